Background: an optimization exercise with open tools, aiming at small area. Do not read the settings as production practice. Function was checked by simulation only, so behaviour that the tests miss may differ from the original. Runs are listed by start time; runs that overlapped did not see each other's results, and the first one shown may already differ from the original design. The series may have gaps, and a smaller design here may also do less where the tests do not look.

==> flow/design.v <==
module isa_core (
    input  wire         clk,
    input  wire         rst,
    output wire         mem_req,
    output wire         mem_we,
    output wire [15:0]  mem_addr,
    output wire [15:0]  mem_wdata,
    input  wire [15:0]  mem_rdata,
    input  wire         mem_ready,
    input  wire         bp_we,
    input  wire [1:0]   bp_idx,
    input  wire         bp_valid,
    input  wire [17:0]  bp_addr,
    output wire         halted,
    output wire         bp_hit,
    output wire [17:0]  pc,
    output wire         flag_z,
    output wire         flag_n,
    output wire         flag_c,
    output wire [31:0]  icount,
    output wire [127:0] regs
);
    localparam [2:0] S_CLR = 3'd0,
                     S_F   = 3'd1,
                     S_E   = 3'd2,
                     S_M   = 3'd3,
                     S_W   = 3'd4;
    reg [2:0]  state;
    reg [4:0]  cnt;
    reg [15:0] ir;
    reg [15:0] ar;
    reg [17:0] pc_r;
    reg [31:0] ic;
    reg        halted_r, ffail;
    reg        z_r, n_r, c_r;
    reg        cy, pcy, icy, ones;
    reg [15:0] rf [0:7];
    reg        bp_v [0:3];
    reg [17:0] bp_a [0:3];
    integer b;
    always @(posedge clk) begin
        for (b = 0; b < 4; b = b + 1) begin
            if (bp_we) begin
                if (bp_idx == b[1:0]) begin
                    bp_v[b] <= bp_valid;
                    bp_a[b] <= bp_addr;
                end
            end else if (rst) begin
                bp_v[b] <= 1'b0;
            end
        end
    end
    wire bp_match = (bp_v[0] && bp_a[0] == pc_r) || (bp_v[1] && bp_a[1] == pc_r) ||
                    (bp_v[2] && bp_a[2] == pc_r) || (bp_v[3] && bp_a[3] == pc_r);
    wire pc_ok    = (pc_r[17:16] == 2'b00) && (pc_r[15:0] != 16'hFFFF);
    wire [3:0] op  = ffail ? 4'h0 : ir[15:12];
    wire [2:0] rd  = ir[11:9];
    wire [2:0] rs1 = ir[8:6];
    wire [2:0] rs2 = ir[5:3];
    wire is_add  = (op == 4'h1);
    wire is_sub  = (op == 4'h2);
    wire is_and  = (op == 4'h3);
    wire is_or   = (op == 4'h4);
    wire is_ld   = (op == 4'h6);
    wire is_st   = (op == 4'h7);
    wire is_jmp  = (op == 4'h8);
    wire is_brz  = (op == 4'h9);
    wire is_halt = (op == 4'hA);
    wire is_alu  = (op >= 4'h1) && (op <= 4'h5);
    wire is_rr   = (op >= 4'h1) && (op <= 4'h4);
    wire is_mem  = is_ld || is_st;
    wire st_clr = (state == S_CLR);
    wire st_e   = (state == S_E);
    wire st_w   = (state == S_W);
    wire st_m   = (state == S_M);
    wire st_f   = (state == S_F);
    wire busy   = st_clr || st_e || st_w;        
    wire rrot   = busy && !cnt[4];               
    wire first  = (cnt == 5'd0);
    wire last   = (cnt == 5'd17);
    wire imm_bit = ir[(cnt < 5'd5) ? cnt[2:0] : 3'd5];
    wire off_bit = ir[(cnt < 5'd9) ? cnt[3:0] : 4'd9];
    wire [2:0] bsel = is_st ? rd : rs2;
    wire a_bit  = rf[rs1][0];
    wire b_reg  = rf[bsel][0];
    wire b_op   = is_rr ? b_reg : imm_bit;
    wire b_eff  = b_op ^ is_sub;
    wire cin    = first ? is_sub : cy;
    wire sum    = a_bit ^ b_eff ^ cin;
    wire cout   = (a_bit & b_eff) | (a_bit & cin) | (b_eff & cin);
    wire res    = is_and ? (a_bit & b_reg) : is_or ? (a_bit | b_reg) : sum;
    wire take    = is_jmp || (is_brz && z_r);
    wire pc_add  = (st_e && is_mem) ? 1'b0 :
                   (st_e && take)   ? off_bit :
                   (st_e && is_halt) ? 1'b0 :
                   (cnt == 5'd1);
    wire pcin    = first ? 1'b0 : pcy;
    wire pc_sum  = pc_r[0] ^ pc_add ^ pcin;
    wire pc_cout = (pc_r[0] & pc_add) | (pc_r[0] & pcin) | (pc_add & pcin);
    wire pc_in   = st_clr ? 1'b0 : pc_sum;
    wire icin = first ? 1'b1 : icy;
    wire ic_s0 = ic[0] ^ icin;
    wire ic_c1 = ic[0] & icin;
    wire ic_s1 = ic[1] ^ ic_c1;
    wire ic_c2 = ic[1] & ic_c1;
    wire ld_wr = st_w && is_ld && !ones;
    wire swap  = (st_e || st_w) && is_st;
    wire wbit  = st_clr ? 1'b0 : (st_e && is_alu) ? res : ld_wr ? ar[0] : rf[7][0];
    wire wen   = st_clr || (st_e && is_alu) || ld_wr || swap;
    integer i;
    always @(posedge clk) begin
        if (rrot) begin
            for (i = 0; i < 8; i = i + 1) begin
                if (st_clr || (wen && rd == i[2:0]))
                    rf[i] <= {wbit, rf[i][15:1]};
                else if (i == 7 && swap)
                    rf[i] <= {b_reg, rf[i][15:1]};
                else
                    rf[i] <= {rf[i][0], rf[i][15:1]};
            end
        end
    end
    always @(posedge clk) begin
        if (busy)
            pc_r <= {pc_in, pc_r[17:1]};
        pcy <= pc_cout;
        if (rrot)
            ar <= {(st_e && is_mem) ? res : pc_in, ar[15:1]};
        else if (st_m && is_ld && mem_ready)
            ar <= mem_rdata;
        if (rrot && !st_w) begin
            ic  <= {st_clr ? 2'b00 : {ic_s1, ic_s0}, ic[31:2]};
            icy <= ic_c2;
        end
        if (rrot && st_e) begin
            cy <= cout;
            if (is_mem)
                ones <= (first | ones) & res;
        end
        if (st_f && mem_ready)
            ir <= mem_rdata;
    end
    always @(posedge clk) begin
        if (rst) begin
            state    <= S_CLR;
            cnt      <= 5'd0;
            halted_r <= 1'b0;
            ffail    <= 1'b0;
            z_r      <= 1'b0;
            n_r      <= 1'b0;
            c_r      <= 1'b0;
        end else begin
            if (busy)
                cnt <= last ? 5'd0 : cnt + 5'd1;
            if (rrot && st_e && is_alu) begin
                z_r <= (first | z_r) & !res;
                n_r <= res;
                if (is_add && cnt == 5'd15)
                    c_r <= cout;
            end
            case (state)
                S_CLR: if (last) state <= S_F;
                S_F: begin
                    if (!halted_r && !bp_match) begin
                        if (!pc_ok) begin
                            ffail <= 1'b1;
                            state <= S_E;
                        end else if (mem_ready) begin
                            state <= S_E;
                        end
                    end
                end
                S_E: begin
                    if (last) begin
                        if (is_mem) begin
                            state <= ones ? S_W : S_M;
                        end else begin
                            state <= S_F;
                            if (is_halt || ffail)
                                halted_r <= 1'b1;
                            ffail <= 1'b0;
                        end
                    end
                end
                S_M: if (mem_ready) state <= S_W;
                S_W: if (last) state <= S_F;
                default: state <= S_F;
            endcase
        end
    end
    assign mem_req   = 1'b1;
    assign mem_we    = st_m && is_st;
    assign mem_addr  = ar;
    assign mem_wdata = rf[7];
    assign halted = halted_r;
    assign bp_hit = st_f && !halted_r && bp_match;
    assign pc     = pc_r;
    assign flag_z = z_r;
    assign flag_n = n_r;
    assign flag_c = c_r;
    assign icount = ic;
    genvar g;
    generate
        for (g = 0; g < 8; g = g + 1) begin : g_regs
            assign regs[16*g +: 16] = rf[g];
        end
    endgenerate
endmodule
==> flow/run.sh <==
#!/bin/bash
# synth_recipe.tcl (not shown) runs the flow's synth.tcl, then flattens the netlist and writes it again
# the make line also repeats each setting of config.mk as NAME=value (left out here)
make -C /OpenROAD-flow-scripts/flow DESIGN_CONFIG=/design/flow/config.mk WORK_HOME=/design/flow/orfs CLKGATE_MAP_FILE= SYNTH_SCRIPT=/design/flow/synth_recipe.tcl finish
==> flow/config.mk <==
export PLATFORM = sky130hd
export DESIGN_NAME = isa_core
export DESIGN_NICKNAME = isa_core
export VERILOG_FILES = /design/flow/design.v
export SDC_FILE = /design/flow/constraint.sdc
export NUM_CORES = 4
export LEC_CHECK = 0
export CAP_MARGIN = 20
export CORE_MARGIN = 2
export CORE_UTILIZATION = 40
export SLEW_MARGIN = 20
==> flow/constraint.sdc <==
create_clock -name core_clock -period 10.0 [get_ports {clk}]
set_input_delay 2.0000 -clock core_clock [delete_from_list [all_inputs] [get_ports {clk}]]
set_output_delay 2.0000 -clock core_clock [all_outputs]
set_load 0.01 [all_outputs]
==> flow_metrics.env, run 1 <==
export IMPL_core_area_um2=29400
export IMPL_yosysWarnings=4
export IMPL_clock_skew_ns=0.0124
export IMPL_cts_root_buffer="clkbuf_16"
export IMPL_synth_area_um2=11900
export IMPL_layout_min_cycle_time_ns=4.93
export IMPL_ys_types=66
export IMPL_cp_required_ns=8.00
export IMPL_gr_total_overflow=0
export IMPL_fill_cells=2422
export IMPL_h_tree_depth=2
export IMPL_drt_initial_drc_count=577
export IMPL_synth_top_area_cell="edfxtp_1"
export IMPL_timing_fmax_mhz=203
export IMPL_ys_seq_area_frac=0.754
export IMPL_ioPinCount=258
export IMPL_hold_ws_ns=0.447
export IMPL_path_clk_slew_ns=0.06
export IMPL_grt_pass1_wl_mm=42.6
export IMPL_globalplace_congestion=0.940
export IMPL_most_common_layout_cells="289 x edfxtp_1, 256 x clkdlybuf4s50_1, 75 x xnor2_1, 37 x clkbuf_16"
export IMPL_synth_top_area_frac=0.730
export IMPL_ys_flop_type="edfxtp_1"
export IMPL_num_vias=6915
export IMPL_hpwl_mm=19.7
export IMPL_seq_area_um2=8960
export IMPL_crit_slowest_cell="edfxtp_1"
export IMPL_max_cap_viol_count=0
export IMPL_criticalPathCategory="reg2out"
export IMPL_wl_per_cell_um=20.7
export IMPL_setup_violations=0
export IMPL_grt_setup_unrepaired="no"
export IMPL_critPathMaxStageDelay_ns=0.55
export IMPL_ys_seq_elements=303
export IMPL_relSlewSlack=0.300
export IMPL_regToRegStartpoint="ir[12]"
export IMPL_port_buffers=256
export IMPL_critPathCaptureType="primary output"
export IMPL_multi_input_area_um2=2630
export IMPL_cp_common_cell="nand4_1"
export IMPL_grt_util_all_layers=0.181
export IMPL_ctsResizeCount=0
export IMPL_drt_first_pass_iters=4
export IMPL_initial_core_util=0.404
export IMPL_ant_nets=0
export IMPL_worst_pin_slew_ns=1.05
export IMPL_antenna_found_initial=0
export IMPL_clk_latency_ns=0.50
export IMPL_synth_area_leaders="edfxtp_1 73%, xnor2_1 5.5%, dfxtp_1 2.4%"
export IMPL_cp_arrival_ns=2.93
export IMPL_drive_gt1_frac=0.0988
export IMPL_path_max_fanout=7
export IMPL_synthArstFlopShare=0
export IMPL_syn_instance_count=712
export IMPL_antennaDiodeCount=0
export IMPL_hold_buffers=0
export IMPL_cts_tree="built"
export IMPL_viasPerCell=5.04
export IMPL_hold_viol=0
export IMPL_grt_pass1_vias=6959
export IMPL_cts_made_buffers=35
export IMPL_cp_cell_sequence="xnor2_1 > nand4_1 > nor4_1 > nand4_1 > nand4_1 > and2_1 > clkdlybuf4s50_1"
export IMPL_final_common_cell="edfxtp_1"
export IMPL_hp_start="rf[5][5]"
export IMPL_hold_class="reg2reg"
export IMPL_cts_path_max_buffers=3
export IMPL_period_share=0.493
export IMPL_syn_avg_cell_area_um2=16.7
export IMPL_report_final_slew_viol_count=0
export IMPL_outcome="complete, no violations"
export IMPL_post_cts_buffers=0
export IMPL_grt_max_degree=88
export IMPL_dieHeight_um=176
export IMPL_drc=0
export IMPL_rows=63
export IMPL_critPathLaunch="pc_r[15]"
export IMPL_critPathLaunchType="register"
export IMPL_die_w_um=176
export IMPL_setup_tns_ns=0
export IMPL_synth_edf_count=289
export IMPL_layout_area_overhead_vs_synth_pct=33.2
export IMPL_cts_sink_count=303
export IMPL_die_area_um2=31100
export IMPL_final_nets=1005
export IMPL_routed_wl_mm=28.4
path summary, 6_finish.rpt:
check,to,slack (ns),cells after the start
max,bp_hit,5.07,7
min,rf[5][4],0.45,0
max reg2reg,rf[1][15],5.94,12
min reg2reg,rf[5][4],0.45,0
state kept, by name, indices dropped and copies added, names as in the netlist, 3 cells and up:
register  count
rf          128
bp_a         72
ic           32
pc_r         18
ar           16
ir           16
cnt           5
bp_v          4
state         3
metrics by stage:
stage	area (um2)	cells	worst slack, ns	util
final	15800	1372	5.07	0.538
after global routing	15800	1372	4.88	0.538
after CTS	15800	1372	5.02	0.538
after detailed placement	14700	1309	5.57	0.501
after global placement	14700	1309	5.58	0.501
after floorplan	11900	712	4.26	-
final cells by class:
class	instances	share of cell area
Clock buffer	45	0.0617
Clock inverter	18	0.00751
Inverter	13	0.00308
Multi-Input combinational cell	342	0.166
Sequential cell	303	0.566
Tap cell	390	0.0308
Timing Repair Buffer	261	0.165
layer usage:
layer,routed length (um),global-route usage
met1,12300,0.247
met2,13100,0.276
met3,2490,0.0592
met4,597,0.0541
met5,0,0
cell usage after synthesis (2+ instances only):
cell,instances
a21oi_1,16
a22oi_1,2
a311oi_1,2
a31oi_1,6
a41oi_1,2
and2_1,6
and3_1,5
and3b_1,2
buf_1,2
buf_2,2
buf_4,18
clkbuf_1,31
dfxtp_1,14
edfxtp_1,289
fa_1,2
ha_1,6
inv_1,13
mux2_2,18
mux2i_1,12
mux4_2,5
nand2_1,25
nand2b_1,8
nand3_1,8
nand3b_1,3
nand4_1,29
nor2_1,30
nor2b_1,9
nor3_1,8
nor3b_1,4
nor4_1,8
o211ai_1,3
o21ai_0,12
o22ai_1,2
or3_1,2
or4_1,2
xnor2_1,75
xor2_1,2
worst max-delay path: cells and delay by family (launching register included):
family	cells	cell delay [ns]
AND/OR/NAND/NOR	5	0.98
flip-flops	1	0.55
buffers and inverters	1	0.55
XOR/XNOR	1	0.35
kinds of logic after synthesis:
family	count (synthesis)	synth area share
DFF	303	0.754
and+or+nand+nor	158	0.0763
xor gates and xnor gates	77	0.0568
buffers and inverters	67	0.0277
AOI/OAI and AO/OA	61	0.0363
muxes	36	0.0379
adders and majority gates	9	0.0106
other	1	0.000316
Power of run 1 is not shown: the default activity estimate is doubtful for this run.
==> run 2, diff against run 1 <==
==> flow/flow/run.sh (new file) <==
#!/bin/bash
set -euo pipefail
bash standard.sh \
  'BUFFER_PORTS_ARGS=-buffer_cell sky130_fd_sc_hd__buf_1' \
  'CTS_ARGS=-sink_clustering_enable -repair_clock_nets -buf_list sky130_fd_sc_hd__clkbuf_4 -dont_use_dummy_load' \
  finish > flow.log 2>&1
==> flow/standard.sh (new file) <==
#!/bin/bash
# synth_recipe.tcl (not shown) runs the flow's synth.tcl, then flattens the netlist and writes it again
# the make line also repeats each setting of config.mk as NAME=value (left out here)
make -C /OpenROAD-flow-scripts/flow DESIGN_CONFIG=/design/flow/config.mk WORK_HOME=/design/flow/orfs CLKGATE_MAP_FILE= SYNTH_SCRIPT=/design/flow/synth_recipe.tcl "${@:-finish}"
removed: flow/run.sh
==> run 2 against run 1 <==
Still clean. First-iteration DRC count is 13% lower. Final area is 13% lower. Hold slack worse by 0.037 ns. Non-clock buffer count stayed put.
==> flow_metrics.env, run 2 <==
export IMPL_setup_violations=0
export IMPL_critPathMaxStageDelay_ns=0.57
export IMPL_hold_class="reg2reg"
export IMPL_initial_core_util=0.404
export IMPL_cts_root_buffer="clkbuf_4"
export IMPL_grt_pass1_wl_mm=40.8
export IMPL_place_inst=1308
export IMPL_cts_made_buffers=80
export IMPL_cp_cell_sequence="xnor2_1 > nand4_1 > nor4_1 > nand4_1 > nand4_1 > and2_1 > buf_1"
export IMPL_post_cts_buffers=0
export IMPL_synthMuxAreaShare=0.0379
export IMPL_grt_max_degree=86
export IMPL_worst_pin_slew_ns=1.03
export IMPL_layout_min_cycle_time_ns=4.71
export IMPL_synth_compound_area_frac=0.0363
export IMPL_port_buffers=256
export IMPL_cts_path_max_buffers=3
export IMPL_ys_flop_type="edfxtp_1"
export IMPL_grt_setup_unrepaired="no"
export IMPL_clock_skew_ns=0.113
export IMPL_timing_fmax_mhz=212
export IMPL_clk_latency_ns=0.69
export IMPL_grt_use_met3=0.0620
export IMPL_viasPerCell=5.06
export IMPL_path_clk_slew_ns=0.06
export IMPL_die_area_um2=31100
export IMPL_drt_first_pass_iters=5
export IMPL_final_cells=1390
export IMPL_grt_pass1_vias=7064
export IMPL_yosys_cell_count_top_type="edfxtp_1"
export IMPL_most_common_layout_cells="289 x edfxtp_1, 256 x buf_1, 80 x clkbuf_4, 75 x xnor2_1"
export IMPL_synth_area_leaders="edfxtp_1 73%, xnor2_1 5.5%, dfxtp_1 2.4%"
export IMPL_setup_tns_ns=0
export IMPL_synthTopCellsByCount="289 x edfxtp_1, 75 x xnor2_1, 31 x clkbuf_1, 30 x nor2_1, 29 x nand4_1"
export IMPL_crit_slowest_cell="edfxtp_1"
export IMPL_top_register="rf"
export IMPL_final_nets=1050
export IMPL_ant_nets=0
export IMPL_yosys_area_share_simple=0.0763
export IMPL_ctsResizeCount=0
export IMPL_synth_area_um2=11900
export IMPL_hold_viol=0
export IMPL_antenna_found_initial=1
export IMPL_cp_arrival_ns=2.71
export IMPL_path_max_fanout=7
export IMPL_synth_edf_count=289
export IMPL_ys_types=66
export IMPL_final_common_cell="edfxtp_1"
export IMPL_num_vias=7036
export IMPL_yosysWarnings=4
export IMPL_h_tree_depth=3
export IMPL_routed_wl_mm=27.4
export IMPL_drt_initial_drc_count=500
export IMPL_crit_buf_inv=1
export IMPL_globalplace_congestion=0.879
export IMPL_cp_common_cell="nand4_1"
export IMPL_hpwl_mm=18.8
export IMPL_ioPinCount=258
export IMPL_drc=0
export IMPL_cp_required_ns=8.00
export IMPL_gr_total_overflow=0
export IMPL_ys_seq_elements=303
export IMPL_die_w_um=176
export IMPL_wl_per_cell_um=19.7
export IMPL_top_regs="rf (128), bp_a (72), ic (32)"
export IMPL_syn_avg_cell_area_um2=16.7
export IMPL_outcome="complete, no violations"
export IMPL_cpLargestDelayFamily="simple AND/OR/NAND/NOR gates"
export IMPL_critPathLaunchType="register"
export IMPL_multi_input_area_um2=2630
export IMPL_rows=63
export IMPL_use_met2=0.266
export IMPL_use_met1=0.231
export IMPL_max_cap_viol_count=0
export IMPL_synthArstFlopShare=0
export IMPL_dieHeight_um=176
export IMPL_seq_area_um2=8960
export IMPL_largest_reg_flops=128
export IMPL_hold_buffers=0
export IMPL_cts_tree="built"
export IMPL_criticalPathCategory="reg2out"
export IMPL_synth_xor_area_frac=0.0568
export IMPL_critPathCaptureType="primary output"
export IMPL_core_area_um2=29400
export IMPL_synthAdderAreaFrac=0.0106
export IMPL_drive_gt1_frac=0.127
export IMPL_cts_sink_count=303
export IMPL_placed_area_um2=13100
export IMPL_synth_top_area_cell="edfxtp_1"
export IMPL_synth_comb_area_leader="simple AND/OR/NAND/NOR gates"
export IMPL_syn_instance_count=712
export IMPL_layout_area_overhead_vs_synth_pct=15.6
export IMPL_fin_area_um2=13700
export IMPL_ys_seq_area_frac=0.754
export IMPL_synth_top_area_frac=0.730
export IMPL_grt_util_all_layers=0.174
export IMPL_relSlewSlack=0.311
export IMPL_report_final_slew_viol_count=0
export IMPL_period_share=0.471
export IMPL_fill_cells=2623
export IMPL_busiest_layer="met2"
[run 2: routing by layer]
metal / vias to the layer above / part of all wire
met5: - / 0
met4: 0 / 0.024
met3: 64 / 0.083
met2: 308 / 0.46
met1: 3409 / 0.43
li1: 3255 / -
[run 2: cells by family after synthesis]
kind of cell / after synthesis
fa+ha+maj: 9
flops: 303
other cells: 1
compound gates: 61
xor+xnor: 77
mux: 36
buf+inv: 67
simple gates: 158
[run 2: layout make-up]
cell class,instances,share of cell area
diodes,1,0.000182
clock buffers,80,0.0437
inverters,13,0.00355
multi-input cells,342,0.191
flip-flops and latches,303,0.653
well taps,390,0.0355
repair buffers,261,0.0730
[run 2: path summary, 6_finish.rpt]
check	slack (ns)	cells after the start	startpoint	end
setup reg to reg	5.84	12	ir[12]	rf[7][15]
hold / removal	0.41	0	ic[26]	ic[24]
setup / recovery	5.29	7	pc_r[7]	bp_hit
hold reg to reg	0.41	0	ic[26]	ic[24]
[run 2: metrics by stage]
stage               setup slack (ns)  hold slack [ns]   util
floorplan                       4.26            0.481      -
global placement                5.97            0.428  0.446
detailed placement              5.87            0.429  0.446
CTS                             5.21            0.386  0.466
global route                    5.12            0.401  0.467
finish                          5.29            0.410  0.467
Power of run 2 is not shown: the default activity estimate is doubtful for this run.
==> run 3, diff against run 2 <==
==> flow/flow/run.sh (replaced) <==
#!/bin/bash
set -euo pipefail
bash standard.sh \
  'BUFFER_PORTS_ARGS=-buffer_cell sky130_fd_sc_hd__buf_1' \
  'CTS_ARGS=-sink_clustering_enable -repair_clock_nets -buf_list sky130_fd_sc_hd__clkbuf_8 -dont_use_dummy_load -sink_clustering_size 15 -sink_clustering_max_diameter 100' \
  finish > flow.log 2>&1
==> run 3 against run 2 <==
Fmax rose by 1.4%. Still clean. Critical path type unchanged. Utilization fell by 0.92 points. Count of clock-buffer cells in the layout fell by 56. Hold slack got worse by 0.0037 ns. Wire length decreased by 2.1%. Final area shrank 2.0%. Critical endpoint unchanged. Die area unchanged. Via count shrank 4.3%.
==> flow_metrics.env, run 3 <==
export IMPL_max_cap_viol_count=0
export IMPL_final_nets=994
export IMPL_cp_required_ns=8.00
export IMPL_gr_total_overflow=0
export IMPL_grt_pass1_wl_mm=39.6
export IMPL_hpwl_mm=18.8
export IMPL_ctsResizeCount=0
export IMPL_grt_util_all_layers=0.168
export IMPL_synth_edf_count=289
export IMPL_grt_max_degree=86
export IMPL_globalplace_congestion=0.879
export IMPL_drt_first_pass_iters=5
export IMPL_initial_core_util=0.404
export IMPL_worst_pin_slew_ns=1.05
export IMPL_drive_gt1_frac=0.0753
export IMPL_core_area_um2=29400
export IMPL_synth_area_leaders="edfxtp_1 73%, xnor2_1 5.5%, dfxtp_1 2.4%"
export IMPL_drc=0
export IMPL_outcome="complete, no violations"
export IMPL_ant_nets=0
export IMPL_fin_ws_ns=5.35
export IMPL_synth_top_area_cell="edfxtp_1"
export IMPL_cts_root_buffer="clkbuf_8"
export IMPL_rows=63
export IMPL_cp_arrival_ns=2.65
export IMPL_hold_buffers=0
export IMPL_layout_min_cycle_time_ns=4.65
export IMPL_die_w_um=176
export IMPL_ys_seq_area_frac=0.754
export IMPL_routed_wl_mm=26.9
export IMPL_grt_setup_unrepaired="no"
export IMPL_final_common_cell="edfxtp_1"
export IMPL_setup_violations=0
export IMPL_syn_avg_cell_area_um2=16.7
export IMPL_relSlewSlack=0.303
export IMPL_ys_seq_elements=303
export IMPL_cts_tree="built"
export IMPL_clock_skew_ns=0.0585
export IMPL_ys_types=66
export IMPL_holdPathStages=0
export IMPL_top_regs="rf (128), bp_a (72), ic (32)"
export IMPL_path_clk_slew_ns=0.10
export IMPL_cts_path_max_buffers=3
export IMPL_critPathCaptureType="primary output"
export IMPL_cts_sink_count=303
export IMPL_path_max_fanout=7
export IMPL_grt_pass1_vias=6629
export IMPL_port_buffers=256
export IMPL_cts_made_buffers=24
export IMPL_criticalPathCategory="reg2out"
export IMPL_dpl_worst_slack_ns=5.87
export IMPL_wl_per_cell_um=20.1
export IMPL_hold_viol=0
export IMPL_h_tree_depth=1
export IMPL_report_final_slew_viol_count=0
export IMPL_synth_top_area_frac=0.730
export IMPL_die_area_um2=31100
export IMPL_rr_worst_depth=12
export IMPL_synth_area_um2=11900
export IMPL_ys_flop_type="edfxtp_1"
export IMPL_period_share=0.465
export IMPL_drt_initial_drc_count=501
export IMPL_layout_area_overhead_vs_synth_pct=13.3
export IMPL_yosysWarnings=4
export IMPL_dieHeight_um=176
export IMPL_largest_reg_flops=128
export IMPL_setup_tns_ns=0
export IMPL_clk_latency_ns=0.57
export IMPL_post_cts_buffers=0
export IMPL_yosys_cell_count_top_type="edfxtp_1"
export IMPL_critPathLaunchType="register"
export IMPL_ioPinCount=258
export IMPL_most_common_layout_cells="289 x edfxtp_1, 256 x buf_1, 75 x xnor2_1, 29 x nor2_1, 29 x nand4_1"
export IMPL_hold_class="reg2reg"
export IMPL_syn_instance_count=712
export IMPL_top_register="rf"
export IMPL_viasPerCell=5.05
export IMPL_antenna_found_initial=1
export IMPL_timing_fmax_mhz=215
export IMPL_synthArstFlopShare=0
export IMPL_synthTopCellsByCount="289 x edfxtp_1, 75 x xnor2_1, 31 x clkbuf_1, 30 x nor2_1, 29 x nand4_1"
export IMPL_num_vias=6736
## run 3: cell counts after synthesis
Identical to the previous run, type by type.
## run 3: routing by layer
layer  up-vias  GRT usage  wire length [um]
met5         -          0                 0
met4         0     0.0434               620
met3        34     0.0403              1840
met2       259      0.266             12400
met1      3325      0.233             12000
li1       3118          -                 -
## run 3: layout make-up
cell class,count,area [um2]
fill,2639,15900
multi-input combinational,342,2630
antenna,1,2.50
sequential,303,8960
timing repair buffer,261,1000
tap,390,488
inverter,13,48.8
clock buffer,24,330
## run 3: path summary, 6_finish.rpt
check	start	slack, ns	end
worst max-delay path	pc_r[7]	5.35	bp_hit
worst min-delay path	rf[1][13]	0.41	rf[1][12]
worst max register to register	ir[12]	5.83	rf[1][15]
worst min register to register	rf[1][13]	0.41	rf[1][12]
## run 3: per-stage QoR
| step | utilization | hold slack, ns | area, um2 | std cells |
|---|---|---|---|---|
| after global placement | 0.446 | 0.428 | 13100 | 1308 |
| after floorplan | - | 0.481 | 11900 | 712 |
| final | 0.458 | 0.406 | 13500 | 1334 |
| after CTS | 0.457 | 0.414 | 13400 | 1332 |
| after detailed placement | 0.446 | 0.429 | 13100 | 1308 |
| after global routing | 0.458 | 0.414 | 13500 | 1334 |
## run 3: worst max-delay path, stage by stage (launching register included)
cell and delay (ns):
edfxtp_1 0.59, xnor2_1 0.32, nand4_1 0.13, nor4_1 0.35
nand4_1 0.14, nand4_1 0.21, and2_1 0.21, buf_1 0.16
## run 3: cell families after synthesis
logic type,after synthesis,share of synthesized area
xor gates and xnor gates,77,0.0568
and+or+nand+nor,158,0.0763
adders and majority gates,9,0.0106
buffers and inverters,67,0.0277
AOI/OAI and AO/OA,61,0.0363
muxes,36,0.0379
DFF,303,0.754
other,1,0.000316
Power of run 3 is not shown: the default activity estimate is doubtful for this run.
==> run 4, diff against run 3 <==
--- a/flow/config.mk
+++ b/flow/config.mk
@@ -7,5 +7,5 @@
 export LEC_CHECK = 0
 export CAP_MARGIN = 20
 export CORE_MARGIN = 2
-export CORE_UTILIZATION = 40
+export CORE_UTILIZATION = 65
 export SLEW_MARGIN = 20
==> run 4 against run 3 <==
Still clean. Final cell count shrank 12%. Area after synthesis is the same. Die area shrank 38%. Utilization grew 28 points. Count of clock-buffer cells in the layout is the same. Final area shrank 1.5%. Clock skew grew 0.00093 ns. Wire length shrank 3.9%. Worst setup slack lost 0.091 ns. Sequential share of layout area grew 1.0 points. Non-clock buffer count shrank 1. Critical endpoint unchanged.
==> flow_metrics.env, run 4 <==
export IMPL_num_vias=6903
export IMPL_cp_num_cells=7
export IMPL_cp_cell_sequence="xnor2_1 > nand4_1 > nor4_1 > nand4_1 > nand4_1 > and2_1 > buf_1"
export IMPL_utilization=0.738
export IMPL_cts_path_max_buffers=3
export IMPL_synth_area_leaders="edfxtp_1 73%, xnor2_1 5.5%, dfxtp_1 2.4%"
export IMPL_report_final_slew_viol_count=0
export IMPL_critPathLaunchType="register"
export IMPL_criticalPathCategory="reg2out"
export IMPL_rows=49
export IMPL_syn_instance_count=712
export IMPL_hpwl_mm=18.3
export IMPL_post_cts_buffers=0
export IMPL_dieHeight_um=139
export IMPL_ys_seq_elements=303
export IMPL_cts_made_buffers=24
export IMPL_top_regs="rf (128), bp_a (72), ic (32)"
export IMPL_antennaDiodeCount=0
export IMPL_gr_total_overflow=0
export IMPL_viasPerCell=5.89
export IMPL_cts_sink_count=303
export IMPL_cp_common_cell="nand4_1"
export IMPL_synthTopCellsByCount="289 x edfxtp_1, 75 x xnor2_1, 31 x clkbuf_1, 30 x nor2_1, 29 x nand4_1"
export IMPL_crit_buf_inv=1
export IMPL_relSlewSlack=0.313
export IMPL_fin_ws_ns=5.26
export IMPL_drt_first_pass_iters=5
export IMPL_cts_tree="built"
export IMPL_synth_top_area_frac=0.730
export IMPL_clk_latency_ns=0.55
export IMPL_hold_buffers=0
export IMPL_port_buffers=256
export IMPL_grt_pass1_wl_mm=39.8
export IMPL_ant_nets=0
export IMPL_yosysWarnings=4
export IMPL_setup_violations=0
export IMPL_grt_setup_unrepaired="no"
export IMPL_layout_min_cycle_time_ns=4.74
export IMPL_yosys_cell_count_top_type="edfxtp_1"
export IMPL_timing_fmax_mhz=211
export IMPL_synthArstFlopShare=0
export IMPL_wl_per_cell_um=22.0
export IMPL_routed_wl_mm=25.8
export IMPL_synth_edf_count=289
export IMPL_most_common_layout_cells="289 x edfxtp_1, 256 x buf_1, 75 x xnor2_1, 29 x nor2_1, 29 x nand4_1"
export IMPL_syn_avg_cell_area_um2=16.7
export IMPL_ioPinCount=258
export IMPL_grt_max_degree=80
export IMPL_rr_worst_depth=12
export IMPL_drc=0
export IMPL_fin_area_um2=13300
export IMPL_h_tree_depth=1
export IMPL_cp_arrival_ns=2.74
export IMPL_outcome="complete, no violations"
export IMPL_globalplace_congestion=0.955
export IMPL_core_area_um2=18000
export IMPL_period_share=0.474
export IMPL_hold_class="reg2reg"
export IMPL_cp_required_ns=8.00
export IMPL_clock_skew_ns=0.0594
export IMPL_path_max_fanout=7
export IMPL_cts_root_buffer="clkbuf_8"
export IMPL_antenna_found_initial=0
export IMPL_final_common_cell="edfxtp_1"
export IMPL_placed_area_um2=12900
export IMPL_synth_top_area_cell="edfxtp_1"
export IMPL_die_area_um2=19400
export IMPL_initial_core_util=0.661
export IMPL_critPathMaxStageDelay_ns=0.58
export IMPL_worst_pin_slew_ns=1.03
export IMPL_setup_tns_ns=0
export IMPL_die_w_um=139
export IMPL_drt_initial_drc_count=526
export IMPL_ctsResizeCount=0
export IMPL_final_nets=993
export IMPL_synth_area_um2=11900
export IMPL_cpLargestDelayFamily="simple AND/OR/NAND/NOR gates"
export IMPL_top_register="rf"
export IMPL_critPathCaptureType="primary output"
export IMPL_max_cap_viol_count=0
export IMPL_ys_flop_type="edfxtp_1"
export IMPL_path_clk_slew_ns=0.09
export IMPL_largest_reg_flops=128
export IMPL_ys_types=66
export IMPL_ys_seq_area_frac=0.754
export IMPL_fill_cells=1142
export IMPL_hold_viol=0
export IMPL_holdPathStages=0
export IMPL_crit_slowest_cell="edfxtp_1"
export IMPL_grt_pass1_vias=6929
export IMPL_dpl_worst_slack_ns=5.72
export IMPL_layout_area_overhead_vs_synth_pct=11.6
export IMPL_drive_gt1_frac=0.0743
export IMPL_grt_util_all_layers=0.265
==> run 4: per-stage QoR <==
| step | hold WS [ns] | instances |
|---|---|---|
| after floorplan | 0.481 | 712 |
| after global routing | 0.461 | 1171 |
| after detailed placement | 0.431 | 1146 |
| final | 0.446 | 1171 |
| after global placement | 0.430 | 1146 |
| after CTS | 0.447 | 1170 |
==> run 4: final timing paths <==
path / from / slack [ns] / to
hold reg to reg: rf[1][7] / 0.45 / rf[1][6]
setup reg to reg: ir[12] / 5.63 / rf[7][15]
setup / recovery: pc_r[16] / 5.26 / bp_hit
hold / removal: rf[1][7] / 0.45 / rf[1][6]
==> run 4: cells by family after synthesis <==
family,synth area share
buffers and inverters,0.0277
adder cells (fa/ha/maj),0.0106
AND/OR/NAND/NOR,0.0763
other,0.000316
multiplexers,0.0379
AO/OA/AOI/OAI,0.0363
XOR/XNOR,0.0568
flip-flops,0.754
==> run 4: cell type report <==
class	instances	area (um2)	share of cell area
tap	229	287	0.0216
sequential	303	8960	0.676
timing repair buffer	260	995	0.0751
clock buffer	24	330	0.0249
inverter	13	48.8	0.00368
multi-input combinational	342	2630	0.199
==> run 4: worst reg2reg max path, delay by kind of cell (launching register included) <==
family | cells | cell delay (ns)
AND/OR/NAND/NOR | 3 | 1.25
AO/OA/AOI/OAI | 6 | 1.18
flip-flops | 1 | 0.74
adder cells (fa/ha/maj) | 1 | 0.54
buffers and inverters | 1 | 0.26
XOR/XNOR | 1 | 0.15
==> run 4: metal layers <==
| layer | GRT usage | share of wire | routed length, um | up-vias |
|---|---|---|---|---|
| li1 | - | - | - | 3121 |
| met1 | 0.359 | 0.40 | 10400 | 3414 |
| met2 | 0.456 | 0.50 | 13000 | 326 |
| met3 | 0.0532 | 0.075 | 1930 | 42 |
| met4 | 0.0569 | 0.018 | 465 | 0 |
| met5 | 0 | 0 | 0 | - |
Power of run 4 is not shown: the default activity estimate is doubtful for this run.
==> run 5, diff against run 4 <==
==> flow/design.v (replaced) <==
module isa_core (
    input  wire         clk,
    input  wire         rst,
    output wire         mem_req,
    output wire         mem_we,
    output wire [15:0]  mem_addr,
    output wire [15:0]  mem_wdata,
    input  wire [15:0]  mem_rdata,
    input  wire         mem_ready,
    input  wire         bp_we,
    input  wire [1:0]   bp_idx,
    input  wire         bp_valid,
    input  wire [17:0]  bp_addr,
    output wire         halted,
    output wire         bp_hit,
    output wire [17:0]  pc,
    output wire         flag_z,
    output wire         flag_n,
    output wire         flag_c,
    output wire [31:0]  icount,
    output wire [127:0] regs
);
    localparam [2:0] S_CLR = 3'd0,
                     S_F   = 3'd1,
                     S_E   = 3'd2,
                     S_EF  = 3'd3,
                     S_M   = 3'd4,
                     S_W   = 3'd5,
                     S_WS  = 3'd6;
    reg [2:0]  state;
    reg [3:0]  cnt;
    reg [15:0] ir;
    reg [15:0] ar;
    reg [15:0] pc_lo;
    reg [1:0]  pc_hi;
    reg [31:0] ic;
    reg        halted_r;
    reg        z_r, n_r, c_r;
    reg        cy, pcy, icy, ones;
    reg [15:0] rf [0:7];
    reg        bp_v [0:3];
    reg [17:0] bp_a [0:3];
    wire [17:0] pc_r = {pc_hi, pc_lo};
    integer b;
    always @(posedge clk) begin
        for (b = 0; b < 4; b = b + 1) begin
            if (bp_we) begin
                if (bp_idx == b[1:0]) begin
                    bp_v[b] <= bp_valid;
                    bp_a[b] <= bp_addr;
                end
            end else if (rst) begin
                bp_v[b] <= 1'b0;
            end
        end
    end
    wire bp_match = (bp_v[0] && bp_a[0] == pc_r) || (bp_v[1] && bp_a[1] == pc_r) ||
                    (bp_v[2] && bp_a[2] == pc_r) || (bp_v[3] && bp_a[3] == pc_r);
    wire pc_ok    = (pc_hi == 2'b00) && (pc_lo != 16'hFFFF);
    wire st_clr = (state == S_CLR);
    wire st_f   = (state == S_F);
    wire st_e   = (state == S_E) || (state == S_EF);
    wire st_m   = (state == S_M);
    wire st_w   = (state == S_W) || (state == S_WS);
    wire [3:0] op  = (state == S_EF) ? 4'h0 : ir[15:12];
    wire [2:0] rd  = ir[11:9];
    wire [2:0] rs1 = ir[8:6];
    wire [2:0] rs2 = ir[5:3];
    wire is_add  = (op == 4'h1);
    wire is_sub  = (op == 4'h2);
    wire is_and  = (op == 4'h3);
    wire is_or   = (op == 4'h4);
    wire is_ld   = (op == 4'h6);
    wire is_st   = (op == 4'h7);
    wire is_jmp  = (op == 4'h8);
    wire is_brz  = (op == 4'h9);
    wire is_halt = (op == 4'hA);
    wire is_alu  = (op >= 4'h1) && (op <= 4'h5);
    wire is_rr   = (op >= 4'h1) && (op <= 4'h4);
    wire is_mem  = is_ld || is_st;
    wire busy   = st_clr || st_e || st_w;        
    wire first  = (cnt == 4'd0);
    wire last   = (cnt == 4'd15);
    wire imm_bit = ir[(cnt < 4'd5) ? cnt[2:0] : 3'd5];
    wire off_bit = ir[(cnt < 4'd9) ? cnt : 4'd9];
    wire [2:0] bsel = is_st ? rd : rs2;
    wire a_bit  = rf[rs1][0];
    wire b_reg  = rf[bsel][0];
    wire b_op   = is_rr ? b_reg : imm_bit;
    wire b_eff  = b_op ^ is_sub;
    wire cin    = first ? is_sub : cy;
    wire sum    = a_bit ^ b_eff ^ cin;
    wire cout   = (a_bit & b_eff) | (a_bit & cin) | (b_eff & cin);
    wire res    = is_and ? (a_bit & b_reg) : is_or ? (a_bit | b_reg) : sum;
    wire take    = is_jmp || (is_brz && z_r);
    wire pc_off  = st_e && take;
    wire pc_add  = (st_e && (is_mem || is_halt)) ? 1'b0 :
                   pc_off ? off_bit :
                   (cnt == 4'd1);
    wire pcin    = first ? 1'b0 : pcy;
    wire pc_sum  = pc_lo[0] ^ pc_add ^ pcin;
    wire pc_cout = (pc_lo[0] & pc_add) | (pc_lo[0] & pcin) | (pc_add & pcin);
    wire pc_in   = st_clr ? 1'b0 : pc_sum;
    wire [1:0] pc_hi_next = pc_hi + {1'b0, pc_cout} + ((pc_off && ir[9]) ? 2'b11 : 2'b00);
    wire icin = first ? 1'b1 : icy;
    wire ic_s0 = ic[0] ^ icin;
    wire ic_c1 = ic[0] & icin;
    wire ic_s1 = ic[1] ^ ic_c1;
    wire ic_c2 = ic[1] & ic_c1;
    wire ld_wr = (state == S_W) && is_ld;
    wire swap  = (st_e || st_w) && is_st;
    wire wbit  = st_clr ? 1'b0 : (st_e && is_alu) ? res : ld_wr ? ar[0] : rf[7][0];
    wire wen   = (st_e && is_alu) || ld_wr || swap;
    integer i;
    always @(posedge clk) begin
        if (busy) begin
            for (i = 0; i < 8; i = i + 1) begin
                if (st_clr || (wen && rd == i[2:0]))
                    rf[i] <= {wbit, rf[i][15:1]};
                else if (i == 7 && swap)
                    rf[i] <= {b_reg, rf[i][15:1]};
                else
                    rf[i] <= {rf[i][0], rf[i][15:1]};
            end
        end
    end
    always @(posedge clk) begin
        if (busy) begin
            pc_lo <= {pc_in, pc_lo[15:1]};
            pcy   <= pc_cout;
            if (last)
                pc_hi <= st_clr ? 2'b00 : pc_hi_next;
        end
        if (busy)
            ar <= {(st_e && is_mem) ? res : pc_in, ar[15:1]};
        else if (st_m && is_ld && mem_ready)
            ar <= mem_rdata;
        if (st_clr || st_e) begin
            ic  <= {st_clr ? 2'b00 : {ic_s1, ic_s0}, ic[31:2]};
            icy <= ic_c2;
        end
        if (st_e) begin
            cy <= cout;
            ones <= (first | ones) & res;
        end
        if (st_f && mem_ready)
            ir <= mem_rdata;
    end
    always @(posedge clk) begin
        if (rst) begin
            state    <= S_CLR;
            cnt      <= 4'd0;
            halted_r <= 1'b0;
            z_r      <= 1'b0;
            n_r      <= 1'b0;
            c_r      <= 1'b0;
        end else begin
            if (busy)
                cnt <= cnt + 4'd1;
            if (st_e && is_alu) begin
                z_r <= (first | z_r) & !res;
                n_r <= res;
                if (is_add && last)
                    c_r <= cout;
            end
            case (state)
                S_CLR: if (last) state <= S_F;
                S_F: begin
                    if (!halted_r && !bp_match) begin
                        if (!pc_ok)
                            state <= S_EF;
                        else if (mem_ready)
                            state <= S_E;
                    end
                end
                S_E, S_EF: begin
                    if (last) begin
                        if (is_mem) begin
                            state <= (ones && res) ? (is_ld ? S_WS : S_W) : S_M;
                        end else begin
                            state <= S_F;
                            if (is_halt || state == S_EF)
                                halted_r <= 1'b1;
                        end
                    end
                end
                S_M: if (mem_ready) state <= S_W;
                S_W, S_WS: if (last) state <= S_F;
                default: state <= S_F;
            endcase
        end
    end
    assign mem_req   = 1'b1;
    assign mem_we    = st_m && is_st;
    assign mem_addr  = ar;
    assign mem_wdata = rf[7];
    assign halted = halted_r;
    assign bp_hit = st_f && !halted_r && bp_match;
    assign pc     = pc_r;
    assign flag_z = z_r;
    assign flag_n = n_r;
    assign flag_c = c_r;
    assign icount = ic;
    genvar g;
    generate
        for (g = 0; g < 8; g = g + 1) begin : g_regs
            assign regs[16*g +: 16] = rf[g];
        end
    endgenerate
endmodule
==> flow/flow/run.sh (replaced) <==
#!/bin/bash
set -euo pipefail
bash standard.sh \
  'BUFFER_PORTS_ARGS=-buffer_cell sky130_fd_sc_hd__buf_1' \
  'CTS_ARGS=-sink_clustering_enable -repair_clock_nets -buf_list sky130_fd_sc_hd__clkbuf_4 -dont_use_dummy_load -sink_clustering_size 10 -sink_clustering_max_diameter 60' \
  finish > flow.log 2>&1
==> run 5 against run 4 <==
Wire length down 0.71%. Area after synthesis up 0.28%. Via count grew 2.7%. Synthesized cell count increased by 2.1%. Still clean on timing, DRC and antenna. Count of clock-buffer cells in the layout is 12 higher. Fmax decreased by 4.9%. Clock skew down 0.0010 ns. Critical path depth stayed put. Die area up 0.28%. Global-route usage is 0.50 points lower.
==> flow_metrics.env, run 5 <==
export IMPL_top_register="rf"
export IMPL_ys_seq_area_frac=0.749
export IMPL_initial_core_util=0.663
export IMPL_syn_instance_count=727
export IMPL_drt_first_pass_iters=8
export IMPL_most_common_layout_cells="290 x edfxtp_1, 256 x buf_1, 76 x xnor2_1, 36 x clkbuf_4, 33 x nor2_1"
export IMPL_num_vias=7092
export IMPL_synth_area_leaders="edfxtp_1 73%, xnor2_1 5.6%, dfxtp_1 1.8%"
export IMPL_hpwl_mm=18.1
export IMPL_path_max_fanout=7
export IMPL_port_buffers=256
export IMPL_ant_nets=0
export IMPL_max_cap_viol_count=0
export IMPL_layout_area_overhead_vs_synth_pct=11.0
export IMPL_synth_comb_area_leader="simple AND/OR/NAND/NOR gates"
export IMPL_hold_ws_ns=0.438
export IMPL_routed_wl_mm=25.6
export IMPL_top_regs="rf (128), bp_a (72), ic (32)"
export IMPL_grt_util_all_layers=0.260
export IMPL_ioPinCount=258
export IMPL_final_nets=1022
export IMPL_yosys_area_share_simple=0.0686
export IMPL_grt_pass1_wl_mm=38.8
export IMPL_grt_pass1_vias=6778
export IMPL_grt_setup_unrepaired="no"
export IMPL_synth_area_um2=11900
export IMPL_cts_made_buffers=36
export IMPL_critPathLaunchType="register"
export IMPL_dpl_worst_slack_ns=5.78
export IMPL_die_area_um2=19400
export IMPL_worst_pin_slew_ns=1.07
export IMPL_hold_buffers=0
export IMPL_setup_tns_ns=0
export IMPL_critPathCaptureType="primary output"
export IMPL_wl_per_cell_um=21.3
export IMPL_layout_min_cycle_time_ns=4.98
export IMPL_ys_seq_elements=301
export IMPL_path_clk_slew_ns=0.12
export IMPL_post_cts_buffers=0
export IMPL_ys_flop_type="edfxtp_1"
export IMPL_synthMuxAreaShare=0.0346
export IMPL_synth_top_area_cell="edfxtp_1"
export IMPL_die_w_um=139
export IMPL_synth_xor_area_frac=0.0581
export IMPL_synth_compound_area_frac=0.0496
export IMPL_synthAdderAreaFrac=0.0103
export IMPL_drt_initial_drc_count=776
export IMPL_synthArstFlopShare=0
export IMPL_cts_root_buffer="clkbuf_4"
export IMPL_syn_avg_cell_area_um2=16.4
export IMPL_cts_tree="built"
export IMPL_report_final_slew_viol_count=0
export IMPL_viasPerCell=5.91
export IMPL_drc=0
export IMPL_place_inst=1163
export IMPL_core_area_um2=18000
export IMPL_fin_ws_ns=5.02
export IMPL_final_common_cell="edfxtp_1"
export IMPL_cp_common_cell="nand4_1"
export IMPL_drive_gt1_frac=0.0752
export IMPL_outcome="complete, no violations"
export IMPL_ys_types=64
export IMPL_cts_path_max_buffers=3
export IMPL_hold_class="reg2reg"
export IMPL_h_tree_depth=2
export IMPL_yosys_cell_count_top_type="edfxtp_1"
export IMPL_critPathMaxStageDelay_ns=0.55
export IMPL_cp_required_ns=8.00
export IMPL_rows=49
export IMPL_clock_skew_ns=0.0584
export IMPL_hold_viol=0
export IMPL_largest_reg_flops=128
export IMPL_criticalPathCategory="reg2out"
export IMPL_cts_sink_count=301
export IMPL_grt_max_degree=95
export IMPL_antenna_found_initial=1
export IMPL_ctsResizeCount=0
export IMPL_dieHeight_um=139
export IMPL_cp_cell_sequence="xnor2_1 > nand4_1 > nor4_1 > nand4_1 > a41oi_1 > nor2b_1 > buf_1"
export IMPL_synth_top_area_frac=0.731
export IMPL_final_cells=1201
export IMPL_setup_violations=0
export IMPL_gr_total_overflow=0
export IMPL_yosysWarnings=4
export IMPL_relSlewSlack=0.285
export IMPL_period_share=0.498
export IMPL_timing_fmax_mhz=201
export IMPL_reg2reg_slack_ns=5.96
export IMPL_globalplace_congestion=1.01
export IMPL_synthTopCellsByCount="290 x edfxtp_1, 76 x xnor2_1, 36 x nor2_1, 29 x nand2_1, 27 x nand4_1"
export IMPL_synth_edf_count=290
export IMPL_cp_arrival_ns=2.98
export IMPL_crit_slowest_cell="edfxtp_1"
export IMPL_clk_latency_ns=0.65
## run 5: changes by cell type after synthesis, moves of 6 or more
cell      change
o21ai_0       +7
clkbuf_1     -17
o211ai_1      +9
nor2_1        +6
buf_2        +21
nand2b_1      +8
## run 5: cells by family after synthesis
| family | Yosys count |
|---|---|
| simple gates | 152 |
| flops | 301 |
| xor+xnor | 79 |
| other cells | 1 |
| fa+ha+maj | 8 |
| buf+inv | 68 |
| mux | 33 |
| compound gates | 85 |
## run 5: layout make-up
class	instances	area [um2]
fillers	1196	4740
multi-input cells	358	2670
clock buffers	36	270
inverters	14	52.6
diodes	1	2.50
well taps	229	287
flip-flops and latches	301	8930
repair buffers	262	1010
## run 5: worst max-delay path: cells and delay by family (launching register included)
kind | cells | cell delay [ns]
xor+xnor | 1 | 0.40
simple gates | 4 | 0.94
compound gates | 1 | 0.30
flops | 1 | 0.55
buf+inv | 1 | 0.18
## run 5: path summary, 6_finish.rpt
path / depth (start not counted) / startpoint / to
worst max register to register: 12 / state[1] / rf[7][15]
worst max-delay path: 7 / pc_hi[0] / bp_hit
worst min-delay path: 0 / rf[3][4] / rf[3][3]
worst min register to register: 0 / rf[3][4] / rf[3][3]
## run 5: metal layers
layer,global-route usage,up-vias,part of all wire
met2,0.397,409,0.46
met1,0.389,3428,0.42
met3,0.0588,45,0.093
li1,-,3210,-
met5,0,-,0
met4,0.0691,0,0.020
## run 5: stage by stage
step | utilization | area (um2)
global placement | 0.720 | 12900
global route | 0.736 | 13200
floorplan | - | 11900
CTS | 0.735 | 13200
finish | 0.736 | 13200
detailed placement | 0.720 | 12900
Power of run 5 is not shown: the default activity estimate is doubtful for this run.
==> run 6, diff against run 5 <==
--- a/flow/design.v
+++ b/flow/design.v
@@ -20,13 +20,14 @@
     output wire [31:0]  icount,
     output wire [127:0] regs
 );
-    localparam [2:0] S_CLR = 3'd0,
-                     S_F   = 3'd1,
-                     S_E   = 3'd2,
-                     S_EF  = 3'd3,
-                     S_M   = 3'd4,
-                     S_W   = 3'd5,
-                     S_WS  = 3'd6;
+    localparam [2:0] S_F   = 3'd0,
+                     S_M   = 3'd1,
+                     S_H   = 3'd2,
+                     S_CLR = 3'd3,
+                     S_E   = 3'd4,
+                     S_EF  = 3'd5,
+                     S_W   = 3'd6,
+                     S_WS  = 3'd7;
     reg [2:0]  state;
     reg [3:0]  cnt;
     reg [15:0] ir;
@@ -34,34 +35,31 @@
     reg [15:0] pc_lo;
     reg [1:0]  pc_hi;
     reg [31:0] ic;
-    reg        halted_r;
     reg        z_r, n_r, c_r;
-    reg        cy, pcy, icy, ones;
+    reg        cy, pcy, icy;
     reg [15:0] rf [0:7];
-    reg        bp_v [0:3];
     reg [17:0] bp_a [0:3];
     wire [17:0] pc_r = {pc_hi, pc_lo};
     integer b;
     always @(posedge clk) begin
         for (b = 0; b < 4; b = b + 1) begin
             if (bp_we) begin
-                if (bp_idx == b[1:0]) begin
-                    bp_v[b] <= bp_valid;
-                    bp_a[b] <= bp_addr;
-                end
+                if (bp_idx == b[1:0])
+                    bp_a[b] <= {bp_addr[17] | !bp_valid, bp_addr[16] & bp_valid, bp_addr[15:0]};
             end else if (rst) begin
-                bp_v[b] <= 1'b0;
+                bp_a[b][17:16] <= 2'b10;
             end
         end
     end
-    wire bp_match = (bp_v[0] && bp_a[0] == pc_r) || (bp_v[1] && bp_a[1] == pc_r) ||
-                    (bp_v[2] && bp_a[2] == pc_r) || (bp_v[3] && bp_a[3] == pc_r);
+    wire bp_match = (bp_a[0] == pc_r) || (bp_a[1] == pc_r) ||
+                    (bp_a[2] == pc_r) || (bp_a[3] == pc_r);
     wire pc_ok    = (pc_hi == 2'b00) && (pc_lo != 16'hFFFF);
     wire st_clr = (state == S_CLR);
     wire st_f   = (state == S_F);
-    wire st_e   = (state == S_E) || (state == S_EF);
+    wire st_e   = state[2] && !state[1];
     wire st_m   = (state == S_M);
-    wire st_w   = (state == S_W) || (state == S_WS);
+    wire st_w   = state[2] && state[1];
+    wire halted_r = (state == S_H);
     wire [3:0] op  = (state == S_EF) ? 4'h0 : ir[15:12];
     wire [2:0] rd  = ir[11:9];
     wire [2:0] rs1 = ir[8:6];
@@ -78,15 +76,15 @@
     wire is_alu  = (op >= 4'h1) && (op <= 4'h5);
     wire is_rr   = (op >= 4'h1) && (op <= 4'h4);
     wire is_mem  = is_ld || is_st;
-    wire busy   = st_clr || st_e || st_w;        
+    wire busy   = state[2] || st_clr;            
     wire first  = (cnt == 4'd0);
     wire last   = (cnt == 4'd15);
-    wire imm_bit = ir[(cnt < 4'd5) ? cnt[2:0] : 3'd5];
-    wire off_bit = ir[(cnt < 4'd9) ? cnt : 4'd9];
+    wire [3:0] ilim  = ir[15] ? 4'd9 : 4'd5;
+    wire       i_bit = ir[(cnt < ilim) ? cnt : ilim];
     wire [2:0] bsel = is_st ? rd : rs2;
     wire a_bit  = rf[rs1][0];
     wire b_reg  = rf[bsel][0];
-    wire b_op   = is_rr ? b_reg : imm_bit;
+    wire b_op   = is_rr ? b_reg : i_bit;
     wire b_eff  = b_op ^ is_sub;
     wire cin    = first ? is_sub : cy;
     wire sum    = a_bit ^ b_eff ^ cin;
@@ -95,9 +93,9 @@
     wire take    = is_jmp || (is_brz && z_r);
     wire pc_off  = st_e && take;
     wire pc_add  = (st_e && (is_mem || is_halt)) ? 1'b0 :
-                   pc_off ? off_bit :
+                   pc_off ? i_bit :
                    (cnt == 4'd1);
-    wire pcin    = first ? 1'b0 : pcy;
+    wire pcin    = (first || (st_e && is_mem)) ? 1'b0 : pcy;
     wire pc_sum  = pc_lo[0] ^ pc_add ^ pcin;
     wire pc_cout = (pc_lo[0] & pc_add) | (pc_lo[0] & pcin) | (pc_add & pcin);
     wire pc_in   = st_clr ? 1'b0 : pc_sum;
@@ -127,7 +125,7 @@
     always @(posedge clk) begin
         if (busy) begin
             pc_lo <= {pc_in, pc_lo[15:1]};
-            pcy   <= pc_cout;
+            pcy   <= (st_e && is_mem) ? ((first | pcy) & res) : pc_cout;
             if (last)
                 pc_hi <= st_clr ? 2'b00 : pc_hi_next;
         end
@@ -139,10 +137,8 @@
             ic  <= {st_clr ? 2'b00 : {ic_s1, ic_s0}, ic[31:2]};
             icy <= ic_c2;
         end
-        if (st_e) begin
+        if (st_e)
             cy <= cout;
-            ones <= (first | ones) & res;
-        end
         if (st_f && mem_ready)
             ir <= mem_rdata;
     end
@@ -150,7 +146,6 @@
         if (rst) begin
             state    <= S_CLR;
             cnt      <= 4'd0;
-            halted_r <= 1'b0;
             z_r      <= 1'b0;
             n_r      <= 1'b0;
             c_r      <= 1'b0;
@@ -166,7 +161,7 @@
             case (state)
                 S_CLR: if (last) state <= S_F;
                 S_F: begin
-                    if (!halted_r && !bp_match) begin
+                    if (!bp_match) begin
                         if (!pc_ok)
                             state <= S_EF;
                         else if (mem_ready)
@@ -176,17 +171,15 @@
                 S_E, S_EF: begin
                     if (last) begin
                         if (is_mem) begin
-                            state <= (ones && res) ? (is_ld ? S_WS : S_W) : S_M;
+                            state <= (pcy && res) ? (is_ld ? S_WS : S_W) : S_M;
                         end else begin
-                            state <= S_F;
-                            if (is_halt || state == S_EF)
-                                halted_r <= 1'b1;
+                            state <= (is_halt || state == S_EF) ? S_H : S_F;
                         end
                     end
                 end
                 S_M: if (mem_ready) state <= S_W;
                 S_W, S_WS: if (last) state <= S_F;
-                default: state <= S_F;
+                default: ;
             endcase
         end
     end
@@ -195,7 +188,7 @@
     assign mem_addr  = ar;
     assign mem_wdata = rf[7];
     assign halted = halted_r;
-    assign bp_hit = st_f && !halted_r && bp_match;
+    assign bp_hit = st_f && bp_match;
     assign pc     = pc_r;
     assign flag_z = z_r;
     assign flag_n = n_r;
==> run 6 against run 5 <==
Still clean. Worst setup slack improved by 0.029 ns. Hold slack got worse by 0.013 ns. Die area fell by 1.6%. Clock skew fell by 0.022 ns. Critical path depth rose by 1. Count of clock-buffer cells in the layout fell by 1. Sequential cell count fell by 6. Wire length fell by 2.3%. First-iteration DRC count fell by 22%. Utilization fell by 0.67 points. Fmax rose by 0.58%.
==> flow_metrics.env, run 6 <==
export IMPL_die_area_um2=19100
export IMPL_num_vias=7136
export IMPL_antennaDiodeCount=0
export IMPL_dpl_worst_slack_ns=5.55
export IMPL_cp_required_ns=8.00
export IMPL_cts_root_buffer="clkbuf_4"
export IMPL_ys_seq_elements=295
export IMPL_drive_gt1_frac=0.0675
export IMPL_post_cts_buffers=0
export IMPL_synth_top_area_cell="edfxtp_1"
export IMPL_hold_viol=0
export IMPL_synthArstFlopShare=0
export IMPL_ys_types=71
export IMPL_dieHeight_um=138
export IMPL_critPathCaptureType="primary output"
export IMPL_antenna_found_initial=0
export IMPL_wl_per_cell_um=20.8
export IMPL_grt_util_all_layers=0.258
export IMPL_layout_min_cycle_time_ns=4.96
export IMPL_path_max_fanout=7
export IMPL_grt_pass1_wl_mm=38.6
export IMPL_yosys_cell_count_top_type="edfxtp_1"
export IMPL_core_area_um2=17800
export IMPL_highest_layer="met4"
export IMPL_die_w_um=138
export IMPL_drt_first_pass_iters=5
export IMPL_layout_area_overhead_vs_synth_pct=11.1
export IMPL_hold_end="rf[1][6]"
export IMPL_path_clk_slew_ns=0.10
export IMPL_critPathLaunch="pc_lo[0]"
export IMPL_viasPerCell=5.91
export IMPL_largest_reg_flops=128
export IMPL_ctsResizeCount=0
export IMPL_ioPinCount=258
export IMPL_report_final_slew_viol_count=0
export IMPL_holdPathStages=0
export IMPL_timing_fmax_mhz=202
export IMPL_rows=49
export IMPL_relSlewSlack=0.341
export IMPL_most_common_layout_cells="285 x edfxtp_1, 256 x buf_1, 76 x nand2_1, 59 x xor2_1, 35 x clkbuf_4"
export IMPL_fill_cells=1197
export IMPL_worst_pin_slew_ns=0.988
export IMPL_seq_area_um2=8760
export IMPL_drt_initial_drc_count=602
export IMPL_criticalPathCategory="reg2out"
export IMPL_ys_seq_area_frac=0.748
export IMPL_synth_top_area_frac=0.730
export IMPL_grt_setup_unrepaired="no"
export IMPL_clock_skew_ns=0.0365
export IMPL_rr_worst_depth=15
export IMPL_drc=0
export IMPL_wl_met1_mm=10.7
export IMPL_globalplace_congestion=0.935
export IMPL_port_buffers=256
export IMPL_hold_class="reg2reg"
export IMPL_cp_arrival_ns=2.96
export IMPL_fin_ws_ns=5.04
export IMPL_period_share=0.496
export IMPL_rr_endpoint="rf[0][15]"
export IMPL_critPathLaunchType="register"
export IMPL_grt_max_degree=86
export IMPL_final_nets=1031
export IMPL_synth_edf_count=285
export IMPL_setup_violations=0
export IMPL_regToRegStartpoint="ir[15]"
export IMPL_ys_flop_type="edfxtp_1"
export IMPL_hpwl_mm=17.5
export IMPL_cts_made_buffers=35
export IMPL_initial_core_util=0.657
export IMPL_synth_area_leaders="edfxtp_1 73%, xor2_1 4.4%, nand2_1 2.4%"
export IMPL_multi_input_area_um2=2640
export IMPL_outcome="complete, no violations"
export IMPL_setup_tns_ns=0
export IMPL_ant_nets=0
export IMPL_routed_wl_mm=25.1
export IMPL_cts_sink_count=295
export IMPL_h_tree_depth=2
export IMPL_wl_met2_mm=11.6
export IMPL_cts_path_max_buffers=3
export IMPL_clk_latency_ns=0.62
export IMPL_syn_instance_count=733
export IMPL_reg2reg_slack_ns=5.46
export IMPL_grt_pass1_vias=6942
export IMPL_synthTopCellsByCount="285 x edfxtp_1, 76 x nand2_1, 59 x xor2_1, 30 x clkbuf_1"
export IMPL_syn_avg_cell_area_um2=16.0
export IMPL_cts_tree="built"
export IMPL_max_cap_viol_count=0
export IMPL_top_register="rf"
export IMPL_gr_total_overflow=0
export IMPL_wl_met3_mm=2.25
export IMPL_hold_buffers=0
export IMPL_final_common_cell="edfxtp_1"
export IMPL_hp_start="rf[1][7]"
export IMPL_top_regs="rf (128), bp_a (72), ic (32)"
export IMPL_synth_area_um2=11700
export IMPL_yosysWarnings=3
## run 6: logic make-up (layout without fill, tap and decap cells)
group,after synthesis,after routing,synth area share
fa+ha+maj,10,10,0.0126
buf+inv,66,311,0.0278
other cells,1,1,0.000320
compound gates,60,60,0.0375
flops,295,295,0.748
mux,21,21,0.0272
simple gates,204,204,0.0902
xor+xnor,76,76,0.0568
## run 6: layout make-up
class	count	area share
flip-flops and latches	295	0.673
multi-input cells	372	0.203
repair buffers	263	0.0779
well taps	229	0.0220
clock buffers	35	0.0202
inverters	13	0.00413
## run 6: critical path, stage by stage, from the launching register on
cell      delay [ns]
edfxtp_1        0.57
xor2_1          0.23
nor4_1          0.50
nand3_1         0.15
nor4_1          0.31
nor4_1          0.15
nand2b_1        0.18
inv_1           0.09
buf_1           0.18
## run 6: how the worst max path moves through the flow
stage	to	slack, ns	depth (start not counted)
2_1_floorplan	pc_lo[0]	4.14	5
3_3_place_gp	bp_hit	5.76	8
3_5_place_dp	rf[0][15]	5.55	15
4_1_cts	bp_hit	5.07	8
5_1_grt	bp_hit	4.83	8
6_report	bp_hit	5.04	8
## run 6: layer usage
layer,vias to the layer above,GRT usage
li1,3210,-
met1,3480,0.379
met2,400,0.402
met3,46,0.0575
met4,0,0.0671
met5,-,0
## run 6: metrics by stage
stage                     hold WS [ns]  utilization  cells  cell area, um2
after global placement           0.427        0.715   1172           12800
after CTS                        0.425        0.730   1207           13000
after floorplan                  0.486            -    733           11700
after detailed placement         0.431        0.715   1172           12800
final                            0.424        0.730   1207           13000
after global routing             0.441        0.730   1207           13000
Power of run 6 is not shown: the default activity estimate is doubtful for this run.
==> run 7, diff against run 6 <==
--- a/flow/design.v
+++ b/flow/design.v
@@ -33,27 +33,29 @@
     reg [15:0] ir;
     reg [15:0] ar;
     reg [15:0] pc_lo;
-    reg [1:0]  pc_hi;
+    reg        pc16;
     reg [31:0] ic;
     reg        z_r, n_r, c_r;
     reg        cy, pcy, icy;
     reg [15:0] rf [0:7];
-    reg [17:0] bp_a [0:3];
-    wire [17:0] pc_r = {pc_hi, pc_lo};
+    reg [16:0] bp_a [0:3];
+    wire [16:0] pc_r = {pc16, pc_lo};
+    wire        bp_ok = bp_valid && (bp_addr[17] == (bp_addr[16] && bp_addr[15]));
+    wire [16:0] bp_w  = bp_ok ? bp_addr[16:0] : {3'b101, bp_addr[13:0]};
     integer b;
     always @(posedge clk) begin
         for (b = 0; b < 4; b = b + 1) begin
             if (bp_we) begin
                 if (bp_idx == b[1:0])
-                    bp_a[b] <= {bp_addr[17] | !bp_valid, bp_addr[16] & bp_valid, bp_addr[15:0]};
+                    bp_a[b] <= bp_w;
             end else if (rst) begin
-                bp_a[b][17:16] <= 2'b10;
+                bp_a[b][16:14] <= 3'b101;
             end
         end
     end
     wire bp_match = (bp_a[0] == pc_r) || (bp_a[1] == pc_r) ||
                     (bp_a[2] == pc_r) || (bp_a[3] == pc_r);
-    wire pc_ok    = (pc_hi == 2'b00) && (pc_lo != 16'hFFFF);
+    wire pc_ok    = !pc16 && (pc_lo != 16'hFFFF);
     wire st_clr = (state == S_CLR);
     wire st_f   = (state == S_F);
     wire st_e   = state[2] && !state[1];
@@ -99,7 +101,7 @@
     wire pc_sum  = pc_lo[0] ^ pc_add ^ pcin;
     wire pc_cout = (pc_lo[0] & pc_add) | (pc_lo[0] & pcin) | (pc_add & pcin);
     wire pc_in   = st_clr ? 1'b0 : pc_sum;
-    wire [1:0] pc_hi_next = pc_hi + {1'b0, pc_cout} + ((pc_off && ir[9]) ? 2'b11 : 2'b00);
+    wire pc16_next = pc16 ^ pc_cout ^ (pc_off && ir[9]);
     wire icin = first ? 1'b1 : icy;
     wire ic_s0 = ic[0] ^ icin;
     wire ic_c1 = ic[0] & icin;
@@ -127,7 +129,7 @@
             pc_lo <= {pc_in, pc_lo[15:1]};
             pcy   <= (st_e && is_mem) ? ((first | pcy) & res) : pc_cout;
             if (last)
-                pc_hi <= st_clr ? 2'b00 : pc_hi_next;
+                pc16 <= !st_clr && pc16_next;
         end
         if (busy)
             ar <= {(st_e && is_mem) ? res : pc_in, ar[15:1]};
@@ -189,7 +191,7 @@
     assign mem_wdata = rf[7];
     assign halted = halted_r;
     assign bp_hit = st_f && bp_match;
-    assign pc     = pc_r;
+    assign pc     = {pc16 && pc_lo[15], pc_r};
     assign flag_z = z_r;
     assign flag_n = n_r;
     assign flag_c = c_r;
==> run 7 against run 6 <==
Still clean on timing, DRC and antenna. Synthesized cell count shrank 1.4%. Utilization grew 0.85 points. Via count decreased by 2.4%. Sequential share of layout area up 0.38 points. Final area shrank 2.3%. First-iteration DRC count decreased by 17%. Global-route usage up 1.5 points. Count of clock-buffer cells in the layout down 1. Area after synthesis shrank 2.5%. Critical path depth decreased by 2. Critical endpoint unchanged. Largest cell class unchanged.
==> flow_metrics.env, run 7 <==
export IMPL_gr_total_overflow=0
export IMPL_ys_types=61
export IMPL_drt_first_pass_iters=5
export IMPL_grt_util_all_layers=0.273
export IMPL_layout_area_overhead_vs_synth_pct=11.4
export IMPL_most_common_layout_cells="280 x edfxtp_1, 256 x buf_1, 78 x nand2_1, 56 x xnor2_1, 34 x clkbuf_4"
export IMPL_ys_seq_area_frac=0.754
export IMPL_antenna_found_initial=0
export IMPL_synth_area_um2=11400
export IMPL_antennaDiodeCount=0
export IMPL_cp_required_ns=8.00
export IMPL_top_regs="rf (128), bp_a (68), ic (32)"
export IMPL_wl_per_cell_um=21.9
export IMPL_critPathLaunchType="register"
export IMPL_synthArstFlopShare=0
export IMPL_cts_root_buffer="clkbuf_4"
export IMPL_syn_instance_count=723
export IMPL_globalplace_congestion=0.909
export IMPL_layout_min_cycle_time_ns=4.62
export IMPL_core_area_um2=17200
export IMPL_syn_avg_cell_area_um2=15.8
export IMPL_yosys_cell_count_top_type="edfxtp_1"
export IMPL_die_w_um=137
export IMPL_report_final_slew_viol_count=0
export IMPL_relSlewSlack=0.457
export IMPL_synth_edf_count=280
export IMPL_grt_pass1_wl_mm=37.6
export IMPL_drive_gt1_frac=0.0609
export IMPL_cts_path_max_buffers=3
export IMPL_die_area_um2=18600
export IMPL_setup_tns_ns=0
export IMPL_initial_core_util=0.663
export IMPL_ctsResizeCount=0
export IMPL_clock_skew_ns=0.0606
export IMPL_max_cap_viol_count=0
export IMPL_synthTopCellsByCount="280 x edfxtp_1, 78 x nand2_1, 56 x xnor2_1, 31 x clkbuf_1, 23 x nor2_1"
export IMPL_ioPinCount=258
export IMPL_synth_top_area_frac=0.736
export IMPL_largest_reg_flops=128
export IMPL_fill_cells=1175
export IMPL_ys_flop_type="edfxtp_1"
export IMPL_final_common_cell="edfxtp_1"
export IMPL_critPathCaptureType="primary output"
export IMPL_hold_viol=0
export IMPL_top_register="rf"
export IMPL_cts_tree="built"
export IMPL_place_inst=1160
export IMPL_yosysWarnings=3
export IMPL_dieHeight_um=137
export IMPL_port_buffers=256
export IMPL_path_clk_slew_ns=0.12
export IMPL_worst_pin_slew_ns=0.815
export IMPL_clk_latency_ns=0.65
export IMPL_ant_nets=0
export IMPL_grt_setup_unrepaired="no"
export IMPL_path_max_fanout=7
export IMPL_criticalPathCategory="reg2out"
export IMPL_viasPerCell=5.83
export IMPL_cts_sink_count=290
export IMPL_fin_ws_ns=5.38
export IMPL_synth_area_leaders="edfxtp_1 74%, xnor2_1 4.3%, nand2_1 2.6%"
export IMPL_period_share=0.462
export IMPL_hold_class="reg2reg"
export IMPL_synth_top_area_cell="edfxtp_1"
export IMPL_num_vias=6964
export IMPL_h_tree_depth=2
export IMPL_grt_pass1_vias=6450
export IMPL_utilization=0.738
export IMPL_outcome="complete, no violations"
export IMPL_rows=48
export IMPL_grt_max_degree=96
export IMPL_dpl_worst_slack_ns=5.55
export IMPL_routed_wl_mm=26.1
export IMPL_final_cells=1194
export IMPL_timing_fmax_mhz=216
export IMPL_final_nets=1022
export IMPL_hpwl_mm=18.9
export IMPL_hold_buffers=0
export IMPL_cts_made_buffers=34
export IMPL_drc=0
export IMPL_drt_initial_drc_count=498
export IMPL_post_cts_buffers=0
export IMPL_cp_arrival_ns=2.62
export IMPL_setup_violations=0
export IMPL_ys_seq_elements=290
-- run 7: changes by cell type after synthesis, sizes merged, moves of 5 or more --
| cell | previous run | this run |
|---|---|---|
| and2 | 12 | 7 |
| edfxtp | 285 | 280 |
| inv | 13 | 19 |
| nand2b | 4 | 9 |
| nand3b | 7 | 2 |
| nor4 | 22 | 6 |
| o211ai | 1 | 9 |
| o31ai | 2 | 7 |
| xnor2 | 17 | 56 |
| xor2 | 59 | 18 |
-- run 7: per-stage QoR --
stage | hold WS (ns) | instance area, um2
2_1_floorplan | 0.474 | 11400
3_3_place_gp | 0.432 | 12500
3_5_place_dp | 0.434 | 12500
4_1_cts | 0.414 | 12700
5_1_grt | 0.430 | 12700
6_report | 0.420 | 12700
-- run 7: worst max-delay path, cell delays in order, from the launching register on --
cell	delay, ns
edfxtp_1	0.61
xnor2_1	0.27
nand4_1	0.15
nor3_1	0.22
nand4_1	0.14
a31oi_1	0.41
buf_1	0.20
-- run 7: path summary, 6_finish.rpt --
kind	from	to	slack [ns]	cells past startpoint
setup / recovery	pc_lo[0]	bp_hit	5.38	6
hold / removal	ic[31]	ic[29]	0.42	0
setup reg to reg	ir[15]	rf[0][15]	5.47	16
hold reg to reg	ic[31]	ic[29]	0.42	0
-- run 7: cells by family (layout without fill, tap and decap cells) --
group	count (synthesis)	count (layout)	share of synthesized area
muxes	19	19	0.0229
and+or+nand+nor	192	192	0.0831
DFF	290	290	0.754
other	1	1	0.000328
adders and majority gates	10	10	0.0123
AOI/OAI and AO/OA	66	66	0.0410
buffers and inverters	71	317	0.0300
xor gates and xnor gates	74	74	0.0567
-- run 7: area by class of cell --
class	instances	area (um2)	area share
Inverter	19	76.3	0.00600
Clock buffer	34	255	0.0201
Multi-Input combinational cell	362	2480	0.195
Sequential cell	290	8610	0.677
Tap cell	225	282	0.0221
Timing Repair Buffer	264	1020	0.0805
-- run 7: metal layers --
layer / part of all wire / track usage / routed length (um)
met5: 0 / 0 / 0
met4: 0.020 / 0.0781 / 535
met3: 0.094 / 0.0663 / 2470
met2: 0.47 / 0.428 / 12400
met1: 0.41 / 0.388 / 10700
Power of run 7 is not shown: the default activity estimate is doubtful for this run.
==> run 8, diff against run 7 <==
==> flow/flow/run.sh (replaced) <==
#!/bin/bash
set -euo pipefail
here=$(pwd)
bash standard.sh \
  REMOVE_ABC_BUFFERS=1 \
  "POST_FLOORPLAN_TCL=$here/flow/downsize.tcl" \
  'BUFFER_PORTS_ARGS=-buffer_cell sky130_fd_sc_hd__buf_1' \
  'CTS_ARGS=-sink_clustering_enable -repair_clock_nets -buf_list sky130_fd_sc_hd__clkbuf_4 -dont_use_dummy_load -sink_clustering_size 10 -sink_clustering_max_diameter 60' \
  finish > flow.log 2>&1
==> flow/flow/downsize.tcl (new file) <==
# POST_FLOORPLAN hook: size each combinational cell down to the smallest
# drive strength of its family. The resize step's repair_design sizes cells
# up again where slew or capacitance need it; timing has ample slack.
set db [ord::get_db]
set n 0
foreach inst [[ord::get_db_block] getInsts] {
  set m [[$inst getMaster] getName]
  if {![regexp {^(sky130_fd_sc_hd__[a-z0-9]+)_([0-9]+)$} $m -> base drv]} { continue }
  if {[regexp {df|dl|clkbuf|clkinv|tap|conb|fill|decap|probe} $base]} { continue }
  set w [[$inst getMaster] getWidth]
  foreach s {0 1} {
    set cand ${base}_$s
    if {$cand eq $m} { break }
    set cm [$db findMaster $cand]
    if {$cm ne "NULL" && $cm ne "" && [$cm getWidth] < $w} {
      replace_cell [$inst getName] $cand
      incr n
      break
    }
  }
}
puts "downsize: replaced $n cells"
==> run 8 against run 7 <==
Critical path depth grew 10. First-iteration DRC count up 24%. Clock skew shrank 0.015 ns.
==> flow_metrics.env, run 8 <==
export IMPL_period_share=0.483
export IMPL_rr_endpoint="rf[0][15]"
export IMPL_critPathCaptureType="register"
export IMPL_viasPerCell=5.89
export IMPL_synthArstFlopShare=0
export IMPL_cpLargestDelayFamily="compound AO/OA/AOI/OAI gates"
export IMPL_hold_end="ic[8]"
export IMPL_grt_pass1_vias=6762
export IMPL_h_tree_depth=2
export IMPL_drc=0
export IMPL_final_common_cell="edfxtp_1"
export IMPL_hold_buffers=0
export IMPL_final_nets=1022
export IMPL_synth_area_leaders="edfxtp_1 74%, xnor2_1 4.3%, nand2_1 2.6%"
export IMPL_initial_core_util=0.663
export IMPL_globalplace_congestion=0.888
export IMPL_synth_top_area_cell="edfxtp_1"
export IMPL_grt_pass1_wl_mm=37.3
export IMPL_relSlewSlack=0.303
export IMPL_die_w_um=137
export IMPL_ys_seq_elements=290
export IMPL_holdPathStages=0
export IMPL_grt_max_degree=85
export IMPL_drt_first_pass_iters=5
export IMPL_cts_made_buffers=34
export IMPL_num_vias=7036
export IMPL_layout_min_cycle_time_ns=4.83
export IMPL_syn_instance_count=723
export IMPL_crit_buf_inv=2
export IMPL_cts_sink_count=290
export IMPL_synth_area_um2=11400
export IMPL_critPathLaunchType="register"
export IMPL_hp_start="ic[10]"
export IMPL_rr_worst_depth=16
export IMPL_fin_ws_ns=5.17
export IMPL_critPathMaxStageDelay_ns=0.62
export IMPL_hpwl_mm=17.4
export IMPL_gr_total_overflow=0
export IMPL_clk_latency_ns=0.63
export IMPL_final_cells=1195
export IMPL_fill_cells=1132
export IMPL_ioPinCount=258
export IMPL_drive_gt1_frac=0.0557
export IMPL_antenna_found_initial=1
export IMPL_cp_required_ns=10.41
export IMPL_grt_setup_unrepaired="no"
export IMPL_path_clk_slew_ns=0.11
export IMPL_path_max_fanout=14
export IMPL_dieHeight_um=137
export IMPL_cts_tree="built"
export IMPL_ant_nets=0
export IMPL_dpl_worst_slack_ns=5.27
export IMPL_timing_fmax_mhz=207
export IMPL_ys_seq_area_frac=0.754
export IMPL_most_common_layout_cells="280 x edfxtp_1, 256 x buf_1, 79 x nand2_1, 56 x xnor2_1, 34 x clkbuf_4"
export IMPL_report_final_slew_viol_count=0
export IMPL_core_area_um2=17200
export IMPL_routed_wl_mm=24.8
export IMPL_cp_cell_sequence="inv_1 > ha_1 > a21oi_1 > nand3_1 > mux4_2 > a221oi_1 > a41o_1 > a41oi_1 > a211oi_1 > fa_1 > inv_1 > a31oi_1 > o221ai_1 > nand2_1 > mux2_1 > o41ai_1"
export IMPL_synth_top_area_frac=0.736
export IMPL_max_cap_viol_count=0
export IMPL_regToRegStartpoint="ir[15]"
export IMPL_reg2reg_slack_ns=5.17
export IMPL_clock_skew_ns=0.0459
export IMPL_ys_flop_type="edfxtp_1"
export IMPL_hold_class="reg2reg"
export IMPL_synth_edf_count=280
export IMPL_top_regs="rf (128), bp_a (68), ic (32)"
export IMPL_wl_per_cell_um=20.8
export IMPL_ctsResizeCount=0
export IMPL_hold_viol=0
export IMPL_rows=48
export IMPL_ys_types=61
export IMPL_top_register="rf"
export IMPL_criticalPathCategory="reg2reg"
export IMPL_yosys_cell_count_top_type="edfxtp_1"
export IMPL_cp_common_cell="inv_1"
export IMPL_port_buffers=256
export IMPL_post_cts_buffers=0
export IMPL_setup_tns_ns=0
export IMPL_die_area_um2=18600
export IMPL_cts_path_max_buffers=3
export IMPL_outcome="complete, no violations"
export IMPL_drt_initial_drc_count=618
export IMPL_synthTopCellsByCount="280 x edfxtp_1, 78 x nand2_1, 56 x xnor2_1, 31 x clkbuf_1, 23 x nor2_1"
export IMPL_cp_arrival_ns=5.25
export IMPL_syn_avg_cell_area_um2=15.8
export IMPL_yosysWarnings=3
export IMPL_multi_input_area_um2=2450
export IMPL_seq_area_um2=8610
export IMPL_layout_area_overhead_vs_synth_pct=11.2
export IMPL_place_inst=1160
export IMPL_setup_violations=0
export IMPL_grt_util_all_layers=0.266
export IMPL_crit_slowest_cell="edfxtp_1"
export IMPL_cts_root_buffer="clkbuf_4"
export IMPL_worst_pin_slew_ns=1.04
export IMPL_largest_reg_flops=128
[run 8: changes by cell type in the layout (fill, tap and decap cells not counted), sizes merged]
cell,before,now
diode,0,1
[run 8: metrics by stage]
step	utilization	hold WS [ns]	instance area [um2]
global route	0.737	0.456	12700
CTS	0.736	0.451	12700
global placement	0.722	0.429	12400
detailed placement	0.722	0.431	12400
floorplan	-	0.468	11200
finish	0.737	0.450	12700
[run 8: final cells by class]
class / count / area share
well taps: 225 / 0.0222
multi-input cells: 362 / 0.193
repair buffers: 264 / 0.0804
inverters: 19 / 0.00601
clock buffers: 34 / 0.0201
flip-flops and latches: 290 / 0.678
diodes: 1 / 0.000197
[run 8: how the worst max path moves through the flow]
stage | startpoint | to | slack [ns] | cells after the start
floorplan | state[1] | state[0] | 4.84 | 7
global placement | ir[15] | rf[0][15] | 5.54 | 16
detailed placement | ir[15] | rf[0][15] | 5.27 | 16
CTS | ir[15] | rf[0][15] | 5.26 | 16
global route | ir[15] | rf[0][15] | 4.80 | 16
finish | ir[15] | rf[0][15] | 5.17 | 16
[run 8: logic make-up (layout without fill, tap and decap cells)]
kind of cell	count (synthesis)	after routing	synth area share
flip-flops	290	290	0.754
buffers and inverters	71	317	0.0300
adder cells (fa/ha/maj)	10	10	0.0123
AO/OA/AOI/OAI	66	66	0.0410
AND/OR/NAND/NOR	192	192	0.0831
XOR/XNOR	74	74	0.0567
multiplexers	19	19	0.0229
other	1	2	0.000328
[run 8: routing by layer]
metal	track usage	routed length [um]
met1	0.382	10200
met2	0.403	11600
met3	0.0730	2360
met4	0.0839	585
met5	0	0
Power of run 8 is not shown: the default activity estimate is doubtful for this run.
==> run 9, diff against run 8 <==
==> flow/flow/run.sh (replaced) <==
#!/bin/bash
set -euo pipefail
here=$(pwd)
bash standard.sh \
  REMOVE_ABC_BUFFERS=1 \
  "POST_FLOORPLAN_TCL=$here/flow/downsize.tcl" \
  'BUFFER_PORTS_ARGS=-buffer_cell sky130_fd_sc_hd__buf_1' \
  'CTS_ARGS=-sink_clustering_enable -repair_clock_nets -buf_list sky130_fd_sc_hd__clkbuf_4 -dont_use_dummy_load -sink_clustering_size 9 -sink_clustering_max_diameter 80' \
  finish > flow.log 2>&1
--- a/flow/config.mk
+++ b/flow/config.mk
@@ -7,5 +7,5 @@
 export LEC_CHECK = 0
 export CAP_MARGIN = 20
 export CORE_MARGIN = 2
-export CORE_UTILIZATION = 65
+export CORE_UTILIZATION = 78
 export SLEW_MARGIN = 20
==> run 9 against run 8 <==
Still clean on timing, DRC and antenna. Register-to-register slack hardly changed. Fmax is 3.0% lower. First-iteration DRC count is 44% higher. Die area is 16% lower. Global-route usage is 7.1 points higher. Wire length is 6.6% higher. Area after synthesis stayed put. Sequential cell count stayed put. Final area is 0.17% lower. Synthesized cell count stayed put. Sequential share of layout area is 0.11 points higher.
==> flow_metrics.env, run 9 <==
export IMPL_hold_viol=0
export IMPL_antenna_found_initial=1
export IMPL_syn_avg_cell_area_um2=15.8
export IMPL_drt_first_pass_iters=6
export IMPL_critPathLaunchType="register"
export IMPL_drt_initial_drc_count=888
export IMPL_final_cells=1158
export IMPL_timing_fmax_mhz=201
export IMPL_grt_pass1_wl_mm=40.3
export IMPL_setup_tns_ns=0
export IMPL_yosysWarnings=3
export IMPL_post_cts_buffers=0
export IMPL_h_tree_depth=2
export IMPL_die_area_um2=15600
export IMPL_rr_worst_depth=16
export IMPL_ys_flop_type="edfxtp_1"
export IMPL_synth_area_um2=11400
export IMPL_synth_top_area_cell="edfxtp_1"
export IMPL_gr_total_overflow=0
export IMPL_cp_arrival_ns=2.99
export IMPL_synth_edf_count=280
export IMPL_report_final_slew_viol_count=0
export IMPL_regToRegStartpoint="ir[15]"
export IMPL_drive_gt1_frac=0.0596
export IMPL_final_common_cell="edfxtp_1"
export IMPL_core_area_um2=14400
export IMPL_worst_pin_slew_ns=1.08
export IMPL_hp_start="rf[6][12]"
export IMPL_synth_top_area_frac=0.736
export IMPL_critPathCaptureType="primary output"
export IMPL_drc=0
export IMPL_place_inst=1119
export IMPL_routed_wl_mm=26.4
export IMPL_grt_max_degree=85
export IMPL_setup_violations=0
export IMPL_cp_required_ns=8.00
export IMPL_top_register="rf"
export IMPL_most_common_layout_cells="280 x edfxtp_1, 256 x buf_1, 79 x nand2_1, 56 x xnor2_1, 38 x clkbuf_4"
export IMPL_ys_seq_elements=290
export IMPL_viasPerCell=6.41
export IMPL_grt_setup_unrepaired="no"
export IMPL_holdPathStages=0
export IMPL_synthTopCellsByCount="280 x edfxtp_1, 78 x nand2_1, 56 x xnor2_1, 31 x clkbuf_1, 23 x nor2_1"
export IMPL_path_max_fanout=8
export IMPL_ys_seq_area_frac=0.754
export IMPL_outcome="complete, no violations"
export IMPL_synthArstFlopShare=0
export IMPL_ioPinCount=258
export IMPL_ys_types=61
export IMPL_hold_class="reg2reg"
export IMPL_largest_reg_flops=128
export IMPL_relSlewSlack=0.283
export IMPL_syn_instance_count=723
export IMPL_initial_core_util=0.792
export IMPL_wl_per_cell_um=22.8
export IMPL_port_buffers=256
export IMPL_grt_util_all_layers=0.337
export IMPL_yosys_cell_count_top_type="edfxtp_1"
export IMPL_hold_end="rf[6][11]"
export IMPL_globalplace_congestion=0.957
export IMPL_path_clk_slew_ns=0.09
export IMPL_clock_skew_ns=0.0533
export IMPL_period_share=0.499
export IMPL_cts_made_buffers=38
export IMPL_ant_nets=0
export IMPL_cts_root_buffer="clkbuf_4"
export IMPL_num_vias=7428
export IMPL_hold_buffers=0
export IMPL_hpwl_mm=18.3
export IMPL_layout_min_cycle_time_ns=4.99
export IMPL_dieHeight_um=125
export IMPL_final_nets=1026
export IMPL_grt_pass1_vias=7215
export IMPL_synth_area_leaders="edfxtp_1 74%, xnor2_1 4.3%, nand2_1 2.6%"
export IMPL_rr_endpoint="rf[0][15]"
export IMPL_fill_cells=603
export IMPL_max_cap_viol_count=0
export IMPL_clk_latency_ns=0.65
export IMPL_top_regs="rf (128), bp_a (68), ic (32)"
export IMPL_reg2reg_slack_ns=5.18
export IMPL_criticalPathCategory="reg2out"
export IMPL_rows=44
export IMPL_ctsResizeCount=0
export IMPL_layout_area_overhead_vs_synth_pct=11.0
export IMPL_die_w_um=125
export IMPL_cts_path_max_buffers=3
export IMPL_hold_ws_ns=0.404
export IMPL_cts_tree="built"
export IMPL_cts_sink_count=290
## run 9: cell counts after synthesis
No cell type changed its count.
## run 9: area by class of cell
class,instances,area [um2],share of cell area
antenna,1,2.50,0.000197
clock buffer,38,285,0.0225
inverter,19,76.3,0.00602
multi-input combinational,362,2450,0.193
sequential,290,8610,0.679
tap,184,230,0.0182
timing repair buffer,264,1020,0.0806
## run 9: logic make-up after synthesis
logic type,after synthesis,share of synthesized area
flip-flops,290,0.754
XOR/XNOR,74,0.0567
multiplexers,19,0.0229
adder cells (fa/ha/maj),10,0.0123
AND/OR/NAND/NOR,192,0.0831
buffers and inverters,71,0.0300
AO/OA/AOI/OAI,66,0.0410
other,1,0.000328
## run 9: per-layer routing
layer  GRT usage  wire length [um]  up-vias
met4       0.114               802        0
met2       0.531             12800      596
met1       0.472              9560     3594
li1            -                 -     3155
met3      0.0899              3270       83
met5           0                 0        -
## run 9: critical path: stages (launching register included)
cell and delay [ns]:
edfxtp_1 0.57, xnor2_1 0.29, nand4_1 0.15, nor4_1 0.47
a22oi_1 0.18, a31oi_1 0.44, buf_1 0.24
## run 9: worst max-delay path by stage
| stage | start | end | slack (ns) | cells after the start |
|---|---|---|---|---|
| 2_1_floorplan | state[1] | state[0] | 4.84 | 7 |
| 3_3_place_gp | ir[15] | rf[0][15] | 5.54 | 16 |
| 3_5_place_dp | ir[15] | rf[0][15] | 5.28 | 16 |
| 4_1_cts | pc_lo[0] | bp_hit | 5.12 | 6 |
| 5_1_grt | ir[15] | rf[0][15] | 4.74 | 16 |
| 6_report | pc_lo[15] | bp_hit | 5.01 | 6 |
## run 9: metrics by stage
stage | setup slack (ns) | instance area (um2) | util
after global routing | 4.74 | 12700 | 0.879
final | 5.01 | 12700 | 0.879
after floorplan | 4.84 | 11200 | -
after detailed placement | 5.28 | 12400 | 0.859
after CTS | 5.12 | 12700 | 0.879
after global placement | 5.54 | 12400 | 0.859
Power of run 9 is not shown: the default activity estimate is doubtful for this run.
==> run 10, diff against run 9 <==
--- a/flow/config.mk
+++ b/flow/config.mk
@@ -7,5 +7,5 @@
 export LEC_CHECK = 0
 export CAP_MARGIN = 20
 export CORE_MARGIN = 2
-export CORE_UTILIZATION = 78
+export CORE_UTILIZATION = 65
 export SLEW_MARGIN = 20
==> run 10 against run 9 <==
Still clean on timing, DRC and antenna. Sequential share of layout area decreased by 0.27 points. First-iteration DRC count decreased by 23%. Non-clock buffer count unchanged. Final cell count increased by 3.5%. Clock skew decreased by 0.0057 ns. Fmax increased by 3.5%. Via count decreased by 5.5%. Die area increased by 19%. Critical path type is now reg2reg. Critical endpoint is now rf[0][15]. Highest routed layer unchanged.
==> flow_metrics.env, run 10 <==
export IMPL_cts_made_buffers=38
export IMPL_cts_tree="built"
export IMPL_hpwl_mm=17.4
export IMPL_cp_required_ns=10.42
export IMPL_most_common_layout_cells="280 x edfxtp_1, 256 x buf_1, 79 x nand2_1, 56 x xnor2_1, 38 x clkbuf_4"
export IMPL_ioPinCount=258
export IMPL_critPathLaunch="ir[15]"
export IMPL_initial_core_util=0.663
export IMPL_clk_latency_ns=0.62
export IMPL_grt_max_degree=85
export IMPL_final_common_cell="edfxtp_1"
export IMPL_regToRegStartpoint="ir[15]"
export IMPL_antenna_found_initial=1
export IMPL_yosysWarnings=3
export IMPL_use_met2=0.398
export IMPL_rows=48
export IMPL_crit_buf_inv=2
export IMPL_critPathMaxStageDelay_ns=0.62
export IMPL_drt_first_pass_iters=5
export IMPL_grt_util_all_layers=0.266
export IMPL_busiest_layer="met2"
export IMPL_relSlewSlack=0.306
export IMPL_wl_per_cell_um=20.6
export IMPL_report_final_slew_viol_count=0
export IMPL_hp_start="rf[5][6]"
export IMPL_critPathCaptureType="register"
export IMPL_path_max_fanout=14
export IMPL_holdPathStages=0
export IMPL_yosys_cell_count_top_type="edfxtp_1"
export IMPL_final_nets=1026
export IMPL_routed_wl_mm=24.7
export IMPL_viasPerCell=5.85
export IMPL_globalplace_congestion=0.888
export IMPL_critPathLaunchType="register"
export IMPL_ctsResizeCount=0
export IMPL_drc=0
export IMPL_post_cts_buffers=0
export IMPL_syn_instance_count=723
export IMPL_cts_path_max_buffers=3
export IMPL_fill_cells=1128
export IMPL_fin_ws_ns=5.18
export IMPL_setup_tns_ns=0
export IMPL_h_tree_depth=2
export IMPL_cp_common_cell="inv_1"
export IMPL_die_area_um2=18600
export IMPL_synth_area_leaders="edfxtp_1 74%, xnor2_1 4.3%, nand2_1 2.6%"
export IMPL_clock_skew_ns=0.0476
export IMPL_cts_sink_count=290
export IMPL_drive_gt1_frac=0.0596
export IMPL_dpl_worst_slack_ns=5.27
export IMPL_hold_class="reg2reg"
export IMPL_ys_seq_area_frac=0.754
export IMPL_top_register="rf"
export IMPL_top_regs="rf (128), bp_a (68), ic (32)"
export IMPL_hold_viol=0
export IMPL_port_buffers=256
export IMPL_layout_min_cycle_time_ns=4.82
export IMPL_syn_avg_cell_area_um2=15.8
export IMPL_reg2reg_slack_ns=5.18
export IMPL_gr_total_overflow=0
export IMPL_ys_seq_elements=290
export IMPL_timing_fmax_mhz=208
export IMPL_die_w_um=137
export IMPL_use_met1=0.377
export IMPL_grt_pass1_vias=6824
export IMPL_grt_use_met3=0.0807
export IMPL_synth_edf_count=280
export IMPL_largest_reg_flops=128
export IMPL_drt_initial_drc_count=683
export IMPL_synth_top_area_frac=0.736
export IMPL_outcome="complete, no violations"
export IMPL_rr_worst_depth=16
export IMPL_hold_buffers=0
export IMPL_criticalPathCategory="reg2reg"
export IMPL_rr_endpoint="rf[0][15]"
export IMPL_grt_pass1_wl_mm=37.2
export IMPL_synth_top_area_cell="edfxtp_1"
export IMPL_ys_types=61
export IMPL_setup_violations=0
export IMPL_ant_nets=0
export IMPL_synthTopCellsByCount="280 x edfxtp_1, 78 x nand2_1, 56 x xnor2_1, 31 x clkbuf_1, 23 x nor2_1"
export IMPL_crit_slowest_cell="edfxtp_1"
export IMPL_path_clk_slew_ns=0.10
export IMPL_num_vias=7019
export IMPL_core_area_um2=17200
export IMPL_cpLargestDelayFamily="compound AO/OA/AOI/OAI gates"
export IMPL_period_share=0.482
export IMPL_cp_arrival_ns=5.24
export IMPL_max_cap_viol_count=0
export IMPL_cts_root_buffer="clkbuf_4"
export IMPL_synthArstFlopShare=0
export IMPL_ys_flop_type="edfxtp_1"
export IMPL_synth_area_um2=11400
export IMPL_hold_end="rf[5][5]"
export IMPL_layout_area_overhead_vs_synth_pct=11.4
export IMPL_grt_setup_unrepaired="no"
export IMPL_cp_cell_sequence="inv_1 > ha_1 > a21oi_1 > nand3_1 > mux4_2 > a221oi_1 > a41o_1 > a41oi_1 > a211oi_1 > fa_1 > inv_1 > a31oi_1 > o221ai_1 > nand2_1 > mux2_1 > o41ai_1"
export IMPL_worst_pin_slew_ns=1.04
export IMPL_dieHeight_um=137
run 10: cell counts in the layout (fill, tap and decap cells not counted):
No cell type changed its count.
run 10: through the flow:
stage	hold WS [ns]	util	instances	instance area (um2)
3_3_place_gp	0.429	0.722	1160	12400
3_5_place_dp	0.431	0.722	1160	12400
4_1_cts	0.389	0.738	1198	12700
5_1_grt	0.407	0.738	1199	12700
2_1_floorplan	0.468	-	671	11200
6_report	0.391	0.738	1199	12700
run 10: how the worst max path moves through the flow:
stage / endpoint / slack (ns) / depth (start not counted)
2_1_floorplan: state[0] / 4.84 / 7
3_3_place_gp: rf[0][15] / 5.54 / 16
3_5_place_dp: rf[0][15] / 5.27 / 16
4_1_cts: rf[0][15] / 5.27 / 16
5_1_grt: rf[0][15] / 4.78 / 16
6_report: rf[0][15] / 5.18 / 16
run 10: cell families (layout without fill, tap and decap cells):
kind of cell | after synthesis | after routing | share of synthesized area
XOR/XNOR | 74 | 74 | 0.0567
other | 1 | 2 | 0.000328
flip-flops | 290 | 290 | 0.754
buffers and inverters | 71 | 321 | 0.0300
AND/OR/NAND/NOR | 192 | 192 | 0.0831
adder cells (fa/ha/maj) | 10 | 10 | 0.0123
multiplexers | 19 | 19 | 0.0229
AO/OA/AOI/OAI | 66 | 66 | 0.0410
run 10: cell type report:
type / instances / area (um2) / share of cell area
Multi-Input combinational cell: 362 / 2450 / 0.193
Timing Repair Buffer: 264 / 1020 / 0.0802
Inverter: 19 / 76.3 / 0.00600
Clock buffer: 38 / 285 / 0.0224
Tap cell: 225 / 282 / 0.0221
Antenna cell: 1 / 2.50 / 0.000197
Sequential cell: 290 / 8610 / 0.676
run 10: layer usage:
metal | up-vias | part of all wire
li1 | 3154 | -
met1 | 3402 | 0.41
met2 | 405 | 0.47
met3 | 58 | 0.099
met4 | 0 | 0.027
met5 | - | 0
run 10: worst register-to-register path, cell delays in order, from the launching register on:
cell and delay, ns:
edfxtp_1 0.62, inv_1 0.12, ha_1 0.31, a21oi_1 0.20, nand3_1 0.24, mux4_2 0.35
a221oi_1 0.32, a41o_1 0.18, a41oi_1 0.05, a211oi_1 0.30, fa_1 0.50, inv_1 0.07
a31oi_1 0.04, o221ai_1 0.33, nand2_1 0.21, mux2_1 0.46, o41ai_1 0.34
Power of run 10 is not shown: the default activity estimate is doubtful for this run.

[separate check: timing with driven ports]
No port has a modelled driver above. Below, the same layouts with a new extraction and two added sets of constraints. Step 1 (the two cells are an assumption about what drives the block):
set clk [get_ports {clk}]
set_driving_cell -lib_cell sky130_fd_sc_hd__clkbuf_16 $clk
set_driving_cell -lib_cell sky130_fd_sc_hd__buf_2 [delete_from_list [all_inputs] $clk]
Step 2 moves the port delays by t, midway between the first and last clock arrival at a register: inputs arrive t later, outputs are due t later. That takes back most of the time a late clock gives input paths. a / b / c = ideal ports / drivers / drivers and shift; a / b = the first two.
run	shift t [ns]	slack for setup (ns)	worst hold slack (ns)	cell pins on the clock port's net
run 1	0.548	5.073 / 5.021 / 5.569	0.447 / 0.447 / 0.447	1
run 2	0.686	5.286 / 5.242 / 5.840	0.410 / 0.410 / 0.410	1
run 3	0.589	5.351 / 5.306 / 5.827	0.406 / 0.406 / 0.406	1
run 4	0.556	5.260 / 5.221 / 5.626	0.446 / 0.446 / 0.446	1
run 5	0.662	5.015 / 4.974 / 5.637	0.438 / 0.438 / 0.438	1
run 6	0.641	5.044 / 5.006 / 5.464	0.424 / 0.424 / 0.424	1
run 7	0.657	5.377 / 5.341 / 5.467	0.420 / 0.420 / 0.420	1
run 8	0.649	5.166 / 5.166 / 5.166	0.450 / 0.450 / 0.450	1
run 9	0.653	5.014 / 4.972 / 5.180	0.404 / 0.404 / 0.404	1
run 10	0.639	5.182 / 5.182 / 5.182	0.391 / 0.391 / 0.391	1
After both steps every run listed still meets setup and hold.
